Context: an optimization exercise on an open-source flow, tuned for a short achievable clock period and few clock cycles. The choices shown serve that exercise and are no tape-out recipe. At most, simulation tests tie the RTL to the original design; equivalence was not proved. The runs stand in the order in which they began. Some may have run side by side, so a run need not build on the results above it, and the first need not be the original design. The series may have gaps, and a smaller design here may also do less where the tests do not look. The RTL of run 2 was laid out without a check of its function. No activity file was given, so power comes from the tool's default toggle rates.

## run.sh

```bash
#!/bin/bash
# synth_recipe.tcl (not shown) runs the flow's synth.tcl, then flattens the netlist and writes it again
# the make line also repeats each setting of config.mk as NAME=value (left out here)
make -C /OpenROAD-flow-scripts/flow DESIGN_CONFIG=/design/flow/config.mk WORK_HOME=/design/flow/orfs CLKGATE_MAP_FILE= SYNTH_SCRIPT=/design/flow/synth_recipe.tcl finish
```

## design.v

```verilog
module bvm_alu (
    input  wire [3:0] op,       
    input  wire [7:0] a,
    input  wire [7:0] b,
    output reg  [7:0] y,
    output wire       div_zero
);
    wire [15:0] prod = a * b;
    assign div_zero = (op == 4'd3) && (b == 8'd0);
    always @* begin
        case (op)
            4'd0: y = a + b;
            4'd1: y = a - b;
            4'd2: y = prod[7:0];
            4'd3: y = (b == 8'd0) ? 8'd0 : a / b;
            4'd4: y = a & b;
            4'd5: y = a | b;
            4'd6: y = a ^ b;
            4'd7: y = (b >= 8'd8) ? 8'd0 : (a << b[2:0]);
            4'd8: y = (b >= 8'd8) ? 8'd0 : (a >> b[2:0]);
            default: y = 8'd0;
        endcase
    end
endmodule
module bvm_classify (
    input  wire [7:0] b0,
    input  wire [3:0] f4,
    output reg        needs_b1,   
    output reg        valid,      
    output reg  [4:0] cls,        
    output reg  [2:0] len         
);
    always @* begin
        needs_b1 = 1'b0;
        valid    = 1'b0;
        cls      = 5'd0;
        len      = 3'd4;
        case (b0)
            8'h08: begin needs_b1 = 1'b1; len = 3'd3; valid = (f4 <= 4'd8); cls = 5'd0; end   
            8'h10, 8'h11, 8'h12, 8'h13, 8'h14, 8'h15, 8'h16:
                   begin valid = 1'b1; cls = 5'd1; end                                    
            8'h18: begin needs_b1 = 1'b1; valid = (f4 <= 4'd1); cls = 5'd2; end             
            8'h20: begin needs_b1 = 1'b1; valid = (f4 <= 4'd1); cls = (f4 == 4'd0) ? 5'd3 : 5'd4; end  
            8'h28: begin valid = 1'b1; cls = 5'd5; end    
            8'h29: begin valid = 1'b1; cls = 5'd6; end    
            8'h2A: begin valid = 1'b1; cls = 5'd7; end    
            8'h30: begin valid = 1'b1; cls = 5'd8; end    
            8'h31: begin valid = 1'b1; cls = 5'd9; end    
            8'h32: begin valid = 1'b1; cls = 5'd10; end   
            8'h38, 8'h39, 8'h3A, 8'h3B, 8'h3C, 8'h3D:
                   begin valid = 1'b1; cls = 5'd11; end   
            8'h40: begin valid = 1'b1; cls = 5'd12; end   
            8'h48: begin valid = 1'b1; cls = 5'd13; end   
            8'hFF: begin valid = 1'b1; cls = 5'd14; end   
            default: ;
        endcase
    end
endmodule
module bvm_core (
    input  wire        clk,
    input  wire        rst,           
    input  wire [12:0] prog_limit,    
    input  wire [15:0] max_steps,     
    output reg         mem_req,
    output reg         mem_we,
    output reg  [11:0] mem_addr,
    output reg  [7:0]  mem_wdata,
    input  wire        mem_ready,
    input  wire [7:0]  mem_rdata,
    input  wire [3:0]  dbg_addr,
    output wire [7:0]  dbg_data,
    output reg  [2:0]  status,        
    output reg  [15:0] pc,
    output reg  [15:0] last_pc,
    output reg  [31:0] last_word,
    output reg  [15:0] steps,
    output reg  [16:0] fault_addr,
    output reg         dz_valid,
    output reg  [15:0] dz_pc
);
    localparam ST_RUN = 3'd0, ST_HALT = 3'd1, ST_UNK = 3'd2, ST_OOB = 3'd3, ST_CEIL = 3'd4;
    localparam C_R = 5'd0, C_I = 5'd1, C_SHI = 5'd2, C_LUI = 5'd3, C_AUIPC = 5'd4,
               C_LB = 5'd5, C_LH = 5'd6, C_LW = 5'd7, C_SB = 5'd8, C_SH = 5'd9, C_SW = 5'd10,
               C_BR = 5'd11, C_JAL = 5'd12, C_JALR = 5'd13, C_HALT = 5'd14;
    localparam S_STEP = 3'd0, S_FETCH = 3'd1, S_EXEC = 3'd2, S_MEM = 3'd3, S_DONE = 3'd4;
    reg [2:0]  state;
    reg [1:0]  idx;           
    reg [31:0] ir;            
    reg [4:0]  cls;
    reg [2:0]  len;
    reg [11:0] ea;            
    reg [7:0]  regs [0:15];
    assign dbg_data = regs[dbg_addr];
    wire [16:0] fetch_addr = {1'b0, pc} + {15'd0, idx};
    wire        fetch_ok   = fetch_addr < {4'd0, prog_limit};
    wire [7:0] cl_b0 = (idx == 2'd0) ? mem_rdata : ir[7:0];
    wire [3:0] cl_f4 = mem_rdata[3:0];
    wire       cl_needs_b1, cl_valid;
    wire [4:0] cl_cls;
    wire [2:0] cl_len;
    bvm_classify u_cls (.b0(cl_b0), .f4(cl_f4), .needs_b1(cl_needs_b1), .valid(cl_valid),
                        .cls(cl_cls), .len(cl_len));
    wire [16:0] instr_end  = {1'b0, pc} + {14'd0, cl_len};
    wire        instr_fits = instr_end <= {4'd0, prog_limit};
    wire [3:0]  f4    = ir[11:8];
    wire [2:0]  f3    = ir[2:0];
    wire [3:0]  r_rd  = ir[15:12];
    wire [3:0]  r_rs1 = ir[19:16];
    wire [3:0]  r_rs2 = ir[23:20];
    wire [3:0]  i_rd  = ir[11:8];
    wire [3:0]  i_rs1 = ir[15:12];
    wire [15:0] imm16 = ir[31:16];
    wire [19:0] imm20 = ir[31:12];
    wire [3:0]  s_rs1 = ir[11:8];
    wire [3:0]  s_rs2 = ir[15:12];
    wire [3:0]  sh_rs1 = ir[27:24];
    wire [15:0] next_pc = pc + {13'd0, len};
    reg  [3:0] alu_op;
    reg  [7:0] alu_a, alu_b;
    wire [7:0] alu_y;
    wire       alu_dz;
    always @* begin
        alu_op = 4'd0;
        alu_a  = 8'd0;
        alu_b  = 8'd0;
        case (cls)
            C_R: begin
                alu_op = f4;
                alu_a  = regs[r_rs1];
                alu_b  = regs[r_rs2];
            end
            C_I: begin
                alu_op = {1'b0, f3};
                alu_a  = regs[i_rs1];
                alu_b  = imm16[7:0];
            end
            C_SHI: begin
                alu_op = (f4 == 4'd0) ? 4'd7 : 4'd8;
                alu_a  = regs[sh_rs1];
                alu_b  = {3'd0, imm16[4:0]};
            end
            default: ;
        endcase
    end
    bvm_alu u_alu (.op(alu_op), .a(alu_a), .b(alu_b), .y(alu_y), .div_zero(alu_dz));
    wire signed [7:0] br_a = regs[s_rs1];
    wire signed [7:0] br_b = regs[s_rs2];
    reg br_taken;
    always @* begin
        case (f3)
            3'd0: br_taken = (br_a == br_b);
            3'd1: br_taken = (br_a != br_b);
            3'd2: br_taken = (br_a <  br_b);
            3'd3: br_taken = (br_a >  br_b);
            3'd4: br_taken = (br_a <= br_b);
            default: br_taken = (br_a >= br_b);
        endcase
    end
    wire [15:0] br_target   = next_pc + imm16;
    wire [15:0] jal_target  = next_pc + imm20[15:0];    
    wire [7:0]  link        = next_pc[15:8];
    wire [7:0]  jalr_base   = (i_rs1 == i_rd) ? link : regs[i_rs1];
    wire [15:0] jalr_sum    = {8'd0, jalr_base} + imm16;
    wire [15:0] jalr_target = {jalr_sum[15:1], 1'b0};
    wire [7:0]  auipc_val   = next_pc[15:8] + imm16[7:0];
    wire [11:0] ea_calc  = {4'd0, regs[(cls == C_LB || cls == C_LH || cls == C_LW) ? i_rs1 : s_rs1]}
                           + imm16[11:0];
    reg  [1:0]  data_last;    
    always @* begin
        case (cls)
            C_LH, C_SH: data_last = 2'd1;
            C_LW, C_SW: data_last = 2'd3;
            default:    data_last = 2'd0;
        endcase
    end
    wire [3:0] sw_hi = s_rs2 + 4'd1;
    wire [3:0] lw_hi = i_rd + 4'd1;
    always @* begin
        mem_req   = 1'b0;
        mem_we    = 1'b0;
        mem_addr  = fetch_addr[11:0];
        mem_wdata = 8'd0;
        if (state == S_FETCH) begin
            mem_req = 1'b1;
        end else if (state == S_MEM) begin
            mem_req  = 1'b1;
            mem_we   = (cls == C_SB) || (cls == C_SH) || (cls == C_SW);
            mem_addr = ea + {10'd0, idx};
            if (idx == 2'd0)
                mem_wdata = regs[s_rs2];
            else if (idx == 2'd1 && cls == C_SW)
                mem_wdata = regs[sw_hi];
        end
    end
    integer k;
    always @(posedge clk) begin
        if (rst) begin
            state      <= S_STEP;
            status     <= ST_RUN;
            pc         <= 16'd0;
            last_pc    <= 16'd0;
            last_word  <= 32'd0;
            steps      <= 16'd0;
            fault_addr <= 17'd0;
            dz_valid   <= 1'b0;
            dz_pc      <= 16'd0;
            idx        <= 2'd0;
            ir         <= 32'd0;
            cls        <= 5'd0;
            len        <= 3'd4;
            ea         <= 12'd0;
            for (k = 0; k < 16; k = k + 1)
                regs[k] <= 8'd0;
        end else begin
            dz_valid <= 1'b0;
            case (state)
                S_STEP: begin
                    if (steps >= max_steps) begin
                        status <= ST_CEIL;
                        state  <= S_DONE;
                    end else begin
                        last_pc   <= pc;
                        last_word <= 32'd0;
                        ir        <= 32'd0;
                        idx       <= 2'd0;
                        len       <= 3'd0;
                        if (!fetch_ok) begin
                            status     <= ST_OOB;
                            fault_addr <= {1'b0, pc};
                            state      <= S_DONE;
                        end else begin
                            state <= S_FETCH;
                        end
                    end
                end
                S_FETCH: begin
                    if (mem_ready) begin
                        case (idx)
                            2'd0: begin ir[7:0]   <= mem_rdata; last_word[7:0]   <= mem_rdata; end
                            2'd1: begin ir[15:8]  <= mem_rdata; last_word[15:8]  <= mem_rdata; end
                            2'd2: begin ir[23:16] <= mem_rdata; last_word[23:16] <= mem_rdata; end
                            default: begin ir[31:24] <= mem_rdata; last_word[31:24] <= mem_rdata; end
                        endcase
                        if (idx == 2'd0 && cl_needs_b1) begin
                            if (fetch_addr + 17'd1 < {4'd0, prog_limit}) begin
                                idx <= 2'd1;
                            end else begin
                                status     <= ST_OOB;
                                fault_addr <= fetch_addr + 17'd1;
                                state      <= S_DONE;
                            end
                        end else if (idx == 2'd0 || (idx == 2'd1 && len == 3'd0)) begin
                            if (!cl_valid) begin
                                status <= ST_UNK;
                                state  <= S_DONE;
                            end else if (!instr_fits) begin
                                status     <= ST_OOB;
                                fault_addr <= {4'd0, prog_limit};
                                state      <= S_DONE;
                            end else begin
                                cls <= cl_cls;
                                len <= cl_len;
                                idx <= idx + 2'd1;
                            end
                        end else begin
                            if ({1'b0, idx} == len - 3'd1) begin
                                state <= S_EXEC;
                                idx   <= 2'd0;
                            end else begin
                                idx <= idx + 2'd1;
                            end
                        end
                    end
                end
                S_EXEC: begin
                    case (cls)
                        C_R, C_I, C_SHI: begin
                            if (alu_dz) begin
                                dz_valid <= 1'b1;
                                dz_pc    <= pc;
                            end else begin
                                regs[(cls == C_R || cls == C_SHI) ? r_rd : i_rd] <= alu_y;
                            end
                            pc    <= next_pc;
                            steps <= steps + 16'd1;
                            state <= S_STEP;
                        end
                        C_LUI: begin
                            regs[r_rd] <= imm16[15:8];
                            pc    <= next_pc;
                            steps <= steps + 16'd1;
                            state <= S_STEP;
                        end
                        C_AUIPC: begin
                            regs[r_rd] <= auipc_val;
                            pc    <= next_pc;
                            steps <= steps + 16'd1;
                            state <= S_STEP;
                        end
                        C_BR: begin
                            pc    <= br_taken ? br_target : next_pc;
                            steps <= steps + 16'd1;
                            state <= S_STEP;
                        end
                        C_JAL: begin
                            regs[i_rd] <= link;
                            pc    <= jal_target;
                            steps <= steps + 16'd1;
                            state <= S_STEP;
                        end
                        C_JALR: begin
                            regs[i_rd] <= link;
                            pc    <= jalr_target;
                            steps <= steps + 16'd1;
                            state <= S_STEP;
                        end
                        C_HALT: begin
                            status <= ST_HALT;
                            steps  <= steps + 16'd1;
                            state  <= S_DONE;
                        end
                        default: begin
                            ea    <= ea_calc;
                            idx   <= 2'd0;
                            state <= S_MEM;
                        end
                    endcase
                end
                S_MEM: begin
                    if (mem_ready) begin
                        if (idx == 2'd0 && (cls == C_LB || cls == C_LH || cls == C_LW))
                            regs[i_rd] <= mem_rdata;
                        if (idx == 2'd1 && cls == C_LW)
                            regs[lw_hi] <= mem_rdata;
                        if (idx == data_last) begin
                            pc    <= next_pc;
                            steps <= steps + 16'd1;
                            idx   <= 2'd0;
                            state <= S_STEP;
                        end else begin
                            idx <= idx + 2'd1;
                        end
                    end
                end
                default: ;   
            endcase
        end
    end
endmodule
```

## constraint.sdc

```tcl
create_clock -name core_clock -period 14.0 [get_ports {clk}]
set_input_delay 2.8000 -clock core_clock [delete_from_list [all_inputs] [get_ports {clk}]]
set_output_delay 2.8000 -clock core_clock [all_outputs]
set_load 0.01 [all_outputs]
```

## config.mk

```make
export PLATFORM = sky130hd
export DESIGN_NAME = bvm_core
export DESIGN_NICKNAME = bvm_core
export VERILOG_FILES = /design/flow/design.v
export SDC_FILE = /design/flow/constraint.sdc
export NUM_CORES = 4
export LEC_CHECK = 0
export CAP_MARGIN = 20
export CORE_MARGIN = 2
export CORE_UTILIZATION = 40
export SLEW_MARGIN = 20
```

==> results of run 1 <==
==> registers in the layout (all words and copies together) (netlist names), named ones only <==
register and flops:
regs 128, last_word 32, fault_addr 17, dz_pc 16
last_pc 16, pc 16, steps 16, ea 12
ir 8, cls 4, state 3, status 3
idx 2, len 2, dz_valid 1
==> report_power, final <==
part           switching (uW)  internal, uW
Sequential               98.8           944
Combinational            1110           701
Clock                     419           540
Total                    1620          2190
==> worst register-to-register path: cells and delay by family (launching register included) <==
| kind | cells | cell delay [ns] |
|---|---|---|
| compound gates | 31 | 5.58 |
| fa+ha+maj | 8 | 2.33 |
| buf+inv | 3 | 0.57 |
| flops | 1 | 0.50 |
| mux | 5 | 1.32 |
| simple gates | 19 | 2.50 |
==> cell families (layout without fill, tap and decap cells) <==
group / Yosys count / in the layout / synth area share, %
multiplexers: 425 / 425 / 22.7
XOR/XNOR: 160 / 160 / 4.52
AND/OR/NAND/NOR: 1156 / 1156 / 17.7
adder cells (fa/ha/maj): 237 / 237 / 9.89
AO/OA/AOI/OAI: 761 / 761 / 16.7
buffers and inverters: 410 / 595 / 5.65
flip-flops: 296 / 296 / 22.8
==> metrics by stage <==
step,cells,cell area [sq um],setup TNS [ns]
final,4680,36400,0
after floorplan,3445,31600,0
after detailed placement,4601,35000,0
after CTS,4664,36200,0
after global routing,4680,36400,-0.147
after global placement,4601,35000,0
==> area by class of cell <==
class | instances | area (sq um) | share of cell area, %
inverter | 156 | 586 | 1.61
clock inverter | 19 | 209 | 0.574
clock buffer | 44 | 941 | 2.58
multi-input combinational | 2739 | 22800 | 62.6
sequential | 296 | 7230 | 19.8
tap | 1050 | 1310 | 3.61
timing repair buffer | 376 | 3320 | 9.13
==> synthesized netlist by cell type (20+ instances only) <==
| cell type | number | area (sq um) |
|---|---|---|
| a211oi_1 | 31 | 233 |
| a21o_1 | 47 | 353 |
| a21oi_1 | 185 | 926 |
| a22oi_1 | 59 | 443 |
| a31oi_1 | 29 | 181 |
| and3_1 | 22 | 138 |
| buf_1 | 24 | 90.1 |
| buf_2 | 54 | 270 |
| buf_4 | 33 | 248 |
| clkbuf_1 | 136 | 510 |
| dfxtp_1 | 168 | 3360 |
| edfxtp_1 | 128 | 3840 |
| fa_1 | 22 | 440 |
| ha_1 | 214 | 2680 |
| inv_1 | 145 | 544 |
| mux2i_1 | 175 | 1750 |
| mux4_2 | 233 | 5250 |
| nand2_1 | 247 | 927 |
| nand2b_1 | 31 | 194 |
| nand3_1 | 116 | 581 |
| nand4_1 | 41 | 257 |
| nor2_1 | 384 | 1440 |
| nor2b_1 | 44 | 275 |
| nor3_1 | 94 | 470 |
| o211ai_1 | 39 | 293 |
| o21a_1 | 31 | 233 |
| o21ai_0 | 126 | 631 |
| or3_1 | 20 | 125 |
| xnor2_1 | 91 | 797 |
| xor2_1 | 67 | 587 |
==> timing repair <==
item	CTS	global route
endpoints found under the hold margin	0	0
setup endpoints to repair	0	16
gates resized for setup	0	30
setup buffers	0	13
==> routing by layer <==
metal | global-route usage [%] | vias up | wire [microns] | part of all wire (%)
li1 | - | 13300 | - | -
met1 | 41.8 | 14800 | 51900 | 39
met2 | 49.3 | 2030 | 58400 | 44
met3 | 7.62 | 497 | 15200 | 11
met4 | 16.1 | 4 | 8070 | 6.0
met5 | 0 | - | 31 | 0.023
==> path summary, 6_finish.rpt <==
check	start	to	slack [ns]	cells after the start
worst max-delay path	regs[7][7]	regs[0][0]	0.87	66
worst min-delay path	last_word[0]	last_word[0]	0.45	2
worst max register to register	regs[7][7]	regs[0][0]	0.87	66
worst min register to register	last_word[0]	last_word[0]	0.45	2
==> layout by cell type, fill, tap and decap left out, drive strengths merged, types with 155 or more instances in the layout <==
cell type and instances:
dfxtp 168, buf 187, clkdlybuf4s50 188, ha 214
inv 155, nand2 255, nor2 405, mux4 233
a21oi 185, mux2i 175
==> qor.txt, run 1 <==
Status: no timing/DRC/antenna violations
Port Buffer Count: 190
Final Max Tran Viols: 0
Initial core utilization: 40.2%
F_max: 76.2 MHz
Clk root buf: clkbuf_16
Max Buffers Root-to-Sink: 3
Setup CP Type: register to register
Mean post-synth cell area: 9.18 sq um
Clock skew: 0.0302 ns
Via count: 30600
Worst-skew pair later-pin latency: 0.58 ns
# diodes: 0
Nets@finish: 3884
Worst Path Max Fanout: 16
YS warnings: 3
Standard-cell rows: 103
Fin util: 46.3%
Minimum hold slack: 0.454 ns
Data arrival, critical path: 13.42 ns
Setup crit start kind: register
Finish-stage setup viols: 0
Worst Tran Pin Value: 1.17 ns
Power per cell area: 105 nW/um^2
Placement Setup Slack: 0.211 ns
Worst path bufs/invs: 3
Share of layout cells above drive strength 1: 17.0%
Worst-path clk slew: 0.06 ns
Post-route ant nets: 0
CP Capture Type: register
Synth cell types: 116
Pin count of the biggest net entering global routing: 82
Yosys reg bits: 296
# DRC: 0
Total Routing Usage GR: 31.9%
Die area: 81400 sq um
# fillers: 7579
Fin crit share: 93.8%
Die X: 285 microns
Initial drt markers: 3733
CP delay by family, top: compound AO/OA/AOI/OAI gates
First-pass DRT Iterations: 8
Wirelength per Cell: 28.6 microns
Worst vdd ir: 0.0000946 V
Post-synth design cell area: 31600 sq um
Post-synth EDFFs: 128
DPL Wire Length: 101000 microns
Worst Slack Setup Final: 0.871 ns
CTS Hold Bufs: 0
Hold WC Path Type: register to register
Vias per std cell: 6.54
RD Place Congestion: 1.08
P_leak: 0.0139 uW
Chip Height: 285 microns
Initial antenna violation count: 4
Top_reg_cell synth: dfxtp_1
Syn Inst Count: 3445
CP max stage delay: 0.51 ns
CP required: 14.29 ns
Minimum clock period: 13.13 ns
Worst slew margin: 21.5%
TritonCTS Buffers: 35
Sequential-to-total area share from yosys stat: 22.8%
Maxcap violations: 0
Area Growth Syn to Fin: 15.1%
Final hold vios: 0
# clock sinks: 296
First-pass GRT wire length: 196000 microns
Clock tree from TritonCTS: done
IO Count: 191
Share of flip-flops with an asynchronous set or reset: 0%
Overflow after GRT: 0
Tot Pwr: 3810 uW
CP max stage cell: mux4_2
Core area: 78600 sq um
Routed wire length: 134000 microns
H-tree depth: 2
Number of global-route vias before repair: 29100
Critical Path Most Common Cell: o21a_1
Testbench counts, summed over its fixed seeds: cycles 268,446.
==> run 2: changes to the inputs <==
==> design.v (replaced) <==
module bvm_core (
    input  wire        clk,
    input  wire        rst,           
    input  wire [12:0] prog_limit,    
    input  wire [15:0] max_steps,     
    output reg         mem_req,
    output reg         mem_we,
    output reg  [11:0] mem_addr,
    output reg  [7:0]  mem_wdata,
    input  wire        mem_ready,
    input  wire [7:0]  mem_rdata,
    input  wire [3:0]  dbg_addr,
    output wire [7:0]  dbg_data,
    output reg  [2:0]  status,        
    output reg  [15:0] pc,
    output reg  [15:0] last_pc,
    output reg  [31:0] last_word,
    output reg  [15:0] steps,
    output reg  [16:0] fault_addr,
    output reg         dz_valid,
    output reg  [15:0] dz_pc
);
    localparam ST_RUN = 3'd0, ST_HALT = 3'd1, ST_UNK = 3'd2, ST_OOB = 3'd3, ST_CEIL = 3'd4;
    localparam K_FETCH = 1'b0, K_LOAD = 1'b1;
    localparam DIV_STEPS = 2;
    localparam DIV_CYC   = (8 + DIV_STEPS - 1) / DIV_STEPS;
    reg [7:0] regs [0:15];
    assign dbg_data = regs[dbg_addr];
    reg [12:0] lim;           
    reg [15:0] ms_m1;         
    reg        end_pend;      
    reg [2:0]  end_code;
    reg        p_kind;        
    reg [1:0]  sb_rem;        
    reg [23:0] sb_data;       
    reg        sb_prog;       
    reg [12:0] pf_ptr;        
    wire p_done = mem_req & mem_ready;
    wire p_busy = mem_req & ~mem_ready;
    wire port_free = ~p_busy & ~(mem_we & (sb_rem != 2'd0));
    reg [7:0]  cb0 [0:63];
    reg [7:0]  cb1 [0:63];
    reg [7:0]  cb2 [0:63];
    reg [7:0]  cb3 [0:63];
    reg [63:0] cv0, cv1, cv2, cv3;
    reg [3:0]  ctag [0:63];
    reg [15:0] pc_f;
    wire [1:0]  fo  = pc_f[1:0];
    wire [5:0]  fr0 = pc_f[7:2];
    wire [5:0]  fr1 = pc_f[7:2] + 6'd1;
    wire [5:0]  row0 = (fo != 2'd0) ? fr1 : fr0;
    wire [5:0]  row1 = (fo >  2'd1) ? fr1 : fr0;
    wire [5:0]  row2 = (fo == 2'd3) ? fr1 : fr0;
    wire [5:0]  row3 = fr0;
    wire [7:0]  bd0 = cb0[row0], bd1 = cb1[row1], bd2 = cb2[row2], bd3 = cb3[row3];
    wire        bv0 = cv0[row0], bv1 = cv1[row1], bv2 = cv2[row2], bv3 = cv3[row3];
    wire [3:0]  tg0 = ctag[fr0], tg1 = ctag[fr1];
    wire [11:0] fa0 = pc_f[11:0];
    wire [11:0] fa1 = pc_f[11:0] + 12'd1;
    wire [11:0] fa2 = pc_f[11:0] + 12'd2;
    wire [11:0] fa3 = pc_f[11:0] + 12'd3;
    reg  [7:0]  b0, b1, b2, b3;
    reg         v0, v1, v2, v3;
    always @* begin
        case (fo)
            2'd0: begin b0 = bd0; b1 = bd1; b2 = bd2; b3 = bd3; v0 = bv0; v1 = bv1; v2 = bv2; v3 = bv3; end
            2'd1: begin b0 = bd1; b1 = bd2; b2 = bd3; b3 = bd0; v0 = bv1; v1 = bv2; v2 = bv3; v3 = bv0; end
            2'd2: begin b0 = bd2; b1 = bd3; b2 = bd0; b3 = bd1; v0 = bv2; v1 = bv3; v2 = bv0; v3 = bv1; end
            default: begin b0 = bd3; b1 = bd0; b2 = bd1; b3 = bd2; v0 = bv3; v1 = bv0; v2 = bv1; v3 = bv2; end
        endcase
    end
    wire h0 = v0 & (tg0 == fa0[11:8]);
    wire h1 = v1 & (((fo == 2'd3) ? tg1 : tg0) == fa1[11:8]);
    wire h2 = v2 & (((fo >= 2'd2) ? tg1 : tg0) == fa2[11:8]);
    wire h3 = v3 & (((fo != 2'd0) ? tg1 : tg0) == fa3[11:8]);
    wire [16:0] pcx = {1'b0, pc_f};
    wire [16:0] limx = {4'd0, lim};
    wire in0 = pcx < limx;
    wire in1 = (pcx + 17'd1) < limx;
    wire in2 = (pcx + 17'd2) < limx;
    wire in3 = (pcx + 17'd3) < limx;
    wire [3:0] f4     = b1[3:0];
    wire is08  = (b0 == 8'h08);
    wire is18  = (b0 == 8'h18);
    wire is20  = (b0 == 8'h20);
    wire isI   = (b0[7:3] == 5'b00010) && (b0[2:0] != 3'd7);
    wire isLd  = (b0 == 8'h28) || (b0 == 8'h29) || (b0 == 8'h2A);
    wire isSt  = (b0 == 8'h30) || (b0 == 8'h31) || (b0 == 8'h32);
    wire isBr  = (b0[7:3] == 5'b00111) && (b0[2:0] <= 3'd5);
    wire isJal = (b0 == 8'h40);
    wire isJr  = (b0 == 8'h48);
    wire isH   = (b0 == 8'hFF);
    wire needs_b1 = is08 | is18 | is20;
    wire cl_valid = (is08 & (f4 <= 4'd8)) | ((is18 | is20) & (f4 <= 4'd1)) | isI | isLd | isSt |
                    isBr | isJal | isJr | isH;
    wire in_end   = is08 ? in2 : in3;      
    wire all_hit  = h0 & h1 & h2 & (is08 | h3);
    wire [31:0] part_word = {16'd0, needs_b1 ? b1 : 8'd0, b0};
    reg        f_rdy, f_fault;
    reg [2:0]  f_fcode;
    reg [16:0] f_faddr;
    reg [31:0] f_word;
    always @* begin
        f_rdy   = 1'b0;
        f_fault = 1'b0;
        f_fcode = ST_OOB;
        f_faddr = limx;
        f_word  = part_word;
        if (!in0) begin
            f_rdy = 1'b1; f_fault = 1'b1; f_faddr = pcx; f_word = 32'd0;
        end else if (h0) begin
            if (needs_b1 && !in1) begin
                f_rdy = 1'b1; f_fault = 1'b1; f_faddr = pcx + 17'd1; f_word = {24'd0, b0};
            end else if (!needs_b1 || h1) begin
                if (!cl_valid) begin
                    f_rdy = 1'b1; f_fault = 1'b1; f_fcode = ST_UNK;
                end else if (!in_end) begin
                    f_rdy = 1'b1; f_fault = 1'b1;
                end else if (all_hit) begin
                    f_rdy = 1'b1;
                    f_word = {is08 ? 8'd0 : b3, b2, b1, b0};
                end
            end
        end
    end
    wire [3:0]  d_ra  = is08 ? b2[3:0] : is18 ? b3[3:0] : (isSt | isBr) ? b1[3:0] : b1[7:4];
    wire [3:0]  d_rb  = is08 ? b2[7:4] : b1[7:4];
    wire [3:0]  d_rd  = (is08 | is18 | is20) ? b1[7:4] : b1[3:0];
    wire [3:0]  d_op  = is08 ? f4 : isI ? {1'b0, b0[2:0]} : (f4[0] ? 4'd8 : 4'd7);
    wire [7:0]  d_imm8  = is18 ? {3'd0, b2[4:0]} : b2;
    wire [15:0] d_imm16 = isJal ? {b3[3:0], b2, b1[7:4]} : {b3, b2};
    wire [1:0]  d_stn   = (b0[1:0] == 2'd0) ? 2'd0 : (b0[1:0] == 2'd1) ? 2'd1 : 2'd3;
    wire [15:0] f_npc   = pc_f + (is08 ? 16'd3 : 16'd4);
    reg        e_valid, e_after_st;
    reg [15:0] e_pc, e_npc;
    reg [31:0] e_word;
    reg        e_fault;
    reg [2:0]  e_fcode;
    reg [16:0] e_faddr;
    reg        e_alu, e_div, e_lui, e_auipc, e_ld, e_st, e_br, e_jal, e_jr, e_halt;
    reg [3:0]  e_op, e_ra, e_rb, e_rb2, e_rd, e_rd2;
    reg        e_useimm, e_ldw, e_jself;
    reg [7:0]  e_imm8;
    reg [15:0] e_imm16;
    reg [1:0]  e_stn;
    reg [2:0]  e_f3;
    wire [7:0] ra_v  = regs[e_ra];
    wire [7:0] rb_v  = regs[e_rb];
    wire [7:0] rb2_v = regs[e_rb2];
    wire [7:0] opb   = e_useimm ? e_imm8 : rb_v;
    wire [15:0] prod = ra_v * opb;
    reg  [7:0]  alu_y;
    always @* begin
        case (e_op)
            4'd0: alu_y = ra_v + opb;
            4'd1: alu_y = ra_v - opb;
            4'd2: alu_y = prod[7:0];
            4'd4: alu_y = ra_v & opb;
            4'd5: alu_y = ra_v | opb;
            4'd6: alu_y = ra_v ^ opb;
            4'd7: alu_y = (opb[7:3] != 5'd0) ? 8'd0 : (ra_v << opb[2:0]);
            default: alu_y = (opb[7:3] != 5'd0) ? 8'd0 : (ra_v >> opb[2:0]);
        endcase
    end
    wire signed [7:0] sa = ra_v;
    wire signed [7:0] sb = rb_v;
    reg br_cond;
    always @* begin
        case (e_f3)
            3'd0: br_cond = (sa == sb);
            3'd1: br_cond = (sa != sb);
            3'd2: br_cond = (sa <  sb);
            3'd3: br_cond = (sa >  sb);
            3'd4: br_cond = (sa <= sb);
            default: br_cond = (sa >= sb);
        endcase
    end
    wire [7:0]  link     = e_npc[15:8];
    wire [15:0] rel_tgt  = e_npc + e_imm16;
    wire [7:0]  jr_base  = e_jself ? link : ra_v;
    wire [15:0] jr_sum   = {8'd0, jr_base} + e_imm16;
    wire [15:0] jr_tgt   = {jr_sum[15:1], 1'b0};
    wire [11:0] ea       = ra_v + e_imm16[11:0];
    reg        dv_busy;
    reg [1:0]  dv_cnt;
    reg [15:0] dv_rq;         
    reg [7:0]  dv_b;
    function [15:0] div_steps(input [15:0] rq_in, input [7:0] b);
        integer s;
        reg [15:0] rq;
        reg [8:0]  t;
        begin
            rq = rq_in;
            for (s = 0; s < DIV_STEPS; s = s + 1) begin
                t = {rq[15:7]} - {1'b0, b};
                if (!t[8]) rq = {t[7:0], rq[6:0], 1'b1};
                else       rq = {rq[14:0], 1'b0};
            end
            div_steps = rq;
        end
    endfunction
    wire [15:0] dv_first = div_steps({8'd0, ra_v}, opb);
    wire [15:0] dv_next  = div_steps(dv_rq, dv_b);
    wire        dv_zero  = (opb == 8'd0);
    wire        dv_fin   = (DIV_CYC == 1) ? 1'b1 : (dv_busy && dv_cnt == DIV_CYC - 1);
    wire [7:0]  dv_q     = (DIV_CYC == 1) ? dv_first[7:0] : dv_next[7:0];
    reg [1:0]  ld_ph;
    reg [11:0] ld_ea;
    wire replay  = e_valid & e_after_st & sb_prog & mem_we;
    wire ex_ok   = e_valid & ~end_pend & ~replay;
    wire ex_run  = ex_ok & ~e_fault;
    wire simple  = (e_alu & ~e_div) | e_lui | e_auipc | e_br | e_jal | e_jr | e_halt;
    wire div_ok  = e_div & (dv_zero | dv_fin);
    wire ld_ok   = e_ld & p_done & ((ld_ph == 2'd2) | ((ld_ph == 2'd1) & ~e_ldw));
    wire st_ok   = e_st & port_free;
    wire commit  = ex_run & (simple | div_ok | ld_ok | st_ok);
    wire taken   = e_jal | e_jr | (e_br & br_cond);
    wire redirect = (commit & taken) | replay;
    wire [15:0] redir_pc = replay ? e_pc : e_jr ? jr_tgt : rel_tgt;
    wire ex_free = ~e_valid | commit | replay | end_pend | (e_valid & e_fault);
    wire ld_issue0 = ex_run & e_ld & (ld_ph == 2'd0) & port_free;
    wire ld_issue1 = ex_run & e_ld & (ld_ph == 2'd1) & p_done & e_ldw;
    reg        rw_en;
    reg [3:0]  rw_idx;
    reg [7:0]  rw_val;
    always @* begin
        rw_en  = 1'b0;
        rw_idx = e_rd;
        rw_val = link;
        if (ex_run) begin
            if (e_ld) begin
                rw_en  = p_done & (ld_ph != 2'd0);
                rw_idx = (ld_ph == 2'd2) ? e_rd2 : e_rd;
                rw_val = mem_rdata;
            end else if (e_alu) begin
                rw_en  = e_div ? (div_ok & ~dv_zero) : 1'b1;
                rw_val = e_div ? dv_q : alu_y;
            end else if (e_lui) begin
                rw_en  = 1'b1;
                rw_val = e_imm16[15:8];
            end else if (e_auipc) begin
                rw_en  = 1'b1;
                rw_val = link + e_imm16[7:0];
            end else if (e_jal | e_jr) begin
                rw_en  = 1'b1;
            end
        end
    end
    wire f_infl = mem_req & ~mem_we & (p_kind == K_FETCH);
    wire dm0 = in0 & ~h0 & ~(f_infl & (mem_addr == fa0));
    wire dm1 = in1 & ~h1 & ~(f_infl & (mem_addr == fa1));
    wire dm2 = in2 & ~h2 & ~(f_infl & (mem_addr == fa2));
    wire dm3 = in3 & ~h3 & ~(f_infl & (mem_addr == fa3));
    wire        fetch_need = dm0 | dm1 | dm2 | dm3 | ({1'b0, pf_ptr} < {1'b0, lim});
    wire [11:0] fetch_addr = dm0 ? fa0 : dm1 ? fa1 : dm2 ? fa2 : dm3 ? fa3 : pf_ptr[11:0];
    wire if_block = mem_we & sb_prog;
    wire f_issue  = f_rdy & ~if_block & ~end_pend & ex_free & ~redirect;
    integer k;
    always @(posedge clk) begin
        if (rst) begin
            status     <= ST_RUN;
            pc         <= 16'd0;
            last_pc    <= 16'd0;
            last_word  <= 32'd0;
            steps      <= 16'd0;
            fault_addr <= 17'd0;
            dz_valid   <= 1'b0;
            dz_pc      <= 16'd0;
            for (k = 0; k < 16; k = k + 1)
                regs[k] <= 8'd0;
            lim        <= prog_limit;
            ms_m1      <= max_steps - 16'd1;
            end_pend   <= (max_steps == 16'd0);
            end_code   <= ST_CEIL;
            mem_req    <= 1'b1;
            mem_we     <= 1'b0;
            mem_addr   <= 12'd0;
            mem_wdata  <= 8'd0;
            p_kind     <= K_FETCH;
            sb_rem     <= 2'd0;
            sb_data    <= 24'd0;
            sb_prog    <= 1'b0;
            pf_ptr     <= 13'd1;
            cv0 <= 64'd0; cv1 <= 64'd0; cv2 <= 64'd0; cv3 <= 64'd0;
            pc_f       <= 16'd0;
            e_valid    <= 1'b0;
            e_after_st <= 1'b0;
            dv_busy    <= 1'b0;
            dv_cnt     <= 2'd0;
            ld_ph      <= 2'd0;
        end else begin
            dz_valid <= 1'b0;
            if (end_pend && !mem_we && status == ST_RUN)
                status <= end_code;
            if (p_done && (mem_we || p_kind == K_FETCH)) begin
                if (ctag[mem_addr[7:2]] == mem_addr[11:8]) begin
                    case (mem_addr[1:0])
                        2'd0: begin cb0[mem_addr[7:2]] <= mem_we ? mem_wdata : mem_rdata; cv0[mem_addr[7:2]] <= 1'b1; end
                        2'd1: begin cb1[mem_addr[7:2]] <= mem_we ? mem_wdata : mem_rdata; cv1[mem_addr[7:2]] <= 1'b1; end
                        2'd2: begin cb2[mem_addr[7:2]] <= mem_we ? mem_wdata : mem_rdata; cv2[mem_addr[7:2]] <= 1'b1; end
                        default: begin cb3[mem_addr[7:2]] <= mem_we ? mem_wdata : mem_rdata; cv3[mem_addr[7:2]] <= 1'b1; end
                    endcase
                end else if (!mem_we) begin
                    ctag[mem_addr[7:2]] <= mem_addr[11:8];
                    cv0[mem_addr[7:2]] <= (mem_addr[1:0] == 2'd0);
                    cv1[mem_addr[7:2]] <= (mem_addr[1:0] == 2'd1);
                    cv2[mem_addr[7:2]] <= (mem_addr[1:0] == 2'd2);
                    cv3[mem_addr[7:2]] <= (mem_addr[1:0] == 2'd3);
                    case (mem_addr[1:0])
                        2'd0: cb0[mem_addr[7:2]] <= mem_rdata;
                        2'd1: cb1[mem_addr[7:2]] <= mem_rdata;
                        2'd2: cb2[mem_addr[7:2]] <= mem_rdata;
                        default: cb3[mem_addr[7:2]] <= mem_rdata;
                    endcase
                end
            end
            if (p_busy) begin
            end else if (mem_we && sb_rem != 2'd0) begin
                mem_addr  <= mem_addr + 12'd1;
                mem_wdata <= sb_data[7:0];
                sb_data   <= {8'd0, sb_data[23:8]};
                sb_rem    <= sb_rem - 2'd1;
            end else if (commit && e_st) begin
                mem_req   <= 1'b1;
                mem_we    <= 1'b1;
                mem_addr  <= ea;
                mem_wdata <= rb_v;
                sb_data   <= {16'd0, (e_stn == 2'd3) ? rb2_v : 8'd0};
                sb_rem    <= e_stn;
                sb_prog   <= ({1'b0, ea} < lim) || (ea[11:2] == 10'h3FF);
            end else if (ld_issue0) begin
                mem_req   <= 1'b1;
                mem_we    <= 1'b0;
                mem_addr  <= ea;
                p_kind    <= K_LOAD;
            end else if (ld_issue1) begin
                mem_req   <= 1'b1;
                mem_we    <= 1'b0;
                mem_addr  <= ld_ea + 12'd1;
                p_kind    <= K_LOAD;
            end else if (fetch_need && !end_pend) begin
                mem_req   <= 1'b1;
                mem_we    <= 1'b0;
                mem_addr  <= fetch_addr;
                p_kind    <= K_FETCH;
                pf_ptr    <= {1'b0, fetch_addr} + 13'd1;
            end else begin
                mem_req   <= 1'b0;
                mem_we    <= 1'b0;
            end
            if (rw_en)
                regs[rw_idx] <= rw_val;
            if (ld_issue0) begin
                ld_ph <= 2'd1;
                ld_ea <= ea;
            end else if (ld_issue1) begin
                ld_ph <= 2'd2;
            end else if (commit) begin
                ld_ph <= 2'd0;
            end
            if (ex_run && e_div && !dv_zero && !dv_fin) begin
                dv_busy <= 1'b1;
                dv_cnt  <= dv_busy ? dv_cnt + 2'd1 : 2'd1;
                dv_rq   <= dv_busy ? dv_next : dv_first;
                dv_b    <= dv_busy ? dv_b : opb;
            end else begin
                dv_busy <= 1'b0;
                dv_cnt  <= 2'd0;
            end
            if (ex_run && e_div && dv_zero) begin
                dz_valid <= 1'b1;
                dz_pc    <= e_pc;
            end
            if (commit) begin
                steps     <= steps + 16'd1;
                last_pc   <= e_pc;
                last_word <= e_word;
                if (!e_halt)
                    pc <= taken ? redir_pc : e_npc;
                if (e_halt) begin
                    end_pend <= 1'b1;
                    end_code <= ST_HALT;
                end else if (steps == ms_m1) begin
                    end_pend <= 1'b1;
                    end_code <= ST_CEIL;
                end
            end else if (ex_ok && e_fault) begin
                last_pc    <= e_pc;
                last_word  <= e_word;
                fault_addr <= e_faddr;
                end_pend   <= 1'b1;
                end_code   <= e_fcode;
            end
            if (redirect)
                pc_f <= redir_pc;
            else if (f_issue)
                pc_f <= f_npc;
            e_after_st <= 1'b0;
            if (ex_free) begin
                e_valid <= f_issue;
                if (f_issue) begin
                    e_after_st <= commit & e_st;
                    e_pc     <= pc_f;
                    e_npc    <= f_npc;
                    e_word   <= f_word;
                    e_fault  <= f_fault;
                    e_fcode  <= f_fcode;
                    e_faddr  <= f_faddr;
                    e_alu    <= is08 | isI | is18;
                    e_div    <= (is08 & (f4 == 4'd3)) | (b0 == 8'h13);
                    e_lui    <= is20 & ~f4[0];
                    e_auipc  <= is20 & f4[0];
                    e_ld     <= isLd;
                    e_st     <= isSt;
                    e_br     <= isBr;
                    e_jal    <= isJal;
                    e_jr     <= isJr;
                    e_halt   <= isH;
                    e_op     <= d_op;
                    e_ra     <= d_ra;
                    e_rb     <= d_rb;
                    e_rb2    <= d_rb + 4'd1;
                    e_rd     <= d_rd;
                    e_rd2    <= d_rd + 4'd1;
                    e_useimm <= isI | is18;
                    e_ldw    <= (b0 == 8'h2A);
                    e_jself  <= (b1[7:4] == b1[3:0]);
                    e_imm8   <= d_imm8;
                    e_imm16  <= d_imm16;
                    e_stn    <= d_stn;
                    e_f3     <= b0[2:0];
                end
            end
        end
    end
endmodule
--- a/config.mk
+++ b/config.mk
@@ -6,6 +6,8 @@
 export NUM_CORES = 4
 export LEC_CHECK = 0
+export ABC_CLOCK_PERIOD_IN_PS = 5000
 export CAP_MARGIN = 20
 export CORE_MARGIN = 2
 export CORE_UTILIZATION = 40
+export SETUP_SLACK_MARGIN = 5
 export SLEW_MARGIN = 20
==> qor.txt, run 2 <==
Yosys reg bits: 3117 (+950%)
Port Buffer Count: 190 (unchanged)
Die X: 635 microns (+120%)
IO Count: 191 (unchanged)
Area Growth Syn to Fin: 12.1%
Power per cell area: 115 nW/um^2 (+9.4%)
Clk root buf: clkbuf_16
Initial core utilization: 40.2% (about the same)
CP required: 14.85 ns (+0.56 ns)
Met1 usage in global routing: 38.6% (-3.2 points)
Commonest non-fill, non-tap cells in the layout: edfxtp_1, nor2_1, mux4_2
Gr busiest metal: met2
# DRC: 0 (unchanged)
Routed wire length: 622000 microns (+370%)
Worst slew margin: 14.9% (-6.6 points)
Standard-cell rows: 231 (+120%)
RD Place Congestion: 0.991 (-8.5%)
Fin util: 45.1% (-1.2 points)
Fin cells: 17600 (+280%)
Post-synth design cell area: 159000 sq um (+400%)
Worst Tran Pin Value: 1.27 ns (+0.0985 ns)
First-pass DRT Iterations: 8 (unchanged)
Minimum hold slack: 0.442 ns (-0.0121 ns)
Mux share of post-synthesis cell area: 19.5% (-3.2 points)
First-pass GRT wire length: 858000 microns (+340%)
Via count: 114000 (+270%)
Worst-skew pair later-pin latency: 0.98 ns (+0.40 ns)
GR Util met3: 9.31% (+1.7 points)
YS warnings: 1 (-2)
Met2 Use GR: 44.5% (-4.8 points)
Most common cell after layout, fill and taps aside: edfxtp_1
F_max: 113 MHz (+48%)
Final Max Tran Viols: 0 (unchanged)
Area share of fa/ha/maj cells after synthesis: 1.94% (-8.0 points)
Fin crit share: 63.3% (-30 points)
Maxcap violations: 0 (unchanged)
Setup_tns: 0 ns (unchanged)
Initial drt markers: 16400 (+340%)
Design area: 179000 sq um (+390%)
Worst vdd ir: 0.0000906 V (-4.2%)
Compound-cell area share of the yosys netlist: 9.43% (-7.3 points)
Post-route ant nets: 0 (unchanged)
Simple-gate share of the synthesized area: 8.41% (-9.3 points)
Worst Path Max Fanout: 77 (+61)
Initial antenna violation count: 50 (+46)
Synth cell types: 127 (+9.5%)
XOR/XNOR Fraction of Synth Area: 1.59% (-2.9 points)
Die area: 404000 sq um (+400%)
CTS Hold Bufs: 0 (unchanged)
Nets@finish: 12300 (+220%)
Wirelength per Cell: 35.4 microns (+24%)
Most frequent cell after synthesis: edfxtp_1
Number of global-route vias before repair: 109000 (+280%)
Chip Height: 635 microns (+120%)
Share of flip-flops with an asynchronous set or reset: 0% (unchanged)
CP Capture Type: register
# clock sinks: 3117 (+950%)
Mean post-synth cell area: 13.3 sq um (+45%)
Share of layout cells above drive strength 1: 17.6% (+0.63 points)
Clock tree from TritonCTS: done
Vias per std cell: 6.51 (-0.49%)
P_leak: 0.0554 uW (+300%)
Dpl cells: 16900 (+270%)
Hold WC Path Type: register to register
Finish-stage setup viols: 0 (unchanged)
TritonCTS Buffers: 345 (+890%)
Setup crit start kind: register
Hold Path Cell Cnt: 0 (-2)
Placed cell areas: 167000 sq um (+380%)
Commonest cells in the synthesized netlist: edfxtp_1, nor2_1, mux4_2
Top_reg_cell synth: edfxtp_1
Sequential-to-total area share from yosys stat: 55.8% (+33 points)
Worst-path clk slew: 0.06 ns (about the same)
H-tree depth: 5 (+3)
Overflow after GRT: 0 (unchanged)
Post-synth EDFFs: 2647 (+2000%)
R2R cell count: 21 (-68%)
Synth area leaders: edfxtp_1, mux4_2, dfxtp_1
Syn Inst Count: 12000 (+250%)
Max Buffers Root-to-Sink: 4 (+1)
DPL Wire Length: 430000 microns (+330%)
Pin count of the biggest net entering global routing: 139 (+70%)
Status: no timing/DRC/antenna violations
Data arrival, critical path: 9.71 ns (-3.71 ns)
Core area: 396000 sq um (+400%)
Minimum clock period: 8.86 ns (-4.27 ns)
Setup CP Type: register to register
Clock skew: 0.0575 ns (+0.0273 ns)
Area share of the largest cell type after synthesis: 49.9% (+33 points)
Final hold vios: 0 (unchanged)
Largest family of logic cells by synthesized area: multiplexers
Dominant cell type by area after synthesis: edfxtp_1
RSZ-0062 raised after global routing: yes
Total Routing Usage GR: 29.7% (-2.2 points)
[run 2: final cells by class]
type,instances,area (sq um)
diodes,24,60.1
multi-input cells,7802,65900
inverters,181,712
clock inverters,206,1970
fillers,34900,218000
flip-flops and latches,3117,88900
well taps,5242,6560
clock buffers,425,9310
repair buffers,584,5200
[run 2: timing repair]
| action | in CTS | in global routing |
|---|---|---|
| setup buffers | 4 | 15 |
| pin swaps | 4 | 3 |
| endpoints found under the setup margin | 229 | 204 |
| resized for setup | 25 | 44 |
| gates cloned | 1 | 3 |
[run 2: layer usage]
| layer | share of wire [%] | wire (microns) | vias to the layer above |
|---|---|---|---|
| met4 | 6.3 | 39400 | 52 |
| met5 | 0.083 | 517 | - |
| met3 | 12 | 76500 | 1609 |
| met1 | 37 | 233000 | 58300 |
| li1 | - | - | 46800 |
| met2 | 44 | 273000 | 7621 |
[run 2: power breakdown]
group          internal, uW  switching [uW]
Clock                  5280            3950
Sequential            10100            43.5
Combinational           299             787
[run 2: critical path: stages, from the launching register on]
cell      delay [ns]
dfxtp_1         0.41
buf_4           0.39
ha_4            0.26
buf_4           0.62
buf_4           0.58
nand3_1         0.47
a21oi_1         0.28
a21oi_1         0.24
o221a_2         0.38
o21ai_0         0.13
nand4_1         0.31
a21oi_1         0.99
o32ai_4         0.32
nor2b_1         0.23
nand3_2         0.34
inv_2           0.18
or4_4           0.61
o211ai_4        0.46
nand2_4         0.15
nor3_4          0.30
buf_8           0.50
mux2_2          0.41
[run 2: cells by family after synthesis]
kind of cell    count (synthesis)
flops                        3117
mux                          1948
buf+inv                      1038
compound gates               2356
xor+xnor                      282
other cells                     1
simple gates                 2975
fa+ha+maj                     234
[run 2: final timing paths]
kind	startpoint	end	slack (ns)
max	pc_f[1]	register	5.14
max reg2reg	pc_f[1]	register	5.14
min	pc_f[11]	e_pc[11]	0.44
min reg2reg	pc_f[11]	e_pc[11]	0.44
[run 2: metrics by stage]
stage,power [uW],setup WS (ns)
2_1_floorplan,10900,6.22
3_3_place_gp,11400,3.70
3_5_place_dp,11400,3.86
4_1_cts,20500,5.01
5_1_grt,20900,4.96
6_report,20500,5.14
==> run 3: changes to the inputs <==
==> design.v (replaced) <==
module bvm_core (
    input  wire        clk,
    input  wire        rst,           
    input  wire [12:0] prog_limit,    
    input  wire [15:0] max_steps,     
    output wire        mem_req,
    output wire        mem_we,
    output wire [11:0] mem_addr,
    output wire [7:0]  mem_wdata,
    input  wire        mem_ready,
    input  wire [7:0]  mem_rdata,
    input  wire [3:0]  dbg_addr,
    output wire [7:0]  dbg_data,
    output reg  [2:0]  status,        
    output reg  [15:0] pc,
    output reg  [15:0] last_pc,
    output reg  [31:0] last_word,
    output reg  [15:0] steps,
    output reg  [16:0] fault_addr,
    output reg         dz_valid,
    output reg  [15:0] dz_pc
);
    localparam ST_RUN = 3'd0, ST_HALT = 3'd1, ST_UNK = 3'd2, ST_OOB = 3'd3, ST_CEIL = 3'd4;
    localparam K_FETCH = 1'b0, K_LOAD = 1'b1;
    localparam DIB = 5;
    localparam DTW = 10 - DIB;        
    localparam NDL = 1 << DIB;
    reg [7:0] regs [0:15];
    assign dbg_data = regs[dbg_addr];
    reg [12:0] lim;           
    reg [15:0] ms_m1;         
    reg        end_pend;      
    reg [2:0]  end_code;
    reg        rp_req, rp_kind;
    reg [11:0] rp_addr;
    reg [12:0] pf_ptr;        
    reg [3:0]  sb_mask;       
    reg [11:0] sb_addr;
    reg [7:0]  sb_v0, sb_v1;  
    reg        sb_prog;       
    reg [7:0]  cb0 [0:63];
    reg [7:0]  cb1 [0:63];
    reg [7:0]  cb2 [0:63];
    reg [7:0]  cb3 [0:63];
    reg [63:0] cv0, cv1, cv2, cv3;
    reg [3:0]  ctag [0:63];
    reg [7:0]     db0 [0:NDL-1];
    reg [7:0]     db1 [0:NDL-1];
    reg [7:0]     db2 [0:NDL-1];
    reg [7:0]     db3 [0:NDL-1];
    reg [NDL-1:0] dv0, dv1, dv2, dv3;
    reg [DTW-1:0] dtag [0:NDL-1];
    reg [1:0]  bht [0:63];
    reg        e_valid, e_after_st;
    reg [15:0] e_pc, e_npc, e_tgt;
    reg [31:0] e_word;
    reg        e_fault;
    reg [2:0]  e_fcode;
    reg [16:0] e_faddr;
    reg        e_alu, e_div, e_lui, e_auipc, e_ld, e_st, e_br, e_jal, e_jr, e_halt;
    reg [3:0]  e_op, e_ra, e_rb, e_rb2, e_rd, e_rd2;
    reg        e_useimm, e_ldw, e_jself, e_pred;
    reg [7:0]  e_imm8;
    reg [15:0] e_imm16;
    reg [1:0]  e_stn;
    reg [2:0]  e_f3;
    reg [1:0]  ld_ph;
    wire replay  = e_valid & e_after_st & sb_prog;
    wire ex_ok   = e_valid & ~end_pend & ~replay;
    wire ex_run  = ex_ok & ~e_fault;
    wire       sb_act  = (sb_mask != 4'd0);
    wire [1:0] sb_j    = sb_mask[0] ? 2'd0 : sb_mask[1] ? 2'd1 : sb_mask[2] ? 2'd2 : 2'd3;
    wire       sb_last = (sb_mask == 4'b0001) | (sb_mask == 4'b0010) |
                         (sb_mask == 4'b0100) | (sb_mask == 4'b1000);
    wire [11:0] sb_wa  = sb_addr + {10'd0, sb_j};
    wire [7:0]  sb_wd  = (sb_j == 2'd0) ? sb_v0 : (sb_j == 2'd1) ? sb_v1 : 8'd0;
    wire [11:0] ea;
    assign mem_req   = sb_act | rp_req;
    assign mem_we    = sb_act;
    assign mem_addr  = sb_act ? sb_wa : rp_addr;
    assign mem_wdata = sb_wd;
    wire sb_acc = sb_act & mem_ready;
    wire rp_acc = rp_req & ~sb_act & mem_ready;
    wire sb_clear = ~sb_act | (sb_last & mem_ready);
    reg [15:0] pc_f;
    wire [1:0]  fo  = pc_f[1:0];
    wire [5:0]  fr0 = pc_f[7:2];
    wire [5:0]  fr1 = pc_f[7:2] + 6'd1;
    wire [5:0]  row0 = (fo != 2'd0) ? fr1 : fr0;
    wire [5:0]  row1 = (fo >  2'd1) ? fr1 : fr0;
    wire [5:0]  row2 = (fo == 2'd3) ? fr1 : fr0;
    wire [5:0]  row3 = fr0;
    wire [7:0]  bd0 = cb0[row0], bd1 = cb1[row1], bd2 = cb2[row2], bd3 = cb3[row3];
    wire        bv0 = cv0[row0], bv1 = cv1[row1], bv2 = cv2[row2], bv3 = cv3[row3];
    wire [3:0]  tg0 = ctag[fr0], tg1 = ctag[fr1];
    wire [11:0] fa0 = pc_f[11:0];
    wire [11:0] fa1 = pc_f[11:0] + 12'd1;
    wire [11:0] fa2 = pc_f[11:0] + 12'd2;
    wire [11:0] fa3 = pc_f[11:0] + 12'd3;
    reg  [7:0]  c0, c1, c2, c3;
    reg         v0, v1, v2, v3;
    always @* begin
        case (fo)
            2'd0: begin c0 = bd0; c1 = bd1; c2 = bd2; c3 = bd3; v0 = bv0; v1 = bv1; v2 = bv2; v3 = bv3; end
            2'd1: begin c0 = bd1; c1 = bd2; c2 = bd3; c3 = bd0; v0 = bv1; v1 = bv2; v2 = bv3; v3 = bv0; end
            2'd2: begin c0 = bd2; c1 = bd3; c2 = bd0; c3 = bd1; v0 = bv2; v1 = bv3; v2 = bv0; v3 = bv1; end
            default: begin c0 = bd3; c1 = bd0; c2 = bd1; c3 = bd2; v0 = bv3; v1 = bv0; v2 = bv1; v3 = bv2; end
        endcase
    end
    wire [7:0] b0 = c0, b1 = c1, b2 = c2, b3 = c3;
    wire h0 = v0 & (tg0 == fa0[11:8]);
    wire h1 = v1 & (((fo == 2'd3) ? tg1 : tg0) == fa1[11:8]);
    wire h2 = v2 & (((fo >= 2'd2) ? tg1 : tg0) == fa2[11:8]);
    wire h3 = v3 & (((fo != 2'd0) ? tg1 : tg0) == fa3[11:8]);
    wire f_infl = rp_req & (rp_kind == K_FETCH) & ~sb_act;
    wire fm0 = f_infl & (rp_addr == fa0);
    wire fm1 = f_infl & (rp_addr == fa1);
    wire fm2 = f_infl & (rp_addr == fa2);
    wire fm3 = f_infl & (rp_addr == fa3);
    wire [16:0] pcx  = {1'b0, pc_f};
    wire [16:0] limx = {4'd0, lim};
    wire in0 = pcx < limx;
    wire in1 = (pcx + 17'd1) < limx;
    wire in2 = (pcx + 17'd2) < limx;
    wire in3 = (pcx + 17'd3) < limx;
    wire [3:0] f4 = b1[3:0];
    wire is08  = (b0 == 8'h08);
    wire is18  = (b0 == 8'h18);
    wire is20  = (b0 == 8'h20);
    wire isI   = (b0[7:3] == 5'b00010) && (b0[2:0] != 3'd7);
    wire isLd  = (b0 == 8'h28) || (b0 == 8'h29) || (b0 == 8'h2A);
    wire isSt  = (b0 == 8'h30) || (b0 == 8'h31) || (b0 == 8'h32);
    wire isBr  = (b0[7:3] == 5'b00111) && (b0[2:0] <= 3'd5);
    wire isJal = (b0 == 8'h40);
    wire isJr  = (b0 == 8'h48);
    wire isH   = (b0 == 8'hFF);
    wire needs_b1 = is08 | is18 | is20;
    wire cl_valid = (is08 & (f4 <= 4'd8)) | ((is18 | is20) & (f4 <= 4'd1)) | isI | isLd | isSt |
                    isBr | isJal | isJr | isH;
    wire in_end   = is08 ? in2 : in3;      
    wire all_hit  = h0 & h1 & h2 & (is08 | h3);
    wire [31:0] part_word = {16'd0, needs_b1 ? b1 : 8'd0, b0};
    reg        f_rdy, f_fault;
    reg [2:0]  f_fcode;
    reg [16:0] f_faddr;
    reg [31:0] f_word;
    always @* begin
        f_rdy   = 1'b0;
        f_fault = 1'b0;
        f_fcode = ST_OOB;
        f_faddr = limx;
        f_word  = part_word;
        if (!in0) begin
            f_rdy = 1'b1; f_fault = 1'b1; f_faddr = pcx; f_word = 32'd0;
        end else if (h0) begin
            if (needs_b1 && !in1) begin
                f_rdy = 1'b1; f_fault = 1'b1; f_faddr = pcx + 17'd1; f_word = {24'd0, b0};
            end else if (!needs_b1 || h1) begin
                if (!cl_valid) begin
                    f_rdy = 1'b1; f_fault = 1'b1; f_fcode = ST_UNK;
                end else if (!in_end) begin
                    f_rdy = 1'b1; f_fault = 1'b1;
                end else if (all_hit) begin
                    f_rdy = 1'b1;
                    f_word = {is08 ? 8'd0 : b3, b2, b1, b0};
                end
            end
        end
    end
    wire [3:0]  d_ra  = is08 ? b2[3:0] : is18 ? b3[3:0] : (isSt | isBr) ? b1[3:0] : b1[7:4];
    wire [3:0]  d_rb  = is08 ? b2[7:4] : b1[7:4];
    wire [3:0]  d_rd  = (is08 | is18 | is20) ? b1[7:4] : b1[3:0];
    wire [3:0]  d_op  = is08 ? f4 : isI ? {1'b0, b0[2:0]} : (f4[0] ? 4'd8 : 4'd7);
    wire [7:0]  d_imm8  = is18 ? {3'd0, b2[4:0]} : b2;
    wire [15:0] d_imm16 = {b3, b2};
    wire [1:0]  d_stn   = (b0[1:0] == 2'd0) ? 2'd0 : (b0[1:0] == 2'd1) ? 2'd1 : 2'd3;
    wire        d_jself = (b1[7:4] == b1[3:0]);
    wire [15:0] pc3   = pc_f + 16'd3;
    wire [15:0] pc4   = pc_f + 16'd4;
    wire [15:0] f_npc = is08 ? pc3 : pc4;
    wire [15:0] t_a   = isJr ? {8'd0, pc4[15:8]} : pc4;
    wire [15:0] t_b   = isJal ? {b3[3:0], b2, b1[7:4]} : {b3, b2};
    wire [15:0] t_sum = t_a + t_b;
    wire [15:0] f_tgt = {t_sum[15:1], t_sum[0] & ~isJr};
    wire [1:0]  bht_c = bht[pc_f[7:2]];
    wire        f_bp  = bht_c[1] | ((bht_c == 2'b01) & b3[7]);
    wire        f_pred = isJal | (isJr & d_jself) | (isBr & f_bp);
    wire [7:0] ra_v  = regs[e_ra];
    wire [7:0] rb_v  = regs[e_rb];
    wire [7:0] rb2_v = regs[e_rb2];
    wire [7:0] opb   = e_useimm ? e_imm8 : rb_v;
    wire [15:0] prod = ra_v * opb;
    reg  [7:0]  alu_y;
    always @* begin
        case (e_op)
            4'd0: alu_y = ra_v + opb;
            4'd1: alu_y = ra_v - opb;
            4'd2: alu_y = prod[7:0];
            4'd4: alu_y = ra_v & opb;
            4'd5: alu_y = ra_v | opb;
            4'd6: alu_y = ra_v ^ opb;
            4'd7: alu_y = (opb[7:3] != 5'd0) ? 8'd0 : (ra_v << opb[2:0]);
            default: alu_y = (opb[7:3] != 5'd0) ? 8'd0 : (ra_v >> opb[2:0]);
        endcase
    end
    wire signed [7:0] sa = ra_v;
    wire signed [7:0] sb = rb_v;
    reg br_cond;
    always @* begin
        case (e_f3)
            3'd0: br_cond = (sa == sb);
            3'd1: br_cond = (sa != sb);
            3'd2: br_cond = (sa <  sb);
            3'd3: br_cond = (sa >  sb);
            3'd4: br_cond = (sa <= sb);
            default: br_cond = (sa >= sb);
        endcase
    end
    wire [7:0]  link    = e_npc[15:8];
    wire [15:0] jr_sum  = {8'd0, ra_v} + e_imm16;
    wire [15:0] jr_tgt  = {jr_sum[15:1], 1'b0};
    assign      ea      = ra_v + e_imm16[11:0];
    function [9:0] r4step(input [7:0] r, input [1:0] d, input [7:0] b, input [9:0] b3);
        reg [10:0] x, t1, t2, t3;
        begin
            x  = {1'b0, r, d};
            t1 = x - {3'd0, b};
            t2 = x - {2'd0, b, 1'b0};
            t3 = x - {1'b0, b3};
            if (!t3[10])      r4step = {t3[7:0], 2'd3};
            else if (!t2[10]) r4step = {t2[7:0], 2'd2};
            else if (!t1[10]) r4step = {t1[7:0], 2'd1};
            else              r4step = {x[7:0], 2'd0};
        end
    endfunction
    reg        dv_busy;
    reg [7:0]  dv_r, dv_b;
    reg [9:0]  dv_b3;
    reg [3:0]  dv_qh, dv_al;
    wire [9:0] opb3  = {2'd0, opb} + {1'b0, opb, 1'b0};
    wire [9:0] dv_s1 = r4step(8'd0, ra_v[7:6], opb, opb3);
    wire [9:0] dv_s2 = r4step(dv_s1[9:2], ra_v[5:4], opb, opb3);
    wire [9:0] dv_s3 = r4step(dv_r, dv_al[3:2], dv_b, dv_b3);
    wire [9:0] dv_s4 = r4step(dv_s3[9:2], dv_al[1:0], dv_b, dv_b3);
    wire [7:0] dv_q  = {dv_qh, dv_s3[1:0], dv_s4[1:0]};
    wire       dv_zero = (opb == 8'd0);
    wire [11:0]    da   = (ld_ph != 2'd0) ? rp_addr : ea;
    wire [1:0]     eo   = da[1:0];
    wire [DIB-1:0] er0  = da[DIB+1:2];
    wire [DIB-1:0] er1  = er0 + 1'b1;
    wire [DIB-1:0] drow0 = (eo != 2'd0) ? er1 : er0;
    wire [DIB-1:0] drow1 = (eo >  2'd1) ? er1 : er0;
    wire [DIB-1:0] drow2 = (eo == 2'd3) ? er1 : er0;
    wire [DIB-1:0] drow3 = er0;
    wire [7:0]  dd0r = db0[drow0], dd1r = db1[drow1], dd2r = db2[drow2], dd3r = db3[drow3];
    wire        dv0r = dv0[drow0], dv1r = dv1[drow1], dv2r = dv2[drow2], dv3r = dv3[drow3];
    wire [DTW-1:0] dtg0 = dtag[er0], dtg1 = dtag[er1];
    wire [11:0] ea1 = da + 12'd1;
    wire [11:0] ea2 = da + 12'd2;
    wire [11:0] ea3 = da + 12'd3;
    reg  [7:0]  dd0, dd1, dd2, dd3;
    reg         dw0, dw1, dw2, dw3;
    always @* begin
        case (eo)
            2'd0: begin dd0 = dd0r; dd1 = dd1r; dd2 = dd2r; dd3 = dd3r; dw0 = dv0r; dw1 = dv1r; dw2 = dv2r; dw3 = dv3r; end
            2'd1: begin dd0 = dd1r; dd1 = dd2r; dd2 = dd3r; dd3 = dd0r; dw0 = dv1r; dw1 = dv2r; dw2 = dv3r; dw3 = dv0r; end
            2'd2: begin dd0 = dd2r; dd1 = dd3r; dd2 = dd0r; dd3 = dd1r; dw0 = dv2r; dw1 = dv3r; dw2 = dv0r; dw3 = dv1r; end
            default: begin dd0 = dd3r; dd1 = dd0r; dd2 = dd1r; dd3 = dd2r; dw0 = dv3r; dw1 = dv0r; dw2 = dv1r; dw3 = dv2r; end
        endcase
    end
    wire dh0 = dw0 & (dtg0 == da[11:DIB+2]);
    wire dh1 = dw1 & (((eo == 2'd3) ? dtg1 : dtg0) == ea1[11:DIB+2]);
    wire dh2 = dw2 & (((eo >= 2'd2) ? dtg1 : dtg0) == ea2[11:DIB+2]);
    wire dh3 = dw3 & (((eo != 2'd0) ? dtg1 : dtg0) == ea3[11:DIB+2]);
    wire [7:0] sv1    = (e_stn == 2'd3) ? rb2_v : 8'd0;
    wire [3:0] st_m   = (e_stn == 2'd0) ? 4'b0001 : (e_stn == 2'd1) ? 4'b0011 : 4'b1111;
    wire [3:0] st_sil = {dh3 & (dd3 == 8'd0), dh2 & (dd2 == 8'd0), dh1 & (dd1 == sv1), dh0 & (dd0 == rb_v)};
    wire [3:0] st_eff = st_m & ~st_sil;
    wire       ld_hit = (ld_ph == 2'd0) & dh0 & (~e_ldw | dh1);
    wire simple  = (e_alu & ~e_div) | e_lui | e_auipc | e_br | e_jal | e_jr | e_halt;
    wire div_ok  = e_div & (dv_zero | dv_busy);
    wire ld_ok   = e_ld & (ld_hit | ((ld_ph == 2'd1) & rp_acc & ~e_ldw) | ((ld_ph == 2'd2) & rp_acc));
    wire st_ok   = e_st & sb_clear;
    wire commit  = ex_run & (simple | div_ok | ld_ok | st_ok);
    wire mispred = (e_br & (br_cond ^ e_pred)) | (e_jr & ~e_jself);
    wire redirect = (commit & mispred) | replay;
    wire [15:0] redir_pc = replay ? e_pc : e_jr ? jr_tgt : br_cond ? e_tgt : e_npc;
    wire [15:0] commit_pc = (e_jal | (e_jr & e_jself) | (e_br & br_cond)) ? e_tgt :
                            e_jr ? jr_tgt : e_npc;
    wire ex_free = ~e_valid | commit | replay | end_pend | e_fault;
    wire dz_now  = ex_run & e_div & dv_zero;
    wire run_end = commit & (e_halt | (steps == ms_m1));
    wire st_go   = commit & e_st;
    wire ld_go0  = ex_run & e_ld & (ld_ph == 2'd0) & ~ld_hit;
    wire ld2_go  = ex_run & e_ld & (ld_ph == 2'd1) & rp_acc & e_ldw;
    reg        rw_en;
    reg [3:0]  rw_idx;
    reg [7:0]  rw_val;
    always @* begin
        rw_en  = 1'b0;
        rw_idx = e_rd;
        rw_val = link;
        if (ex_run) begin
            if (e_ld) begin
                rw_en  = ld_hit | ((ld_ph != 2'd0) & rp_acc);
                rw_idx = (ld_ph == 2'd2) ? e_rd2 : e_rd;
                rw_val = ld_hit ? dd0 : mem_rdata;
            end else if (e_alu) begin
                rw_en  = e_div ? (dv_busy & ~dv_zero) : 1'b1;
                rw_val = e_div ? dv_q : alu_y;
            end else if (e_lui) begin
                rw_en  = 1'b1;
                rw_val = e_imm16[15:8];
            end else if (e_auipc) begin
                rw_en  = 1'b1;
                rw_val = link + e_imm16[7:0];
            end else if (e_jal | e_jr) begin
                rw_en  = 1'b1;
            end
        end
    end
    wire rw2_en = ex_run & e_ld & e_ldw & ld_hit;
    wire        dc_ld  = ex_run & e_ld & (ld_ph != 2'd0) & rp_acc;
    wire        dc_we  = st_go | dc_ld;
    wire [3:0]  dc_m   = st_go ? st_m : 4'b0001;
    wire [7:0]  dc_v0  = st_go ? rb_v : mem_rdata;
    wire [7:0]  dc_v1  = sv1;
    wire [1:0]     wo   = eo;
    wire [DIB-1:0] wr0  = er0;
    wire [DIB-1:0] wr1  = er1;
    wire [DTW-1:0] wt0  = da[11:DIB+2];
    wire [DTW-1:0] wt1  = ea3[11:DIB+2];
    wire [1:0] wi0 = 2'd0 - wo, wi1 = 2'd1 - wo, wi2 = 2'd2 - wo, wi3 = 2'd3 - wo;
    wire       wb0 = dc_m[wi0], wb1 = dc_m[wi1], wb2 = dc_m[wi2], wb3 = dc_m[wi3];
    wire       wl0 = (wo != 2'd0), wl1 = (wo > 2'd1), wl2 = (wo == 2'd3);
    function [7:0] dc_val(input [1:0] i, input [7:0] x0, input [7:0] x1);
        dc_val = (i == 2'd0) ? x0 : (i == 2'd1) ? x1 : 8'd0;
    endfunction
    wire       w0_any = (wb0 & ~wl0) | (wb1 & ~wl1) | (wb2 & ~wl2) | wb3;
    wire       w1_any = (wb0 & wl0) | (wb1 & wl1) | (wb2 & wl2);
    wire       w0_tm  = (dtg0 == wt0);
    wire       w1_tm  = (dtg1 == wt1);
    wire dm0 = in0 & ~h0 & ~fm0;
    wire dm1 = in1 & ~h1 & ~fm1;
    wire dm2 = in2 & ~h2 & ~fm2;
    wire dm3 = in3 & ~h3 & ~fm3;
    wire        fetch_need = dm0 | dm1 | dm2 | dm3 | (pf_ptr < lim);
    wire [11:0] fetch_addr = dm0 ? fa0 : dm1 ? fa1 : dm2 ? fa2 : dm3 ? fa3 : pf_ptr[11:0];
    wire if_block = sb_act & sb_prog;
    wire f_issue  = f_rdy & ~if_block & ~end_pend & ex_free & ~redirect;
    wire        c_fill = rp_acc & (rp_kind == K_FETCH);
    wire [5:0]  c_row  = mem_addr[7:2];
    wire [1:0]  c_bank = mem_addr[1:0];
    wire        c_tm   = (ctag[c_row] == mem_addr[11:8]);
    wire [7:0]  c_data = sb_act ? sb_wd : mem_rdata;
    integer k;
    always @(posedge clk) begin
        if (rst) begin
            status     <= ST_RUN;
            pc         <= 16'd0;
            last_pc    <= 16'd0;
            last_word  <= 32'd0;
            steps      <= 16'd0;
            fault_addr <= 17'd0;
            dz_valid   <= 1'b0;
            dz_pc      <= 16'd0;
            for (k = 0; k < 16; k = k + 1)
                regs[k] <= 8'd0;
            for (k = 0; k < 64; k = k + 1)
                bht[k] <= 2'b01;
            lim        <= prog_limit;
            ms_m1      <= max_steps - 16'd1;
            end_pend   <= (max_steps == 16'd0);
            end_code   <= ST_CEIL;
            rp_req     <= 1'b1;
            rp_kind    <= K_FETCH;
            rp_addr    <= 12'd0;
            pf_ptr     <= 13'd1;
            sb_mask    <= 4'd0;
            sb_prog    <= 1'b0;
            cv0 <= 64'd0; cv1 <= 64'd0; cv2 <= 64'd0; cv3 <= 64'd0;
            dv0 <= {NDL{1'b0}}; dv1 <= {NDL{1'b0}}; dv2 <= {NDL{1'b0}}; dv3 <= {NDL{1'b0}};
            pc_f       <= 16'd0;
            e_valid    <= 1'b0;
            e_after_st <= 1'b0;
            dv_busy    <= 1'b0;
            ld_ph      <= 2'd0;
        end else begin
            dz_valid <= 1'b0;
            if (c_fill) begin
                if (c_tm) begin
                    case (c_bank)
                        2'd0: cv0[c_row] <= 1'b1;
                        2'd1: cv1[c_row] <= 1'b1;
                        2'd2: cv2[c_row] <= 1'b1;
                        default: cv3[c_row] <= 1'b1;
                    endcase
                end else begin
                    ctag[c_row] <= mem_addr[11:8];
                    cv0[c_row] <= (c_bank == 2'd0);
                    cv1[c_row] <= (c_bank == 2'd1);
                    cv2[c_row] <= (c_bank == 2'd2);
                    cv3[c_row] <= (c_bank == 2'd3);
                end
            end
            if (c_fill || (sb_acc && c_tm)) begin
                case (c_bank)
                    2'd0: cb0[c_row] <= c_data;
                    2'd1: cb1[c_row] <= c_data;
                    2'd2: cb2[c_row] <= c_data;
                    default: cb3[c_row] <= c_data;
                endcase
            end
            if (dc_we) begin
                if (w0_any) begin
                    if (w0_tm) begin
                        if (wb0 & ~wl0) dv0[wr0] <= 1'b1;
                        if (wb1 & ~wl1) dv1[wr0] <= 1'b1;
                        if (wb2 & ~wl2) dv2[wr0] <= 1'b1;
                        if (wb3)        dv3[wr0] <= 1'b1;
                    end else begin
                        dtag[wr0] <= wt0;
                        dv0[wr0] <= wb0 & ~wl0;
                        dv1[wr0] <= wb1 & ~wl1;
                        dv2[wr0] <= wb2 & ~wl2;
                        dv3[wr0] <= wb3;
                    end
                end
                if (w1_any) begin
                    if (w1_tm) begin
                        if (wb0 & wl0) dv0[wr1] <= 1'b1;
                        if (wb1 & wl1) dv1[wr1] <= 1'b1;
                        if (wb2 & wl2) dv2[wr1] <= 1'b1;
                    end else begin
                        dtag[wr1] <= wt1;
                        dv0[wr1] <= wb0 & wl0;
                        dv1[wr1] <= wb1 & wl1;
                        dv2[wr1] <= wb2 & wl2;
                        dv3[wr1] <= 1'b0;
                    end
                end
                if (wb0) db0[wl0 ? wr1 : wr0] <= dc_val(wi0, dc_v0, dc_v1);
                if (wb1) db1[wl1 ? wr1 : wr0] <= dc_val(wi1, dc_v0, dc_v1);
                if (wb2) db2[wl2 ? wr1 : wr0] <= dc_val(wi2, dc_v0, dc_v1);
                if (wb3) db3[wr0]             <= dc_val(wi3, dc_v0, dc_v1);
            end
            if (st_go) begin
                sb_mask <= st_eff;
                sb_addr <= ea;
                sb_v0   <= rb_v;
                sb_v1   <= sv1;
                sb_prog <= (st_eff != 4'd0) && (({1'b0, ea} < lim) || (ea[11:2] == 10'h3FF));
            end else if (sb_acc) begin
                sb_mask[sb_j] <= 1'b0;
            end
            if (rp_req && !rp_acc && rp_kind == K_LOAD) begin
            end else if (ld_go0) begin
                rp_req   <= 1'b1;
                rp_kind  <= K_LOAD;
                rp_addr  <= ea;
            end else if (ld2_go) begin
                rp_req   <= 1'b1;
                rp_kind  <= K_LOAD;
                rp_addr  <= rp_addr + 12'd1;
            end else if (fetch_need && !end_pend) begin
                rp_req   <= 1'b1;
                rp_kind  <= K_FETCH;
                rp_addr  <= fetch_addr;
                pf_ptr   <= {1'b0, fetch_addr} + 13'd1;
            end else begin
                rp_req   <= 1'b0;
            end
            if (rw_en)
                regs[rw_idx] <= rw_val;
            if (rw2_en)
                regs[e_rd2] <= dd1;
            if (ld_go0)
                ld_ph <= 2'd1;
            else if (ld2_go)
                ld_ph <= 2'd2;
            else if (commit)
                ld_ph <= 2'd0;
            if (ex_run && e_div && !dv_zero && !dv_busy) begin
                dv_busy <= 1'b1;
                dv_r    <= dv_s2[9:2];
                dv_qh   <= {dv_s1[1:0], dv_s2[1:0]};
                dv_al   <= ra_v[3:0];
                dv_b    <= opb;
                dv_b3   <= opb3;
            end else begin
                dv_busy <= 1'b0;
            end
            if (dz_now) begin
                dz_valid <= 1'b1;
                dz_pc    <= e_pc;
            end
            if (commit && e_br) begin
                if (br_cond && bht[e_pc[7:2]] != 2'b11)
                    bht[e_pc[7:2]] <= bht[e_pc[7:2]] + 2'b01;
                else if (!br_cond && bht[e_pc[7:2]] != 2'b00)
                    bht[e_pc[7:2]] <= bht[e_pc[7:2]] - 2'b01;
            end
            if (commit) begin
                steps     <= steps + 16'd1;
                last_pc   <= e_pc;
                last_word <= e_word;
                if (!e_halt)
                    pc <= commit_pc;
                if (run_end) begin
                    end_pend <= 1'b1;
                    end_code <= e_halt ? ST_HALT : ST_CEIL;
                    if (sb_clear && !(e_st && st_eff != 4'd0) && !dz_now)
                        status <= e_halt ? ST_HALT : ST_CEIL;
                end
            end else if (ex_ok && e_fault) begin
                last_pc    <= e_pc;
                last_word  <= e_word;
                fault_addr <= e_faddr;
                end_pend   <= 1'b1;
                end_code   <= e_fcode;
                if (sb_clear)
                    status <= e_fcode;
            end else if (end_pend && sb_clear && status == ST_RUN) begin
                status <= end_code;
            end
            if (redirect)
                pc_f <= redir_pc;
            else if (f_issue)
                pc_f <= f_pred ? f_tgt : f_npc;
            e_after_st <= 1'b0;
            if (ex_free) begin
                e_valid <= f_issue;
                if (f_issue) begin
                    e_after_st <= st_go;
                    e_pc     <= pc_f;
                    e_npc    <= f_npc;
                    e_tgt    <= f_tgt;
                    e_pred   <= f_pred;
                    e_word   <= f_word;
                    e_fault  <= f_fault;
                    e_fcode  <= f_fcode;
                    e_faddr  <= f_faddr;
                    e_alu    <= is08 | isI | is18;
                    e_div    <= (is08 & (f4 == 4'd3)) | (b0 == 8'h13);
                    e_lui    <= is20 & ~f4[0];
                    e_auipc  <= is20 & f4[0];
                    e_ld     <= isLd;
                    e_st     <= isSt;
                    e_br     <= isBr;
                    e_jal    <= isJal;
                    e_jr     <= isJr;
                    e_halt   <= isH;
                    e_op     <= d_op;
                    e_ra     <= d_ra;
                    e_rb     <= d_rb;
                    e_rb2    <= d_rb + 4'd1;
                    e_rd     <= d_rd;
                    e_rd2    <= d_rd + 4'd1;
                    e_useimm <= isI | is18;
                    e_ldw    <= (b0 == 8'h2A);
                    e_jself  <= d_jself;
                    e_imm8   <= d_imm8;
                    e_imm16  <= d_imm16;
                    e_stn    <= d_stn;
                    e_f3     <= b0[2:0];
                end
            end
        end
    end
endmodule
==> qor.txt, run 3 <==
Worst Path Max Fanout: 64 (-17%)
Share of layout cells above drive strength 1: 20.0% (+2.4 points)
CP Capture Type: register
Initial drt markers: 28800 (+76%)
Commonest cells in the synthesized netlist: edfxtp_1, nor2_1, nand2_1
Pin count of the biggest net entering global routing: 208 (+50%)
Setup_tns: 0 ns (unchanged)
First-pass DRT Iterations: 10 (+2)
Initial core utilization: 40.2% (-0.041 points)
# clock sinks: 4577 (+47%)
Fin crit share: 65.2% (+1.9 points)
Routed wire length: 1020000 microns (+64%)
Synth area leaders: edfxtp_1, mux4_2, mux2i_1
Mean post-synth cell area: 12.4 sq um (-7.4%)
Port Buffer Count: 190 (unchanged)
Sequential-to-total area share from yosys stat: 54.7% (-1.0 points)
Initial antenna violation count: 64 (+28%)
Yosys reg bits: 4577 (+47%)
Commonest non-fill, non-tap cells in the layout: edfxtp_1, nand2_1, nor2_1
Syn Inst Count: 19500 (+63%)
Setup crit start kind: register
Worst-path clk slew: 0.06 ns (about the same)
Post-route ant nets: 0 (unchanged)
Die X: 779 microns (+23%)
Wirelength per Cell: 36.4 microns (+3.0%)
Max Buffers Root-to-Sink: 4 (unchanged)
Share of flip-flops with an asynchronous set or reset: 0% (unchanged)
CTS Hold Bufs: 0 (unchanged)
Overflow after GRT: 0 (unchanged)
Die area: 607000 sq um (+51%)
Switching power: 7740 uW (+62%)
P_leak: 0.0882 uW (+59%)
IO Count: 191 (unchanged)
Standard-cell rows: 284 (+23%)
Total Routing Usage GR: 32.3% (+2.6 points)
Area share of the largest cell type after synthesis: 49.9% (about the same)
Post-synth design cell area: 240000 sq um (+51%)
Internal power: 23200 uW (+48%)
Most common cell after layout, fill and taps aside: edfxtp_1
F_max: 110 MHz (-2.9%)
TritonCTS Buffers: 482 (+40%)
First-pass GRT wire length: 1400000 microns (+64%)
Number of global-route vias before repair: 177000 (+62%)
Status: no timing/DRC/antenna violations
Worst slew margin: 1.93% (-13 points)
Dominant cell type by area after synthesis: edfxtp_1
CP required: 14.79 ns (-0.06 ns)
Clock skew: 0.184 ns (+0.126 ns)
Part of the power in the clock network: 43.5% (-1.6 points)
Maxcap violations: 0 (unchanged)
Setup CP Type: register to register
Clock tree from TritonCTS: done
Comb power frac: 8.4% (+3.1 points)
# DRC: 0 (unchanged)
Final Max Tran Viols: 0 (unchanged)
Sequential share of power: 48.1% (-1.5 points)
Sw Share: 25.0% (+1.7 points)
YS warnings: 1 (unchanged)
Clk root buf: clkbuf_16
Vias per std cell: 6.74 (+3.6%)
Chip Height: 779 microns (+23%)
H-tree depth: 5 (unchanged)
Most frequent cell after synthesis: edfxtp_1
Area Growth Syn to Fin: 15.1%
Synth cell types: 151 (+19%)
RSZ-0062 raised after global routing: yes
Hold WC Path Type: register to register
Power per cell area: 112 nW/um^2 (-2.5%)
Top_reg_cell synth: edfxtp_1
Data arrival, critical path: 9.91 ns (+0.20 ns)
Minimum clock period: 9.12 ns (+0.261 ns)
DPL Wire Length: 684000 microns (+59%)
Finish-stage setup viols: 0 (unchanged)
Via count: 189000 (+65%)
Nets@finish: 20000 (+62%)
Worst Tran Pin Value: 1.47 ns (+0.194 ns)
Post-synth EDFFs: 3996 (+51%)
Worst-skew pair later-pin latency: 1.17 ns (+0.19 ns)
Core area: 598000 sq um (+51%)
RD Place Congestion: 1.02 (+2.9%)
Final hold vios: 0 (unchanged)
Minimum hold slack: 0.452 ns (+0.00996 ns)
Worst vdd ir: 0.000112 V (+24%)
## run 3: cell types whose count changed in the layout (fill, tap and decap cells not counted), sizes merged, moves of 334 or more
| cell | change |
|---|---|
| buf | +541 |
| o21ai | +334 |
| o22ai | +423 |
| nor2 | +500 |
| a21oi | +367 |
| nand2 | +739 |
| edfxtp | +1349 |
## run 3: area by class of cell
type,count,area [sq um]
Antenna cell,38,95.1
Clock buffer,573,12600
Clock inverter,325,3770
Fill cell,53200,322000
Inverter,421,1780
Multi-Input combinational cell,13000,106000
Sequential cell,4577,132000
Tap cell,8008,10000
Timing Repair Buffer,1149,11300
Timing Repair inverter,3,26.3
## run 3: stage by stage
| stage | utilization [%] | cell area [sq um] | total power (uW) | setup WS, ns | instances |
|---|---|---|---|---|---|
| 4_1_cts | 45.8 | 274000 | 30800 | 4.98 | 27900 |
| 2_1_floorplan | - | 241000 | 16400 | 4.93 | 19500 |
| 5_1_grt | 46.2 | 277000 | 31500 | 4.85 | 28000 |
| 6_report | 46.3 | 277000 | 30900 | 4.88 | 28100 |
| 3_5_place_dp | 42.1 | 252000 | 17400 | 1.61 | 26800 |
| 3_3_place_gp | 42.1 | 252000 | 17400 | 1.76 | 26800 |
## run 3: logic make-up after synthesis
group | Yosys count | synth area share [%]
AND/OR/NAND/NOR | 5055 | 9.54
other | 1 | 0.00156
flip-flops | 4577 | 54.7
multiplexers | 2369 | 15.2
AO/OA/AOI/OAI | 4820 | 13.6
buffers and inverters | 1917 | 3.72
adder cells (fa/ha/maj) | 309 | 1.69
XOR/XNOR | 417 | 1.57
## run 3: power by group through the flow
stage	clock, uW	combinational, uW	sequential (uW)
after global routing	14000	2610	14900
after global placement	0	2270	15200
final	13500	2590	14900
after CTS	13500	2410	14900
after floorplan	0	1290	15200
after detailed placement	0	2270	15200
## run 3: final timing paths
| path | from | end | slack, ns | cells past startpoint |
|---|---|---|---|---|
| worst max-delay path | sb_mask[0] | cb0[16][1] | 4.88 | 24 |
| worst min-delay path | last_pc[11] | last_pc[11] | 0.45 | 2 |
| worst max register to register | sb_mask[0] | cb0[16][1] | 4.88 | 24 |
| worst min register to register | last_pc[11] | last_pc[11] | 0.45 | 2 |
## run 3: critical path, cell delays in order, from the launching register on
cell,delay (ns)
dfxtp_1,0.54
a21oi_1,0.36
ha_1,0.24
inv_1,0.07
fa_1,0.61
nor2b_1,0.22
nor3_1,0.15
a21o_1,0.10
buf_4,0.40
inv_1,0.57
nand3_1,0.46
buf_4,0.52
o22ai_1,0.17
nor4_1,0.50
o21ai_0,0.27
nor4_1,0.59
xnor2_1,0.19
nor2_4,0.61
a41oi_1,0.21
nor3_1,0.21
buf_4,0.25
nand2_2,0.07
buf_4,0.42
nor2_1,0.65
buf_4,0.30
## run 3: what timing repair did
item | 4_1_cts | 5_1_grt
pin swaps | 96 | 55
gates cloned | 27 | 10
endpoints found under the setup margin | 4223 | 5194
setup buffers | 178 | 92
resized for setup | 722 | 463
## run 3: metal layers
layer  GRT usage (%)  wire length [microns]  up-vias  part of all wire (%)
met2            47.5                 437000    14000                    43
li1                -                      -    76800                     -
met1            41.3                 370000    95100                    36
met4            20.4                  80100       44                   7.8
met5           0.102                    334        -                 0.033
met3            10.4                 136000     3366                    13
Testbench counts for the RTL of run 3, summed over its fixed seeds: cycles 53,660.
==> run 4: changes to the inputs <==
--- a/config.mk
+++ b/config.mk
@@ -9,5 +9,5 @@
 export CAP_MARGIN = 20
 export CORE_MARGIN = 2
-export CORE_UTILIZATION = 40
+export CORE_UTILIZATION = 55
 export SETUP_SLACK_MARGIN = 5
 export SLEW_MARGIN = 20
==> qor.txt, run 4 <==
TritonCTS Buffers: 475 (-1.5%)
Clock skew: 0.0873 ns (-0.0967 ns)
Number of global-route vias before repair: 176000 (-0.54%)
H-tree depth: 5 (unchanged)
Area Growth Syn to Fin: 13.1%
Commonest cells in the synthesized netlist: edfxtp_1, nor2_1, nand2_1
# DRC: 0 (unchanged)
Worst-path clk slew: 0.06 ns (about the same)
Chip Height: 665 microns (-15%)
Clk root buf: clkbuf_16
CP required: 14.93 ns (+0.14 ns)
Storage cell area: 132000 sq um (about the same)
Comb power frac: 8.5% (about the same)
Die X: 665 microns (-15%)
Maxcap violations: 0 (unchanged)
GR Util met3: 13.6% (+3.1 points)
# fillers: 33900 (-36%)
Wirelength per Cell: 39.0 microns (+6.9%)
Hold WC Path Type: register to register
RSZ-0062 raised after global routing: yes
YS warnings: 1 (unchanged)
Data arrival, critical path: 10.42 ns (+0.51 ns)
Most common cell after layout, fill and taps aside: edfxtp_1
P_leak: 0.0877 uW (-0.57%)
DPL Wire Length: 671000 microns (-1.9%)
Most frequent cell after synthesis: edfxtp_1
Vias per std cell: 7.31 (+8.5%)
Yosys reg bits: 4577 (unchanged)
Met1 usage in global routing: 55.0% (+14 points)
Share of layout cells above drive strength 1: 18.7% (-1.3 points)
Worst slew margin: 7.60% (+5.7 points)
Mean post-synth cell area: 12.4 sq um (unchanged)
Setup_tns: 0 ns (unchanged)
Sequential share of power: 49.3% (+1.2 points)
IO Count: 191 (unchanged)
CP max stage cell: a311oi_1
CP Capture Type: register
Share of flip-flops with an asynchronous set or reset: 0% (unchanged)
Fin crit share: 67.7% (+2.6 points)
Met2 Use GR: 65.2% (+18 points)
Pin count of the biggest net entering global routing: 142 (-32%)
Post-route ant nets: 0 (unchanged)
Setup CP Type: register to register
Internal power: 22700 uW (-2.2%)
Reg2reg setup slack: 4.52 ns (-0.36 ns)
Power per cell area: 111 nW/um^2 (-0.64%)
Switching power: 7530 uW (-2.7%)
R2R cell count: 26 (+8.3%)
Core area: 435000 sq um (-27%)
Gr busiest metal: met2
Commonest non-fill, non-tap cells in the layout: edfxtp_1, nand2_1, nor2_1
Finish-stage setup viols: 0 (unchanged)
Critical path destination: status[1]
Multi-input logic area: 104000 sq um (-1.1%)
F_max: 105 MHz (-3.8%)
Routed wire length: 1010000 microns (-1.6%)
Die area: 442000 sq um (-27%)
Synth cell types: 151 (unchanged)
Total Routing Usage GR: 44.4% (+12 points)
Via count: 189000 (-0.16%)
Placement Setup Slack: 2.04 ns (+0.436 ns)
Final hold vios: 0 (unchanged)
Initial drt markers: 29500 (+2.4%)
Initial antenna violation count: 59 (-7.8%)
Synth area leaders: edfxtp_1, mux4_2, mux2i_1
Hold Path Cell Cnt: 2 (unchanged)
Area share of the largest cell type after synthesis: 49.9% (unchanged)
Worst-skew pair later-pin latency: 1.12 ns (-0.05 ns)
Post-synth EDFFs: 3996 (unchanged)
Port Buffer Count: 190 (unchanged)
Worst Tran Pin Value: 1.38 ns (-0.0847 ns)
Standard-cell rows: 242 (-15%)
Worst Path Max Fanout: 41 (-36%)
Nets@finish: 20000 (+0.23%)
Top_reg_cell synth: edfxtp_1
Initial core utilization: 55.3% (+15 points)
Clock tree from TritonCTS: done
Overflow after GRT: 0 (unchanged)
Max Buffers Root-to-Sink: 4 (unchanged)
Setup crit start kind: register
# clock sinks: 4577 (unchanged)
Syn Inst Count: 19500 (unchanged)
RD Place Congestion: 1.07 (+4.8%)
Worst Slack Setup Final: 4.52 ns (-0.360 ns)
First-pass GRT wire length: 1390000 microns (-1.1%)
Post-synth design cell area: 240000 sq um (unchanged)
Sw Share: 25.0% (-0.086 points)
Status: no timing/DRC/antenna violations
CP max stage delay: 0.93 ns (+0.28 ns)
Worst vdd ir: 0.000115 V (+2.0%)
Dominant cell type by area after synthesis: edfxtp_1
Final Max Tran Viols: 0 (unchanged)
Sequential-to-total area share from yosys stat: 54.7% (unchanged)
R2r endpoint: status[1]
Part of the power in the clock network: 42.3% (-1.2 points)
First-pass DRT Iterations: 12 (+2)
Minimum clock period: 9.48 ns (+0.360 ns)
-- run 4: cell counts after synthesis --
No cell type changed its count.
-- run 4: how the worst min path moves through the flow --
stage / from / end / slack, ns
2_1_floorplan: pc_f[15] / e_pc[15] / 0.41
3_3_place_gp: last_word[20] / last_word[20] / 0.44
3_5_place_dp: last_word[9] / last_word[9] / 0.44
4_1_cts: last_word[27] / last_word[27] / 0.45
5_1_grt: last_word[22] / last_word[22] / 0.47
6_report: last_word[27] / last_word[27] / 0.45
-- run 4: cell type report --
class,instances,area share [%]
multi-input combinational,13000,38.4
antenna,51,0.0469
clock buffer,596,4.63
tap,5734,2.64
timing repair inverter,3,0.00966
clock inverter,281,1.02
sequential,4577,48.4
timing repair buffer,1200,4.23
inverter,421,0.642
-- run 4: metrics by stage --
step	hold slack (ns)	instances	utilization (%)	power [uW]	cell area, sq um
2_1_floorplan	0.406	19500	-	16400	241000
3_3_place_gp	0.440	24600	57.3	17400	249000
3_5_place_dp	0.444	24600	57.4	17400	250000
4_1_cts	0.451	25700	61.9	30000	269000
5_1_grt	0.468	25800	62.5	30700	272000
6_report	0.447	25800	62.6	30200	272000
-- run 4: critical path: cells and delay by family (launching register included) --
family,cells,cell delay (ns)
flops,1,0.39
xor+xnor,2,0.35
fa+ha+maj,2,0.61
simple gates,4,1.63
compound gates,7,3.52
buf+inv,7,1.18
mux,4,1.58
-- run 4: cell families (layout without fill, tap and decap cells) --
logic type	Yosys count	count (layout)	synth area share, %
buffers and inverters	1917	2501	3.72
muxes	2369	2369	15.2
AOI/OAI and AO/OA	4820	4823	13.6
xor gates and xnor gates	417	417	1.57
and+or+nand+nor	5055	5064	9.54
other	1	52	0.00156
adders and majority gates	309	309	1.69
DFF	4577	4577	54.7
-- run 4: power by group through the flow --
stage	sequential, uW	combinational (uW)	clock, uW
2_1_floorplan	15200	1290	0
3_3_place_gp	15200	2260	0
3_5_place_dp	15200	2270	0
4_1_cts	14900	2370	12800
5_1_grt	14900	2590	13300
6_report	14900	2570	12800
-- run 4: routing by layer --
| layer | wire length [microns] | up-vias |
|---|---|---|
| met3 | 128000 | 3727 |
| met5 | 279 | - |
| met2 | 436000 | 14600 |
| met4 | 96700 | 28 |
| met1 | 346000 | 93800 |
| li1 | - | 76800 |
-- run 4: what timing repair did --
action	in CTS	in global routing
gates cloned	20	8
gates resized for setup	559	265
pin swaps	75	62
setup endpoints to repair	5330	3985
setup buffers	168	113
hold buffers	0	0
==> run 5: changes to the inputs <==
==> flow/run.sh (new file) <==
#!/bin/bash
# Standard ORFS layout (standard.sh), with timing repair aiming below the clock
# period. The repair before placement is skipped.
set -o pipefail
bash standard.sh SETUP_SLACK_MARGIN=5.6 REMOVE_ABC_BUFFERS=1 \
    SKIP_LAST_GASP=1 finish > layout_make.log 2>&1
==> standard.sh (new file) <==
#!/bin/bash
# synth_recipe.tcl (not shown) runs the flow's synth.tcl, then flattens the netlist and writes it again
# the make line also repeats each setting of config.mk as NAME=value (left out here)
make -C /OpenROAD-flow-scripts/flow DESIGN_CONFIG=/design/flow/config.mk WORK_HOME=/design/flow/orfs CLKGATE_MAP_FILE= SYNTH_SCRIPT=/design/flow/synth_recipe.tcl "${@:-finish}"
--- a/config.mk
+++ b/config.mk
@@ -6,8 +6,7 @@
 export NUM_CORES = 4
 export LEC_CHECK = 0
-export ABC_CLOCK_PERIOD_IN_PS = 5000
+export ABC_CLOCK_PERIOD_IN_PS = 3000
 export CAP_MARGIN = 20
 export CORE_MARGIN = 2
-export CORE_UTILIZATION = 55
-export SETUP_SLACK_MARGIN = 5
+export CORE_UTILIZATION = 40
 export SLEW_MARGIN = 20
removed: run.sh
==> qor.txt, run 5 <==
Status: no timing/DRC/antenna violations
Hold EP: last_pc[6]
Critical Path Most Common Cell: buf_12
Core area: 598000 sq um (+38%)
Area share of fa/ha/maj cells after synthesis: 1.69% (unchanged)
XOR/XNOR Fraction of Synth Area: 1.57% (unchanged)
H-tree depth: 6 (+1)
Via count: 192000 (+1.7%)
Standard-cell rows: 284 (+17%)
Setup_tns: 0 ns (unchanged)
Post-route ant nets: 0 (unchanged)
Finish-stage setup viols: 0 (unchanged)
Worst Path Max Fanout: 11 (-73%)
IO Count: 191 (unchanged)
Power per cell area: 112 nW/um^2 (+0.80%)
Most frequent cell after synthesis: edfxtp_1
Vias per std cell: 6.77 (-7.4%)
Commonest non-fill, non-tap cells in the layout: edfxtp_1, nand2_1, nor2_1
Hold Path Cell Cnt: 2 (unchanged)
First-pass DRT Iterations: 12 (unchanged)
Simple-gate share of the synthesized area: 9.54% (unchanged)
Synth cell types: 151 (unchanged)
Dominant cell type by area after synthesis: edfxtp_1
Clk root buf: clkbuf_16
R2R cell count: 30 (+15%)
Data arrival, critical path: 9.62 ns (-0.80 ns)
Clock tree from TritonCTS: done
Synth area leaders: edfxtp_1, mux4_2, mux2i_1
Mux share of post-synthesis cell area: 15.2% (unchanged)
# DRC: 0 (unchanged)
Hold_sp: last_pc[6]
CP required: 14.93 ns (about the same)
TritonCTS Buffers: 521 (+9.7%)
Total Routing Usage GR: 33.4% (-11 points)
Post-synth design cell area: 240000 sq um (unchanged)
Hold WC Path Type: register to register
Reg2reg setup slack: 5.32 ns (+0.80 ns)
Max Buffers Root-to-Sink: 4 (unchanged)
Die X: 779 microns (+17%)
Final hold vios: 0 (unchanged)
Wirelength per Cell: 37.5 microns (-3.7%)
Initial core utilization: 40.2% (-15 points)
Area Growth Syn to Fin: 17.4%
# fillers: 53200 (+57%)
Worst Tran Pin Value: 1.39 ns (+0.0113 ns)
Sequential-to-total area share from yosys stat: 54.7% (unchanged)
Worst-skew pair later-pin latency: 1.14 ns (+0.02 ns)
Die area: 607000 sq um (+37%)
Placement Setup Slack: 1.87 ns (-0.168 ns)
P_leak: 0.0907 uW (+3.5%)
Initial antenna violation count: 62 (+5.1%)
Commonest cells in the synthesized netlist: edfxtp_1, nor2_1, nand2_1
Overflow after GRT: 0 (unchanged)
F_max: 115 MHz (+9.2%)
Port Buffer Count: 190 (unchanged)
Area share of the largest cell type after synthesis: 49.9% (unchanged)
CP Capture Type: register
Routed wire length: 1070000 microns (+5.8%)
Number of global-route vias before repair: 180000 (+2.3%)
Worst vdd ir: 0.000134 V (+17%)
RSZ-0062 raised after global routing: yes
CP max stage delay: 0.63 ns (-0.30 ns)
Most common cell after layout, fill and taps aside: edfxtp_1
RD Place Congestion: 1.02 (-4.7%)
First-pass GRT wire length: 1440000 microns (+4.1%)
DPL Wire Length: 702000 microns (+4.6%)
Syn Inst Count: 19500 (unchanged)
Share of flip-flops with an asynchronous set or reset: 0% (unchanged)
Yosys reg bits: 4577 (unchanged)
Fin crit share: 62.0% (-5.7 points)
Mean post-synth cell area: 12.4 sq um (unchanged)
Final Max Tran Viols: 0 (unchanged)
Clock skew: 0.0965 ns (+0.00925 ns)
Post-synth EDFFs: 3996 (unchanged)
Worst-path clk slew: 0.06 ns (about the same)
Setup crit start kind: register
Setup CP Type: register to register
# clock sinks: 4577 (unchanged)
Worst Slack Setup Final: 5.32 ns (+0.797 ns)
Nets@finish: 20300 (+1.3%)
Chip Height: 779 microns (+17%)
YS warnings: 1 (unchanged)
Maxcap violations: 0 (unchanged)
Worst slew margin: 6.96% (-0.64 points)
R2r endpoint: status[1]
Pin count of the biggest net entering global routing: 167 (+18%)
Initial drt markers: 29500 (-0.054%)
Top_reg_cell synth: edfxtp_1
Largest family of logic cells by synthesized area: multiplexers
CP max stage cell: mux4_2
Minimum clock period: 8.68 ns (-0.797 ns)
Share of layout cells above drive strength 1: 21.5% (+2.8 points)
Tot Pwr: 31600 uW (+4.6%)
Compound-cell area share of the yosys netlist: 13.6% (unchanged)
run 5: what timing repair did:
item / 4_1_cts / 5_1_grt
resized for setup: 1015 / 556
endpoints found under the setup margin: 5467 / 5038
cloned: 43 / 32
hold buffers: 0 / 0
setup buffers: 280 / 206
pin swaps: 120 / 145
run 5: area by class of cell:
class | count | area [sq um] | area share (%)
flip-flops and latches | 4577 | 132000 | 46.6
multi-input cells | 13000 | 107000 | 37.8
repair buffers | 1417 | 14900 | 5.26
clock buffers | 656 | 13900 | 4.91
well taps | 8008 | 10000 | 3.55
clock inverters | 282 | 3210 | 1.14
inverters | 421 | 1780 | 0.631
diodes | 45 | 113 | 0.0399
repair inverters | 6 | 55.1 | 0.0195
run 5: worst max path at each step:
stage          startpoint         to  slack (ns)  cells after the start
6_report         register  status[1]        5.32                     30
5_1_grt          register  status[1]        5.36                     31
4_1_cts           pc_f[0]   pc_f[14]        5.52                     38
3_5_place_dp     register   register        1.87                     26
3_3_place_gp     register   register        2.07                     26
2_1_floorplan     pc_f[3]   register      -32.41                     16
run 5: where the power goes:
group | switching [uW] | internal [uW]
clock | 6090 | 7830
combinational | 1940 | 849
sequential | 42.2 | 14800
run 5: logic make-up after synthesis:
| group | count (synthesis) |
|---|---|
| compound gates | 4820 |
| xor+xnor | 417 |
| fa+ha+maj | 309 |
| buf+inv | 1917 |
| flops | 4577 |
| mux | 2369 |
| other cells | 1 |
| simple gates | 5055 |
run 5: per-layer routing:
metal,part of all wire [%],vias up,global-route usage (%)
met1,34,95900,40.5
met2,43,14800,49.8
met4,10,40,27.0
li1,-,77400,-
met3,12,4040,9.60
met5,0.057,-,0.462
run 5: critical path: cells and delay by family, from the launching register on:
family,cells,cell delay (ns)
and+or+nand+nor,8,2.37
buffers and inverters,10,1.68
AOI/OAI and AO/OA,6,1.62
muxes,3,1.34
adders and majority gates,2,0.77
DFF,1,0.46
xor gates and xnor gates,1,0.21
run 5: stage by stage:
step	cells	instance area [sq um]	hold WS, ns	util, %
2_1_floorplan	18000	233000	0.430	-
3_3_place_gp	26800	252000	0.439	42.0
3_5_place_dp	26800	252000	0.446	42.1
4_1_cts	28100	277000	0.454	46.3
5_1_grt	28400	282000	0.472	47.2
6_report	28400	282000	0.449	47.2
==> run 6: changes to the inputs <==
==> flow/run.sh (replaced) <==
#!/bin/bash
# Standard ORFS layout (standard.sh), with timing repair aiming below the clock
# period. The repair before placement is skipped.
set -o pipefail
bash standard.sh SETUP_SLACK_MARGIN=6.0 REMOVE_ABC_BUFFERS=1 \
    SKIP_LAST_GASP=1 finish > layout_make.log 2>&1
==> qor.txt, run 6 <==
TritonCTS Buffers: 521 (unchanged)
Fin util: 49.2% (+2.0 points)
Routed wire length: 1090000 microns (+2.4%)
Area share of the largest cell type after synthesis: 49.9% (unchanged)
H-tree depth: 6 (unchanged)
Max Buffers Root-to-Sink: 4 (unchanged)
Die area: 607000 sq um (unchanged)
CP max stage cell: mux4_2
Hold WC Path Type: register to register
Core area: 598000 sq um (unchanged)
Area Growth Syn to Fin: 22.5%
Mean post-synth cell area: 12.4 sq um (unchanged)
Worst Tran Pin Value: 1.53 ns (+0.139 ns)
CP required: 14.94 ns (about the same)
Share of flip-flops with an asynchronous set or reset: 0% (unchanged)
Final Max Tran Viols: 41 (+41)
Sequential-to-total area share from yosys stat: 54.7% (unchanged)
Via count: 196000 (+2.0%)
Initial antenna violation count: 50 (-19%)
First-pass DRT Iterations: 13 (+1)
Yosys reg bits: 4577 (unchanged)
Post-route ant nets: 0 (unchanged)
Chip Height: 779 microns (unchanged)
Vias per std cell: 6.80 (+0.47%)
YS warnings: 1 (unchanged)
Design area: 295000 sq um (+4.3%)
Commonest cells in the synthesized netlist: edfxtp_1, nor2_1, nand2_1
Post-synth design cell area: 240000 sq um (unchanged)
Top_reg_cell synth: edfxtp_1
Total Routing Usage GR: 34.1% (+0.69 points)
Initial core utilization: 40.2% (unchanged)
RSZ-0062 raised after global routing: yes
Setup crit start kind: register
Standard-cell rows: 284 (unchanged)
Die X: 779 microns (unchanged)
Tot Pwr: 31800 uW (+0.62%)
R2R cell count: 28 (-6.7%)
Port Buffer Count: 190 (unchanged)
Commonest non-fill, non-tap cells in the layout: edfxtp_1, nand2_1, mux2i_1
Power per cell area: 108 nW/um^2 (-3.6%)
Worst slew margin: -2.33% (-9.3 points)
CTS Hold Bufs: 0 (unchanged)
# DRC: 0 (unchanged)
CP Capture Type: register
Most frequent cell after synthesis: edfxtp_1
Hold Path Cell Cnt: 2 (unchanged)
Synth cell types: 151 (unchanged)
RD Place Congestion: 1.02 (unchanged)
Placement Setup Slack: 1.87 ns (unchanged)
Fail Reasons: capacitance limit, slew limit
First-pass GRT wire length: 1470000 microns (+1.9%)
Final hold vios: 0 (unchanged)
CP max stage delay: 0.64 ns (about the same)
Data arrival, critical path: 9.46 ns (-0.16 ns)
Minimum clock period: 8.52 ns (-0.160 ns)
Clock skew: 0.0884 ns (-0.00808 ns)
DPL Wire Length: 702000 microns (unchanged)
Worst-path clk slew: 0.06 ns (about the same)
Placed cell areas: 252000 sq um (unchanged)
Worst-skew pair later-pin latency: 1.14 ns (about the same)
IO Count: 191 (unchanged)
Number of global-route vias before repair: 183000 (+1.8%)
F_max: 117 MHz (+1.9%)
Setup CP Type: register to register
Worst vdd ir: 0.000133 V (-0.81%)
Finish-stage setup viols: 0 (unchanged)
Overflow after GRT: 0 (unchanged)
Clk root buf: clkbuf_16
P_leak: 0.0951 uW (+4.9%)
Synth area leaders: edfxtp_1, mux4_2, mux2i_1
Nets@finish: 20700 (+2.2%)
Wirelength per Cell: 37.9 microns (+0.89%)
Setup_tns: 0 ns (unchanged)
Status: finished with violations
Clock tree from TritonCTS: done
Pin count of the biggest net entering global routing: 167 (unchanged)
Most common cell after layout, fill and taps aside: edfxtp_1
Syn Inst Count: 19500 (unchanged)
Dominant cell type by area after synthesis: edfxtp_1
# clock sinks: 4577 (unchanged)
Share of layout cells above drive strength 1: 25.7% (+4.2 points)
Post-synth EDFFs: 3996 (unchanged)
Worst Path Max Fanout: 7 (-4)
Worst Slack Setup Final: 5.48 ns (+0.160 ns)
Maxcap violations: 7 (+7)
Initial drt markers: 30200 (+2.1%)
Fin crit share: 60.9% (-1.1 points)
-- run 6: cell count changes in the layout (fill, tap and decap cells not counted), sizes merged, moves of 2 or more --
cell | previous run | this run
nand3 | 472 | 474
buf | 1179 | 1573
bufbuf | 22 | 35
or3 | 54 | 57
clkbuf | 684 | 702
diode | 45 | 38
or2 | 41 | 43
-- run 6: per-stage QoR --
stage,hold slack [ns],cells
6_report,0.452,28800
2_1_floorplan,0.430,18000
3_3_place_gp,0.439,26800
5_1_grt,0.472,28800
3_5_place_dp,0.446,26800
4_1_cts,0.454,28400
-- run 6: critical path, delay by kind of cell (launching register included) --
kind                       cells  cell delay [ns]
muxes                          4             1.86
buffers and inverters          8             1.36
DFF                            1             0.45
adders and majority gates      2             0.82
xor gates and xnor gates       2             0.42
and+or+nand+nor                5             1.64
AOI/OAI and AO/OA              7             1.77
-- run 6: kinds of logic (layout without fill, tap and decap cells) --
| logic type | after synthesis | after routing | share of synthesized area, % |
|---|---|---|---|
| other | 1 | 39 | 0.00156 |
| XOR/XNOR | 417 | 417 | 1.57 |
| adder cells (fa/ha/maj) | 309 | 309 | 1.69 |
| multiplexers | 2369 | 2369 | 15.2 |
| AO/OA/AOI/OAI | 4820 | 4826 | 13.6 |
| buffers and inverters | 1917 | 3207 | 3.72 |
| AND/OR/NAND/NOR | 5055 | 5071 | 9.54 |
| flip-flops | 4577 | 4577 | 54.7 |
-- run 6: power breakdown --
| group | total [uW] | internal (uW) | switching [uW] |
|---|---|---|---|
| combinational | 2970 | 931 | 2040 |
| clock | 13900 | 7830 | 6110 |
| sequential | 14900 | 14800 | 42.2 |
| total | 31800 | 23600 | 8190 |
-- run 6: metal layers --
metal	wire (microns)	part of all wire, %	GRT usage, %	vias to the layer above
met4	118000	11	29.0	32
met3	142000	13	10.4	4305
li1	-	-	-	78300
met1	367000	34	40.9	97700
met2	464000	43	50.2	15700
met5	371	0.034	0.478	-
-- run 6: path summary, 6_finish.rpt --
check	from	endpoint	slack, ns
max	register	status[1]	5.48
min	last_pc[1]	last_pc[1]	0.45
max reg2reg	register	status[1]	5.48
min reg2reg	last_pc[1]	last_pc[1]	0.45
-- run 6: layout make-up --
type	instances	area, sq um
antenna	38	95.1
clock inverter	282	3210
tap	8008	10000
inverter	421	1780
clock buffer	656	13900
timing repair inverter	6	52.6
sequential	4577	132000
multi-input combinational	13000	112000
fill	51700	304000
timing repair buffer	1842	21900
-- run 6: timing repair --
item | 4_1_cts | 5_1_grt
pin swaps | 378 | 478
setup buffers | 532 | 312
resized for setup | 1915 | 1234
endpoints found under the setup margin | 5855 | 5569
gates cloned | 90 | 62
==> run 7: changes to the inputs <==
--- a/config.mk
+++ b/config.mk
@@ -9,4 +9,4 @@
 export CAP_MARGIN = 20
 export CORE_MARGIN = 2
-export CORE_UTILIZATION = 40
+export CORE_UTILIZATION = 32
 export SLEW_MARGIN = 20
==> qor.txt, run 7 <==
Minimum hold slack: 0.454 ns (+0.00196 ns)
First-pass GRT wire length: 1520000 microns (+3.5%)
Compound-cell area share of the yosys netlist: 13.6% (unchanged)
Largest family of logic cells by synthesized area: multiplexers
Setup_tns: 0 ns (unchanged)
Top_reg_cell synth: edfxtp_1
CP max stage cell: or4_4
Worst slew margin: -2.55% (-0.21 points)
Max Buffers Root-to-Sink: 4 (unchanged)
Area share of the largest cell type after synthesis: 49.9% (unchanged)
Worst-skew pair later-pin latency: 1.18 ns (+0.04 ns)
Share of layout cells above drive strength 1: 28.1% (+2.4 points)
Simple-gate share of the synthesized area: 9.54% (unchanged)
Pin count of the biggest net entering global routing: 115 (-31%)
XOR/XNOR Fraction of Synth Area: 1.57% (unchanged)
Data arrival, critical path: 9.94 ns (+0.48 ns)
Setup CP Type: register to register
Area Growth Syn to Fin: 25.9%
Share of flip-flops with an asynchronous set or reset: 0% (unchanged)
# fillers: 68700 (+33%)
Vias per std cell: 6.43 (-5.4%)
TritonCTS Buffers: 523 (+0.38%)
P_leak: 0.0982 uW (+3.2%)
Commonest cells in the synthesized netlist: edfxtp_1, nor2_1, nand2_1
IO Count: 191 (unchanged)
Storage cell area: 132000 sq um (about the same)
Post-synth EDFFs: 3996 (unchanged)
Setup crit start kind: register
Total Routing Usage GR: 28.2% (-5.9 points)
Overflow after GRT: 0 (unchanged)
Wirelength per Cell: 36.8 microns (-2.8%)
CP delay by family, top: simple AND/OR/NAND/NOR gates
Fail Reasons: capacitance limit, slew limit
Critical path depth in cells: 29 (+3.6%)
Mean post-synth cell area: 12.4 sq um (unchanged)
Fin crit share: 64.1% (+3.2 points)
Fin util: 40.4% (-8.8 points)
Worst Tran Pin Value: 1.54 ns (+0.00691 ns)
Sequential-to-total area share from yosys stat: 54.7% (unchanged)
# clock sinks: 4577 (unchanged)
F_max: 111 MHz (-5.0%)
Yosys reg bits: 4577 (unchanged)
Max layer used: met5
Synth cell types: 151 (unchanged)
Hold Path Cell Cnt: 2 (unchanged)
M1 WL: 399000 microns (+8.7%)
# DRC: 0 (unchanged)
Initial antenna violation count: 92 (+84%)
Nets@finish: 21000 (+1.5%)
RD Place Congestion: 1.07 (+5.0%)
Via count: 200000 (+2.0%)
Worst vdd ir: 0.000151 V (+13%)
Initial drt markers: 31800 (+5.6%)
Routed wire length: 1140000 microns (+4.9%)
Clock skew: 0.107 ns (+0.0187 ns)
Chip Height: 871 microns (+12%)
Power per cell area: 105 nW/um^2 (-2.4%)
Die area: 758000 sq um (+25%)
Clock tree from TritonCTS: done
Clk root buf: clkbuf_16
CP max stage delay: 0.59 ns (-0.05 ns)
Area share of fa/ha/maj cells after synthesis: 1.69% (unchanged)
Final hold vios: 0 (unchanged)
Multi-input logic area: 113000 sq um (+0.88%)
Synth area leaders: edfxtp_1, mux4_2, mux2i_1
Status: finished with violations
Core area: 749000 sq um (+25%)
Hold WC Path Type: register to register
Most common cell after layout, fill and taps aside: edfxtp_1
Minimum clock period: 8.97 ns (+0.445 ns)
Finish-stage setup viols: 0 (unchanged)
Port Buffer Count: 190 (unchanged)
Maxcap violations: 3 (-4)
CP required: 14.97 ns (+0.03 ns)
Post-synth design cell area: 240000 sq um (unchanged)
DPL Wire Length: 727000 microns (+3.6%)
Met3 wire length: 169000 microns (+19%)
Worst Path Max Fanout: 13 (+6)
Standard-cell rows: 318 (+12%)
CP Capture Type: register
Initial core utilization: 32.1% (-8.1 points)
Post-route ant nets: 0 (unchanged)
Mux share of post-synthesis cell area: 15.2% (unchanged)
Fin cells: 31100 (+7.9%)
Worst path bufs/invs: 8 (unchanged)
Number of global-route vias before repair: 185000 (+1.0%)
First-pass DRT Iterations: 9 (-4)
Dpl cells: 28800 (+7.4%)
Worst-path clk slew: 0.06 ns (about the same)
Critical Path Most Common Cell: buf_4
Dominant cell type by area after synthesis: edfxtp_1
R2R cell count: 29 (+3.6%)
Commonest non-fill, non-tap cells in the layout: edfxtp_1, nand2_1, mux2i_1
YS warnings: 1 (unchanged)
Final Max Tran Viols: 18 (-56%)
Syn Inst Count: 19500 (unchanged)
CTS Hold Bufs: 0 (unchanged)
Met2 wire length: 464000 microns (about the same)
Most frequent cell after synthesis: edfxtp_1
RSZ-0062 raised after global routing: yes
Die X: 871 microns (+12%)
H-tree depth: 6 (unchanged)
## run 7: cell counts after synthesis
Identical to the previous run, type by type.
## run 7: worst reg2reg max path: cells and delay by family (launching register included)
kind | cells | cell delay, ns
fa+ha+maj | 3 | 1.02
xor+xnor | 1 | 0.14
buf+inv | 8 | 1.65
simple gates | 8 | 2.47
compound gates | 6 | 2.13
mux | 3 | 0.98
flops | 1 | 0.43
## run 7: cells by family (layout without fill, tap and decap cells)
logic type	Yosys count	in the layout
and+or+nand+nor	5055	5076
xor gates and xnor gates	417	417
DFF	4577	4577
AOI/OAI and AO/OA	4820	4827
adders and majority gates	309	309
other	1	80
muxes	2369	2369
buffers and inverters	1917	3531
## run 7: per-layer routing
| layer | up-vias | track usage [%] |
|---|---|---|
| li1 | 79100 | - |
| met1 | 100000 | 34.7 |
| met2 | 16300 | 39.7 |
| met3 | 4284 | 11.1 |
| met4 | 58 | 21.2 |
| met5 | - | 0.869 |
## run 7: timing repair
item	CTS	global route
hold endpoints to repair	0	0
cloned	139	60
endpoints found under the setup margin	5910	5530
setup buffers	778	259
resized for setup	2786	972
pin swaps	647	481
## run 7: stage by stage
| stage | setup slack, ns | power (uW) | cell area [sq um] |
|---|---|---|---|
| floorplan | -32.41 | 16400 | 233000 |
| global placement | 1.26 | 17400 | 255000 |
| detailed placement | 1.12 | 17500 | 255000 |
| CTS | 5.45 | 31600 | 294000 |
| global route | 4.96 | 32400 | 302000 |
| finish | 5.03 | 31900 | 303000 |
## run 7: path summary, 6_finish.rpt
| path | end | slack, ns | from |
|---|---|---|---|
| setup / recovery | status[1] | 5.03 | register |
| hold / removal | fault_addr[0] | 0.45 | fault_addr[0] |
| setup reg to reg | status[1] | 5.03 | register |
| hold reg to reg | fault_addr[0] | 0.45 | fault_addr[0] |
## run 7: area by class of cell
cell class                 instances  share of cell area, %
clock buffer                     664                   4.57
multi-input combinational      13000                   37.3
tap                             9920                   4.10
timing repair buffer            2157                   8.78
inverter                         421                  0.589
sequential                      4577                   43.5
timing repair inverter             4                 0.0124
antenna                           79                 0.0653
clock inverter                   285                   1.05
## run 7: report_power, final
part,leakage (uW),switching [uW],internal (uW)
Combinational,0.0488,2110,962
Clock,0.00822,6190,7710
Sequential,0.0412,49.0,14800
==> run 8: changes to the inputs <==
==> flow/run.sh (replaced) <==
#!/bin/bash
# Standard ORFS layout (standard.sh), with timing repair aiming below the clock
# period. The repair before placement is skipped.
set -o pipefail
bash standard.sh SETUP_SLACK_MARGIN=5.6 REMOVE_ABC_BUFFERS=1 \
    SKIP_LAST_GASP=1 finish > layout_make.log 2>&1
--- a/config.mk
+++ b/config.mk
@@ -9,4 +9,4 @@
 export CAP_MARGIN = 20
 export CORE_MARGIN = 2
-export CORE_UTILIZATION = 32
+export CORE_UTILIZATION = 36
 export SLEW_MARGIN = 20
==> qor.txt, run 8 <==
Status: finished with violations
Fail Reasons: capacitance limit, slew limit
First-pass GRT wire length: 1450000 microns (-5.0%)
DPL Wire Length: 701000 microns (-3.7%)
Number of global-route vias before repair: 180000 (-3.0%)
Worst Tran Pin Value: 1.62 ns (+0.0813 ns)
Nets@finish: 20400 (-3.1%)
Total Routing Usage GR: 30.0% (+1.7 points)
Hold Path Cell Cnt: 2 (unchanged)
Placed cell areas: 253000 sq um (-0.63%)
Worst slew margin: -7.96% (-5.4 points)
# fillers: 60500 (-12%)
RSZ-0062 raised after global routing: yes
Routed wire length: 1070000 microns (-6.5%)
TritonCTS Buffers: 521 (-0.38%)
Post-synth EDFFs: 3996 (unchanged)
Area Growth Syn to Fin: 19.2%
Clock skew: 0.108 ns (+0.00131 ns)
Design area: 287000 sq um (-5.3%)
Reg2reg setup slack: 5.36 ns (+0.33 ns)
RD Place Congestion: 1.05 (-2.2%)
Setup_tns: 0 ns (unchanged)
H-tree depth: 6 (unchanged)
Initial drt markers: 29800 (-6.5%)
Critical Path Most Common Cell: buf_12
Multi-input logic area: 108000 sq um (-4.2%)
Commonest non-fill, non-tap cells in the layout: edfxtp_1, nand2_1, nor2_1
Setup CP Type: register to register
Data arrival, critical path: 9.33 ns (-0.61 ns)
R2R cell count: 30 (+3.4%)
Clock tree from TritonCTS: done
Worst-skew pair later-pin latency: 1.14 ns (-0.04 ns)
Clk root buf: clkbuf_16
Worst Path Max Fanout: 26 (+13)
Die area: 674000 sq um (-11%)
Die X: 821 microns (-5.7%)
CP Capture Type: register
Pin count of the biggest net entering global routing: 188 (+63%)
IO Count: 191 (unchanged)
Core area: 666000 sq um (-11%)
CTS Hold Bufs: 0 (unchanged)
CP required: 14.69 ns (-0.28 ns)
Synth area leaders: edfxtp_1, mux4_2, mux2i_1
# clock sinks: 4577 (unchanged)
Chip Height: 821 microns (-5.7%)
Minimum clock period: 8.64 ns (-0.330 ns)
# DRC: 0 (unchanged)
Share of layout cells above drive strength 1: 22.6% (-5.4 points)
Post-route ant nets: 0 (unchanged)
F_max: 116 MHz (+3.8%)
Most common cell after layout, fill and taps aside: edfxtp_1
Worst-path clk slew: 0.06 ns (about the same)
Worst vdd ir: 0.000133 V (-12%)
Via count: 193000 (-3.3%)
Finish-stage setup viols: 0 (unchanged)
Hold WC Path Type: register to register
YS warnings: 1 (unchanged)
Most frequent cell after synthesis: edfxtp_1
Port Buffer Count: 190 (unchanged)
Synth cell types: 151 (unchanged)
Initial core utilization: 36.1% (+4.0 points)
R2r endpoint: dtag[28][2]
Fin crit share: 61.7% (-2.4 points)
First-pass DRT Iterations: 9 (unchanged)
Mean post-synth cell area: 12.4 sq um (unchanged)
Sequential-to-total area share from yosys stat: 54.7% (unchanged)
Area share of the largest cell type after synthesis: 49.9% (unchanged)
Commonest cells in the synthesized netlist: edfxtp_1, nor2_1, nand2_1
Overflow after GRT: 0 (unchanged)
Maxcap violations: 4 (+1)
Yosys reg bits: 4577 (unchanged)
Share of flip-flops with an asynchronous set or reset: 0% (unchanged)
Final Max Tran Viols: 19 (+1)
Hold_sp: last_word[13]
Vias per std cell: 6.57 (+2.2%)
Max Buffers Root-to-Sink: 4 (unchanged)
Setup crit start kind: register
Final hold vios: 0 (unchanged)
Power per cell area: 110 nW/um^2 (+4.4%)
Standard-cell rows: 300 (-5.7%)
Initial antenna violation count: 62 (-33%)
CP max stage delay: 0.64 ns (+0.05 ns)
P_leak: 0.0921 uW (-6.1%)
Dominant cell type by area after synthesis: edfxtp_1
CP max stage cell: or4_4
Hold EP: last_word[13]
Syn Inst Count: 19500 (unchanged)
Top_reg_cell synth: edfxtp_1
Post-synth design cell area: 240000 sq um (unchanged)
Wirelength per Cell: 36.4 microns (-1.1%)
Storage cell area: 132000 sq um (about the same)
## run 8: cell counts after synthesis
No cell type changed its count.
## run 8: metrics by stage
step	util, %	hold WS (ns)	power [uW]	std cells	setup slack [ns]
after detailed placement	38.0	0.444	17500	27800	1.10
after floorplan	-	0.430	16400	18000	-32.41
after global routing	43.0	0.469	32100	29400	5.20
final	43.0	0.450	31500	29400	5.36
after CTS	42.0	0.452	31200	29100	5.52
after global placement	38.0	0.441	17400	27800	1.09
## run 8: cell families (layout without fill, tap and decap cells)
group	count (synthesis)	after routing	synth area share, %
and+or+nand+nor	5055	5065	9.54
buffers and inverters	1917	2895	3.72
xor gates and xnor gates	417	417	1.57
AOI/OAI and AO/OA	4820	4823	13.6
adders and majority gates	309	309	1.69
other	1	52	0.00156
DFF	4577	4577	54.7
muxes	2369	2369	15.2
## run 8: worst max path at each step
stage	endpoint	slack, ns	start
2_1_floorplan	register	-32.41	pc_f[3]
3_3_place_gp	dtag[4][0]	1.09	register
3_5_place_dp	dtag[4][2]	1.10	register
4_1_cts	dtag[6][2]	5.52	register
5_1_grt	dtag[28][2]	5.20	register
6_report	dtag[28][2]	5.36	register
## run 8: critical path, delay by kind of cell, from the launching register on
kind | cells | cell delay [ns]
multiplexers | 3 | 1.27
adder cells (fa/ha/maj) | 1 | 0.47
buffers and inverters | 12 | 2.30
AND/OR/NAND/NOR | 2 | 0.89
AO/OA/AOI/OAI | 11 | 2.58
XOR/XNOR | 1 | 0.24
flip-flops | 1 | 0.41
## run 8: timing repair
action	in CTS	in global routing
setup buffers	315	228
cloned	55	42
endpoints found under the setup margin	5871	5544
gates resized for setup	1143	859
pin swaps	138	294
## run 8: where the power goes
group	internal, uW	switching, uW	leakage, uW
sequential	14800	45.6	0.0412
combinational	862	1990	0.0428
clock	7760	6020	0.00823
total	23400	8060	0.0921
## run 8: cell type report
| class | count | share of cell area [%] |
|---|---|---|
| clock inverters | 287 | 1.01 |
| multi-input cells | 13000 | 37.7 |
| repair inverters | 6 | 0.0179 |
| flip-flops and latches | 4577 | 45.9 |
| well taps | 8909 | 3.89 |
| diodes | 51 | 0.0445 |
| repair buffers | 1523 | 5.83 |
| inverters | 421 | 0.631 |
| clock buffers | 658 | 4.89 |
## run 8: metal layers
layer	GRT usage (%)	wire [microns]
met2	44.2	456000
met1	36.0	368000
met3	10.0	141000
met4	23.3	105000
met5	0.113	726

[separate check: timing with driven ports]
Ports are ideal in the flow. The routed layouts listed here were re-timed in OpenROAD. Step 1: set_driving_cell puts a clkbuf_16 on clk and a buf_2 on each other input, an assumption about the parent block. Step 2 moves the port delays by t, midway between the first and last clock arrival at a register: inputs arrive t later, outputs are due t later. That takes back most of the time a late clock gives input paths. Three values: ideal, step 1, step 2; two values: the first two.
| run | t, ns | setup WS [ns] | worst setup path at the end |
|---|---|---|---|
| run 1 | 0.629 | 0.871 / 0.871 / 0.871 | register to register |
| run 2 | 1.060 | 5.140 / 5.140 / 5.140 | register to register |
| run 3 | 1.232 | 4.878 / 4.878 / 4.878 | register to register |
| run 4 | 1.203 | 4.519 / 4.519 / 4.519 | register to register |
| run 5 | 1.224 | 5.316 / 5.316 / 4.776 | input to register |
| run 6 | 1.230 | 5.476 / 5.476 / 4.851 | input to register |
| run 7 | 1.240 | 5.031 / 5.031 / 5.031 | register to register |
| run 8 | 1.220 | 5.360 / 5.360 / 5.360 | register to register |
The setup slack of run 6, which loses most, moves by 0.000 ns with the drivers and by -0.625 ns with both steps.
